Source: an optimization exercise on an open RTL-to-GDS flow (aim: small area). Production flows keep margins and buffers that such runs may drop.
At most, simulation tests tie the RTL to the original design; equivalence was not proved.
Order is by start time. A run may have started before the one above it ended, and the first run may already hold edits.
Some runs may be left out. An edit can pass the tests and still lose a function that they never use.
Function not checked in runs 2 to 6, 10 and 11: the RTL went through the layout flow alone.

<file path="design/flow/run.sh">
#!/bin/bash
# synth_recipe.tcl (not shown) runs the flow's synth.tcl, then flattens the netlist and writes it again
# the make line also repeats each setting of config.mk as NAME=value (left out here)
make -C /OpenROAD-flow-scripts/flow DESIGN_CONFIG=/design/flow/config.mk WORK_HOME=/design/flow/orfs CLKGATE_MAP_FILE= SYNTH_SCRIPT=/design/flow/synth_recipe.tcl finish
</file>
<file path="design/flow/config.mk">
export PLATFORM = sky130hd
export DESIGN_NAME = ledcube_engine
export DESIGN_NICKNAME = ledcube_engine
export VERILOG_FILES = /design/flow/design.v
export SDC_FILE = /design/flow/constraint.sdc
export NUM_CORES = 4
export LEC_CHECK = 0
export CAP_MARGIN = 20
export CELL_PAD_IN_SITES_DETAIL_PLACEMENT = 2
export CELL_PAD_IN_SITES_GLOBAL_PLACEMENT = 2
export CORE_MARGIN = 2
export CORE_UTILIZATION = 30
export PLACE_DENSITY = 0.45
export SLEW_MARGIN = 20
</file>
<file path="design/flow/design.v">
module ledcube_engine (
    input             clk,
    input             rst,
    input      [1:0]  cfg_rot,
    input             cfg_inv,
    input             in_valid,
    input      [63:0] in_data,
    input             close,
    output reg [14:0] lines,
    output reg        done
);
    localparam T_ROW_SETTLE   = 2;
    localparam T_LATCH_SETTLE = 2;
    localparam T_STROBE       = 16;
    localparam T_CLEAR        = 2;
    localparam T_INIT_SETTLE  = 4;
    localparam L_SRCLK = 8;
    localparam L_RCLK  = 9;
    localparam L_SRCLR = 10;
    localparam L_OE    = 11;
    localparam L_SEL0  = 12;
    function [511:0] xform;
        input [511:0] f;
        input [1:0]   rot;
        input         inv;
        integer l, r, c;
        reg [511:0] g;
        begin
            for (l = 0; l < 8; l = l + 1)
                for (r = 0; r < 8; r = r + 1)
                    for (c = 0; c < 8; c = c + 1)
                        case (rot)
                            2'd0: g[l*64 + r*8 + c] = f[l*64 + r*8 + c];
                            2'd1: g[l*64 + r*8 + c] = f[(7-c)*64 + r*8 + l];
                            2'd2: g[l*64 + r*8 + c] = f[r*64 + (7-l)*8 + c];
                            default: g[l*64 + r*8 + c] = f[l*64 + (7-c)*8 + r];
                        endcase
            xform = inv ? ~g : g;
        end
    endfunction
    reg [511:0] w_frame;
    reg [2:0]   beat;
    reg         post_pending;
    reg         closed;
    reg [511:0] slot;
    reg         slot_full;
    reg [511:0] cur;
    wire accept = in_valid && !closed;
    always @(posedge clk) begin
        if (accept)
            w_frame[beat*64 +: 64] <= in_data;
    end
    always @(posedge clk) begin
        if (rst) begin
            beat         <= 3'd0;
            post_pending <= 1'b0;
            closed       <= 1'b0;
        end else begin
            if (close)
                closed <= 1'b1;
            post_pending <= accept && (beat == 3'd7);
            if (accept)
                beat <= beat + 3'd1;
        end
    end
    localparam S_CLAIM   = 5'd0;    
    localparam S_INIT    = 5'd1;    
    localparam S_DCLEAR  = 5'd2;    
    localparam S_SRCLRHI = 5'd3;    
    localparam S_DINIT   = 5'd4;    
    localparam S_PSTART  = 5'd5;
    localparam S_POLL    = 5'd6;
    localparam S_BX      = 5'd7;
    localparam S_DATA    = 5'd8;    
    localparam S_DROW    = 5'd9;    
    localparam S_CLKHI   = 5'd10;
    localparam S_CLKLO   = 5'd11;
    localparam S_BLANK   = 5'd12;
    localparam S_RCLKHI  = 5'd13;
    localparam S_SEL     = 5'd14;   
    localparam S_RCLKLO  = 5'd15;
    localparam S_DLATCH  = 5'd16;   
    localparam S_UNBLANK = 5'd17;
    localparam S_STROBE  = 5'd18;   
    localparam S_JMP     = 5'd19;
    localparam S_RELW    = 5'd20;   
    localparam S_UNCLAIM = 5'd21;   
    localparam S_PEXIT   = 5'd22;
    localparam S_HALT    = 5'd23;
    reg [4:0] state;
    reg [4:0] step;      
    reg [4:0] dly;       
    reg [2:0] layer;
    reg [2:0] row;
    reg       xflag;     
    function [3:0] init_line;
        input [4:0] n;
        begin
            case (n)
                5'd0:  init_line = L_OE;
                5'd9:  init_line = L_SRCLK;
                5'd10: init_line = L_RCLK;
                5'd11: init_line = 4'd12;
                5'd12: init_line = 4'd13;
                5'd13: init_line = 4'd14;
                5'd14, 5'd15: init_line = L_SRCLR;    
                default: init_line = n[3:0] - 4'd1;    
            endcase
        end
    endfunction
    function [3:0] rel_line;
        input [4:0] n;
        begin
            case (n)
                5'd0:  rel_line = L_OE;
                5'd1:  rel_line = 4'd12;
                5'd2:  rel_line = 4'd13;
                5'd3:  rel_line = 4'd14;
                5'd12: rel_line = L_SRCLK;
                5'd13: rel_line = L_RCLK;
                5'd14: rel_line = L_SRCLR;
                default: rel_line = n[3:0] - 4'd4;     
            endcase
        end
    endfunction
    wire [7:0] cur_row = cur[layer*64 + row*8 +: 8];
    always @(posedge clk) begin
        if (rst) begin
            state     <= S_CLAIM;
            step      <= 5'd0;
            dly       <= 5'd0;
            layer     <= 3'd0;
            row       <= 3'd0;
            xflag     <= 1'b0;
            lines     <= 15'd0;
            done      <= 1'b0;
            slot_full <= 1'b0;
        end else begin
            if (post_pending) begin
                slot      <= xform(w_frame, cfg_rot, cfg_inv);
                slot_full <= 1'b1;
            end
            case (state)
                S_CLAIM: begin
                    if (step == 5'd14) begin
                        step  <= 5'd0;
                        state <= S_INIT;
                    end else
                        step <= step + 5'd1;
                end
                S_INIT: begin
                    lines[init_line(step)] <= (step == 5'd14);
                    if (step == 5'd15) begin
                        step  <= 5'd0;
                        dly   <= T_CLEAR - 1;
                        state <= S_DCLEAR;
                    end else
                        step <= step + 5'd1;
                end
                S_DCLEAR: begin
                    if (dly == 5'd0) state <= S_SRCLRHI;
                    else dly <= dly - 5'd1;
                end
                S_SRCLRHI: begin
                    lines[L_SRCLR] <= 1'b1;
                    dly   <= T_INIT_SETTLE - 1;
                    state <= S_DINIT;
                end
                S_DINIT: begin
                    if (dly == 5'd0) state <= S_PSTART;
                    else dly <= dly - 5'd1;
                end
                S_PSTART: begin
                    cur   <= 512'd0;
                    state <= S_POLL;
                end
                S_POLL: begin
                    if (slot_full) begin
                        cur   <= slot;
                        if (!post_pending)
                            slot_full <= 1'b0;
                        xflag <= 1'b0;
                    end else
                        xflag <= closed && !post_pending;
                    state <= S_BX;
                end
                S_BX: begin
                    layer <= 3'd0;
                    row   <= 3'd0;
                    step  <= 5'd0;
                    state <= xflag ? S_RELW : S_DATA;
                end
                S_DATA: begin
                    lines[{1'b0, step[2:0]}] <= cur_row[step[2:0]];
                    if (step == 5'd7) begin
                        step  <= 5'd0;
                        dly   <= T_ROW_SETTLE - 1;
                        state <= S_DROW;
                    end else
                        step <= step + 5'd1;
                end
                S_DROW: begin
                    if (dly == 5'd0) state <= S_CLKHI;
                    else dly <= dly - 5'd1;
                end
                S_CLKHI: begin
                    lines[L_SRCLK] <= 1'b1;
                    state <= S_CLKLO;
                end
                S_CLKLO: begin
                    lines[L_SRCLK] <= 1'b0;
                    row <= row + 3'd1;
                    state <= (row == 3'd7) ? S_BLANK : S_DATA;
                end
                S_BLANK: begin
                    lines[L_OE] <= 1'b0;
                    state <= S_RCLKHI;
                end
                S_RCLKHI: begin
                    lines[L_RCLK] <= 1'b1;
                    step  <= 5'd0;
                    state <= S_SEL;
                end
                S_SEL: begin
                    lines[4'(L_SEL0) + {2'b0, step[1:0]}] <= layer[step[1:0]];
                    if (step == 5'd2) begin
                        step  <= 5'd0;
                        state <= S_RCLKLO;
                    end else
                        step <= step + 5'd1;
                end
                S_RCLKLO: begin
                    lines[L_RCLK] <= 1'b0;
                    dly   <= T_LATCH_SETTLE - 1;
                    state <= S_DLATCH;
                end
                S_DLATCH: begin
                    if (dly == 5'd0) state <= S_UNBLANK;
                    else dly <= dly - 5'd1;
                end
                S_UNBLANK: begin
                    lines[L_OE] <= 1'b1;
                    dly   <= T_STROBE - 1;
                    state <= S_STROBE;
                end
                S_STROBE: begin
                    if (dly != 5'd0)
                        dly <= dly - 5'd1;
                    else if (layer == 3'd7)
                        state <= S_JMP;
                    else begin
                        layer <= layer + 3'd1;
                        step  <= 5'd0;
                        state <= S_DATA;
                    end
                end
                S_JMP: begin
                    state <= S_POLL;
                end
                S_RELW: begin
                    lines[rel_line(step)] <= 1'b0;
                    if (step == 5'd14) begin
                        step  <= 5'd0;
                        state <= S_UNCLAIM;
                    end else
                        step <= step + 5'd1;
                end
                S_UNCLAIM: begin
                    if (step == 5'd14) state <= S_PEXIT;
                    else step <= step + 5'd1;
                end
                S_PEXIT: begin
                    state <= S_HALT;
                end
                S_HALT: begin
                    done <= 1'b1;
                end
                default: state <= S_HALT;
            endcase
        end
    end
endmodule
</file>
<file path="design/flow/constraint.sdc">
create_clock -name core_clock -period 10.0 [get_ports {clk}]
set_input_delay 2.0000 -clock core_clock [delete_from_list [all_inputs] [get_ports {clk}]]
set_output_delay 2.0000 -clock core_clock [all_outputs]
set_load 0.01 [all_outputs]
</file>
==> results.cfg, run 1 <==
[routing]
drc = 0
vias_per_cell = 5.96
drt_iter0_drc = 9150
drt_wl_total_um = 404000
ant_nets = 0
wl_per_cell_um = 40.2
drt_first_pass_iters = 14
vias = 59900

[sta]
fin_skew_ns = 0.0560
hold_viol = 0
relSlewSlack = 0.163
rsz0062_at_grt = false
timing.final.crit_period_ns = 5.39
period_share = 0.539
max_clock_freq_ghz = 0.186
tns_ns = 0
final-max-slew-violation-count = 0
finalSetupViolations = 0
tightest_slew_ns = 1.26
setup_ws_ns = 4.61

[run_status]
status = timing/DRC/antenna clean

[clock_network]
cts_resized = 0
clock_sinks = 1580
path_clk_slew_ns = 0.06
numCtsBuffers = 205
cts_tree = built
cts-root-buf = clkbuf_16
htree_levels = 4
post_cts_buffers = 0
clk_latency_ns = 0.91
cts_buffer_depth = 4
cts_hold_buf = 0

[yosys]
synth_edf_count = 1536
yosys_warnings = 1
ys_types = 84
seq_area_frac_synth = 0.592
synth_seq_cells = 1580
avgSynthCellArea_um2 = 12.2
synthCells = 6497
synth_area_um2 = 79400
synthArstFlopShare = 0
ys.flop_type = edfxtp_1
syn_nets = 6603

[setup_path]
rr_endpoint = lines[8]
crit_required_ns = 10.76
r2r-start = step[0]
slowest_stage = ha_1
crit_family = compound AO/OA/AOI/OAI gates
reg2regPathDepth = 15
path_cells = inv_1 > ha_1 > o32a_2 > o21ai_0 > a21o_1 > inv_1 > ha_1 > and3b_1 > a31o_2 > a211oi_2 > o211ai_1 > o311ai_1 > o31ai_2 > nor3_1 > a2111oi_2
crit_buf_inv = 2
arrival_ns = 6.15
r2r_slack_ns = 4.61
worst-setup-path-type = register to register
slowest_delay_ns = 0.70
worst-path-max-fanout = 20
cp-end-kind = register
start_kind = register

[hold_path]
hold_path_end = dly[4]
hold_depth = 1
min_path_type = register to register
min_from = dly[4]

[job]
drv_cap = 0

[global_routing]
grt_util_all_layers = 0.291
grt_pass1_wl_um = 544000
grt_start_max_net_pins = 205
antenna_found_initial = 68
grt_pass1_vias = 59900
gr-total-overflow = 0

[die]
fp.dieArea_um2 = 269000
initial_utilization = 0.302
io_pins = 87
die-width_um = 518
fp-row-count = 188
coreArea_um2 = 263000
fp.dieH_um = 518

[placed_design]
place_ws_ns = 4.07
gp_congestion = 0.828
io_buffers = 86
hpwl_um = 267000

[finish]
syn2layout_area_growth_pct = 14.2
drive_gt1_frac = 0.0966
nets = 6448
==> through the flow <==
| step | cells | utilization | hold WS, ns | cell area, µm² |
|---|---|---|---|---|
| after floorplan | 6497 | - | 0.445 | 79400 |
| after global placement | 9649 | 0.320 | 0.456 | 84000 |
| after detailed placement | 9650 | 0.320 | 0.462 | 84100 |
| after CTS | 10000 | 0.345 | 0.469 | 90600 |
| after global routing | 10000 | 0.345 | 0.478 | 90600 |
| final | 10000 | 0.345 | 0.465 | 90700 |
==> cell usage after synthesis, drive strengths merged, types with 5 or more instances <==
cell	n	area share
a211oi	15	0.0015
a21boi	6	0.00057
a21oi	551	0.035
a221o	9	0.0011
a222oi	488	0.062
a22o	321	0.035
a22oi	55	0.0052
a31oi	22	0.0017
and2	520	0.041
and3	8	0.00066
buf	100	0.0069
clkbuf	501	0.024
dfxtp	44	0.011
edfxtp	1536	0.58
ha	35	0.0055
inv	36	0.0017
mux2	10	0.0014
mux2i	116	0.015
mux4	78	0.022
nand2	284	0.013
nand2b	67	0.0053
nand3	46	0.0029
nand4	23	0.0018
nor2	600	0.028
nor2b	74	0.0058
nor3	32	0.0021
nor4	8	0.00079
o211ai	15	0.0014
o21a	7	0.00066
o21ai	252	0.016
o22ai	12	0.00095
o311ai	8	0.00088
o31ai	6	0.00063
o41ai	7	0.00077
or2	5	0.00039
or3	7	0.00061
xnor2	34	0.0038
xor2	490	0.054
==> how the worst max path moves through the flow <==
stage | slack (ns) | endpoint | cells past startpoint | start
after floorplan | -8.73 | cur[0] | 2 | rst
after global placement | 4.14 | slot[124] | 9 | cfg_rot[0]
after detailed placement | 4.07 | slot[52] | 9 | cfg_rot[0]
after CTS | 4.57 | lines[8] | 15 | step[0]
after global routing | 4.15 | lines[8] | 15 | step[0]
final | 4.61 | lines[8] | 15 | step[0]
==> registers in the layout, indices dropped and copies added (netlist names) <==
| signal | flops |
|---|---|
| post_pending | 1 |
| layer | 3 |
| step | 5 |
| dly | 5 |
| slot_full | 1 |
| beat | 3 |
| cur | 512 |
| state | 5 |
| w_frame | 512 |
| closed | 1 |
| lines | 15 |
| slot | 512 |
| done | 1 |
| xflag | 1 |
| row | 3 |
==> layout make-up <==
type,count,area [µm²]
antenna,24,60.1
clock buffer,246,5330
clock inverter,122,1180
fill,27100,172000
inverter,37,146
multi-input combinational,4279,30200
sequential,1580,47000
tap,3515,4400
timing repair buffer,239,2330
==> kinds of logic (layout without fill, tap and decap cells) <==
kind of cell / after synthesis / in the layout / share of synthesized area
multiplexers: 204 / 204 / 0.0382
AND/OR/NAND/NOR: 1698 / 1698 / 0.106
flip-flops: 1580 / 1580 / 0.592
adder cells (fa/ha/maj): 35 / 35 / 0.00552
AO/OA/AOI/OAI: 1818 / 1818 / 0.168
buffers and inverters: 638 / 644 / 0.0324
XOR/XNOR: 524 / 524 / 0.0578
other: 0 / 24 / 0
==> cells in the final DEF, fill, tap and decap left out, types with 24 or more instances in the layout <==
| cell type | count |
|---|---|
| dfxtp_1 | 39 |
| clkdlybuf4s50_1 | 80 |
| clkbuf_1 | 39 |
| a222oi_1 | 488 |
| clkinv_2 | 38 |
| clkbuf_16 | 207 |
| o21ai_0 | 249 |
| nor2_1 | 590 |
| a21oi_1 | 551 |
| edfxtp_1 | 1536 |
| xnor2_1 | 34 |
| mux4_2 | 78 |
| nand3_1 | 44 |
| clkinv_1 | 49 |
| nor3_1 | 27 |
| diode_2 | 24 |
| nand2b_1 | 67 |
| nor2b_2 | 29 |
| nor2b_1 | 42 |
| a22o_1 | 321 |
| xor2_1 | 490 |
| buf_4 | 125 |
| ha_1 | 31 |
| and2_1 | 520 |
| nand2_1 | 275 |
| inv_1 | 33 |
| a22oi_1 | 55 |
| mux2i_1 | 114 |
| buf_12 | 27 |
==> routing by layer <==
layer | vias to the layer above | wire length (µm) | GRT usage
li1 | 24900 | - | -
met1 | 32300 | 184000 | 0.422
met2 | 2311 | 185000 | 0.459
met3 | 418 | 22900 | 0.0314
met4 | 4 | 11700 | 0.0801
met5 | - | 29 | 0
Power of run 1 is not shown: the default activity estimate is doubtful for this run.
==> inputs of run 2 (changes only) <==
==> design/flow/design.v (replaced) <==
module ledcube_engine (
    input             clk,
    input             rst,
    input      [1:0]  cfg_rot,
    input             cfg_inv,
    input             in_valid,
    input      [63:0] in_data,
    input             close,
    output reg [14:0] lines,
    output reg        done
);
    reg [63:0] w [0:6];
    reg [63:0] p [0:7];
    reg [63:0] c [0:7];
    reg [2:0]  beat;
    reg        closed;
    reg        p_valid;
    reg [2:0]  p_base;
    wire accept = in_valid && !closed;
    wire p_load = accept && (beat == 3'd7);
    reg [3:0] k;         
    reg [3:0] s;         
    reg [2:0] layer;
    integer i;
    always @(posedge clk) begin
        if (accept) begin
            for (i = 0; i < 6; i = i + 1)
                w[i] <= w[i + 1];
            w[6] <= in_data;
        end
    end
    always @(posedge clk) begin
        if (p_load) begin
            for (i = 0; i < 7; i = i + 1)
                p[i] <= w[i];
            p[7] <= in_data;
        end else begin
            for (i = 0; i < 7; i = i + 1)
                p[i] <= p[i + 1];
            p[7] <= p[0];
        end
    end
    always @(posedge clk) begin
        if (rst) begin
            beat    <= 3'd0;
            closed  <= 1'b0;
            p_valid <= 1'b0;
        end else begin
            if (close)
                closed <= 1'b1;
            if (accept)
                beat <= beat + 3'd1;
            if (p_load) begin
                p_valid <= 1'b1;
                p_base  <= k[2:0] + 3'd1;
            end
        end
    end
    reg        xact;      
    reg [2:0]  xcnt;
    reg        c_valid;   
    reg        c_is_p;    
    reg [2:0]  c_base;
    always @(posedge clk) begin
        for (i = 0; i < 7; i = i + 1)
            c[i] <= c[i + 1];
        c[7] <= xact ? p[0] : c[0];
    end
    wire row_slot  = !s[3];
    wire [2:0] row = s[2:0];
    wire at_end    = (layer == 3'd7) && (s == 4'd9) && (k == 4'd6);
    wire release_now = at_end && closed && (c_is_p || !p_valid);
    always @(posedge clk) begin
        if (rst) begin
            xact    <= 1'b0;
            xcnt    <= 3'd0;
            c_valid <= 1'b0;
            c_is_p  <= 1'b0;
        end else begin
            if (xact) begin
                if (xcnt == 3'd7) begin
                    xact    <= 1'b0;
                    c_valid <= 1'b1;
                    c_base  <= p_base;
                end
                xcnt <= (p_load && xcnt != 3'd7) ? 3'd0 : xcnt + 3'd1;
            end else if (at_end && !release_now && p_valid && !done) begin
                xact <= 1'b1;
                xcnt <= 3'd0;
            end
            if (p_load)
                c_is_p <= 1'b0;
            else if (xact && xcnt == 3'd7)
                c_is_p <= 1'b1;
        end
    end
    wire [63:0] tap = c[0];
    wire [2:0]  tl  = k[2:0] - c_base;        
    wire [2:0]  rsel = (cfg_rot == 2'd2) ? ~layer : row;
    wire [7:0]  rbus = tap[rsel*8 +: 8];      
    reg  [7:0]  cbus;                         
    always @(*)
        for (i = 0; i < 8; i = i + 1)
            cbus[i] = tap[i*8 + row];
    wire        rbit = rbus[layer];
    reg [7:0] dnew;
    reg [7:0] den;
    always @(*) begin
        for (i = 0; i < 8; i = i + 1) begin
            case (cfg_rot)
                2'd0: begin dnew[i] = rbus[i];     den[i] = (tl == layer); end
                2'd1: begin dnew[i] = rbit;        den[i] = (~tl == i[2:0]); end
                2'd2: begin dnew[i] = rbus[i];     den[i] = (tl == row); end
                default: begin dnew[i] = cbus[7-i]; den[i] = (tl == layer); end
            endcase
            dnew[i] = c_valid & (dnew[i] ^ cfg_inv);
            den[i]  = den[i] & row_slot & !k[3];
        end
    end
    always @(posedge clk) begin
        if (rst) begin
            k     <= 4'd0;
            s     <= 4'd9;
            layer <= 3'd7;
            lines <= 15'd0;
            done  <= 1'b0;
        end else begin
            k <= k + 4'd1;
            if (k == 4'd15) begin
                if (s == 4'd10) begin
                    s     <= 4'd0;
                    layer <= layer + 3'd1;
                end else
                    s <= s + 4'd1;
            end
            if (!done) begin
                if (k != 4'd0)
                    lines[10] <= 1'b1;                    
                for (i = 0; i < 8; i = i + 1)
                    if (den[i])
                        lines[i] <= dnew[i];
                if (row_slot) begin
                    if (k == 4'd9)  lines[8] <= 1'b1;     
                    if (k == 4'd10) lines[8] <= 1'b0;
                end
                if (s == 4'd8) begin
                    if (k == 4'd1) begin
                        lines[9]     <= 1'b1;             
                        lines[14:12] <= layer;            
                    end
                    if (k == 4'd2) lines[9]  <= 1'b0;
                    if (k == 4'd4) lines[11] <= 1'b1;     
                end
                if (s == 4'd9 && k == 4'd5)
                    lines[11] <= 1'b0;
                if (release_now) begin
                    lines <= 15'd0;
                    done  <= 1'b1;
                end
            end
        end
    end
endmodule
==> run 2 against run 1 <==
Compared with the run above: highest routed layer is now met4; cell area down 40%; maximum frequency up 0.66%; still clean; sequential share of layout area up 13 points; via count down 56%; count of clock-buffer cells in the layout up 16; worst setup slack better by 0.035 ns.
==> results.cfg, run 2 <==
[die]
initial_utilization = 0.302
die-width_um = 392
coreArea_um2 = 150000
fp-row-count = 142
fp.dieArea_um2 = 154000
io_pins = 87
fp.dieH_um = 392

[sta]
finalSetupViolations = 0
fin_skew_ns = 0.0321
period_share = 0.535
final-max-slew-violation-count = 0
relSlewSlack = 0.257
max_clock_freq_ghz = 0.187
rsz0062_at_grt = false
hold_viol = 0
timing.final.crit_period_ns = 5.35
tightest_slew_ns = 1.11
tns_ns = 0

[global_routing]
grt_util_all_layers = 0.140
grt_start_max_net_pins = 194
grt_pass1_vias = 28800
antenna_found_initial = 3
grt_pass1_wl_um = 166000
gr-total-overflow = 0

[finish]
most-common-layout-cells = nand2_1, dfxtp_1, edfxtp_1
multi_input_area_um2 = 9580
final_common_cell = nand2_1
regArea_um2 = 34900
fillCellCount = 15400
syn2layout_area_growth_pct = 19.7
final_cells = 6004
reg.largest.list = c: 512 flops, p: 512 flops, w: 448 flops
drive_gt1_frac = 0.0988
finalCoreUtilization = 0.362
nets = 3929

[clock_network]
cts_hold_buf = 0
path_clk_slew_ns = 0.06
htree_levels = 4
post_cts_buffers = 0
cts_tree = built
cts-root-buf = clkbuf_16
cts_resized = 0
cts_buffer_depth = 3
clock_sinks = 1516
clk_latency_ns = 0.78
numCtsBuffers = 167

[yosys]
syn_nets = 3813
synthCells = 3726
ys_types = 70
synth_seq_cells = 1516
synthTopCellsByArea = dfxtp_1, edfxtp_1, nand2_1, mux2_2, clkbuf_1
ys.flop_type = dfxtp_1
synth_top_area_share = 0.471
avgSynthCellArea_um2 = 12.1
seq_area_frac_synth = 0.772
synth.most_common_cell = nand2_1
synth_edf_count = 454
synth_area_um2 = 45200
yosysTopAreaCell = dfxtp_1
synthArstFlopShare = 0
yosys_warnings = 4
synthTopCellsByCount = nand2_1, dfxtp_1, edfxtp_1

[routing]
drt_first_pass_iters = 4
wl_per_cell_um = 17.6
vias = 26100
drt_wl_total_um = 106000
vias_per_cell = 4.35
drc = 0
ant_nets = 0
drt_iter0_drc = 906

[setup_path]
start_kind = input port
path_cells = clkdlybuf4s50_1 > inv_1 > ha_1 > buf_4 > nor2_1 > a21oi_1 > a31oi_1 > o22ai_1 > a32o_1 > or4_1 > nand3_1
worst-path-max-fanout = 25
cp.depth = 11
r2r_slack_ns = 6.21
rr_endpoint = lines[3]
slowest_delay_ns = 0.70
worst-setup-path-type = input port to register
cp-end-kind = register
r2r-start = s[0]
crit_buf_inv = 3
reg2regPathDepth = 9
crit_family = compound AO/OA/AOI/OAI gates
arrival_ns = 6.07
slowest_stage = nor2_1
crit_required_ns = 10.72

[placed_design]
gp_congestion = 0.734
place_inst = 5689
io_buffers = 86
hpwl_um = 64000

[hold_path]
min_path_type = register to register
min_from = c[6][62]
hold_path_end = c[5][62]
hold_depth = 0

[job]
drv_cap = 0

[run_status]
status = timing/DRC/antenna clean
==> run 2: cells by family after synthesis <==
group	Yosys count	synth area share
mux	92	0.0268
compound gates	171	0.0277
flops	1516	0.772
buf+inv	180	0.0160
fa+ha+maj	16	0.00460
simple gates	1737	0.150
xor+xnor	14	0.00271
==> run 2: worst register-to-register path: cells and delay by family, from the launching register on <==
family	cells	cell delay, ns
buffers and inverters	2	0.99
AND/OR/NAND/NOR	3	0.84
flip-flops	1	0.47
AO/OA/AOI/OAI	4	1.43
==> run 2: layout make-up <==
type	instances	share of cell area
sequential	1516	0.645
clock inverter	52	0.0123
inverter	14	0.000972
tap	2016	0.0466
antenna	1	0.0000463
timing repair buffer	113	0.0208
multi-input combinational	2030	0.177
clock buffer	262	0.0967
==> run 2: routing by layer <==
metal  GRT usage  routed length [µm]
met1       0.184               49800
met2       0.229               49500
met3      0.0298                3850
met4      0.0425                2540
met5           0                   0
==> run 2: worst max path at each step <==
| stage | to | start | slack, ns |
|---|---|---|---|
| finish | lines[3] | cfg_rot[0] | 4.65 |
| global route | lines[3] | cfg_rot[0] | 4.52 |
| CTS | lines[5] | cfg_rot[0] | 4.67 |
| detailed placement | lines[5] | cfg_rot[0] | 3.88 |
| global placement | lines[3] | cfg_rot[0] | 3.78 |
| floorplan | p[0][55] | in_valid | 0.70 |
==> run 2: stage by stage <==
step	hold slack, ns	instance area, µm²	setup WS [ns]
6_report	0.303	54100	4.65
5_1_grt	0.314	54100	4.52
4_1_cts	0.308	54100	4.67
3_5_place_dp	0.313	48200	3.88
3_3_place_gp	0.310	48200	3.78
2_1_floorplan	0.310	45200	0.695
Power of run 2 is not shown: the default activity estimate is doubtful for this run.
==> inputs of run 3 (changes only) <==
--- a/design/flow/config.mk
+++ b/design/flow/config.mk
@@ -10,5 +10,6 @@
 export CELL_PAD_IN_SITES_GLOBAL_PLACEMENT = 2
 export CORE_MARGIN = 2
 export CORE_UTILIZATION = 30
+export CTS_BUF_LIST = sky130_fd_sc_hd__clkbuf_4
 export PLACE_DENSITY = 0.45
 export SLEW_MARGIN = 20
==> run 3 against run 2 <==
Compared with the run above: critical path depth did not move; register-to-register slack improved by 0.03 ns; worst hold slack got worse by 0.062 ns; wire length rose by 2.1%; first-iteration DRC count fell by 4.6%; synthesized area did not move; global-route usage rose by 0.28 points; die area did not move; non-clock buffer count did not move; via count rose by 6.4%; critical path type unchanged; critical endpoint is now lines[5]; highest routed layer unchanged.
==> results.cfg, run 3 <==
[sta]
tns_ns = 0
period_share = 0.484
timing.final.crit_period_ns = 4.84
finalSetupViolations = 0
relSlewSlack = 0.291
tightest_slew_ns = 1.06
rsz0062_at_grt = false
final-max-slew-violation-count = 0
fin_skew_ns = 0.0974
hold_viol = 0
timing.hold.ws_ns = 0.241
max_clock_freq_ghz = 0.206

[setup_path]
crit_family = compound AO/OA/AOI/OAI gates
worst-path-max-fanout = 25
cp-end-kind = register
crit_buf_inv = 4
crit_required_ns = 11.04
slowest_delay_ns = 0.72
cpMostUsedCell = inv_1
worst-setup-path-type = input port to register
slowest_stage = mux2i_1
path_cells = clkdlybuf4s50_1 > inv_1 > ha_1 > buf_4 > inv_1 > mux2i_1 > a31oi_1 > o22ai_1 > a32o_1 > nor4_1 > nand3b_1
arrival_ns = 5.89
start_kind = input port

[global_routing]
antenna_found_initial = 5
grt_start_max_net_pins = 194
grt_util_all_layers = 0.142
grt_pass1_vias = 31000
gr-total-overflow = 0
grt_pass1_wl_um = 170000

[yosys]
synth_area_um2 = 45200
synth_edf_count = 454
yosys_warnings = 4
yosysTopAreaCell = dfxtp_1
synthTopCellsByCount = nand2_1, dfxtp_1, edfxtp_1
synth_seq_cells = 1516
syn_nets = 3813
synthArstFlopShare = 0
synth_top_area_share = 0.471
synth.most_common_cell = nand2_1
ys.flop_type = dfxtp_1
ys_types = 70
seq_area_frac_synth = 0.772
avgSynthCellArea_um2 = 12.1
synthTopCellsByArea = dfxtp_1, edfxtp_1, nand2_1, mux2_2, clkbuf_1
synthCells = 3726

[routing]
drc = 0
wl_per_cell_um = 16.7
drt_first_pass_iters = 4
ant_nets = 0
vias = 27800
vias_per_cell = 4.31
drt_wl_total_um = 108000
drt_iter0_drc = 864

[clock_network]
cts-root-buf = clkbuf_4
clock_sinks = 1516
path_clk_slew_ns = 0.06
htree_levels = 5
cts_tree = built
cts_hold_buf = 0
post_cts_buffers = 0
clk_latency_ns = 1.25
cts_resized = 0
numCtsBuffers = 421
cts_buffer_depth = 4

[placed_design]
gp_congestion = 0.734
place_inst = 5689
io_buffers = 86
hpwl_um = 64000

[die]
coreArea_um2 = 150000
fp-row-count = 142
io_pins = 87
fp.dieH_um = 392
initial_utilization = 0.302
die-width_um = 392
fp.dieArea_um2 = 154000

[run_status]
status = timing/DRC/antenna clean

[finish]
drive_gt1_frac = 0.179
nets = 4183
final_cells = 6453
reg.largest.list = c: 512 flops, p: 512 flops, w: 448 flops
most-common-layout-cells = nand2_1, dfxtp_1, clkbuf_4
final_common_cell = nand2_1
syn2layout_area_growth_pct = 18.5

[job]
drv_cap = 0

[hold_path]
min_path_type = register to register
==> run 3: cell counts after synthesis <==
Identical to the previous run, type by type.
==> run 3: area by class of cell <==
type | count | area, µm²
Antenna cell | 14 | 35.0
Clock buffer | 655 | 4920
Clock inverter | 95 | 398
Fill cell | 15900 | 96100
Inverter | 14 | 52.6
Multi-Input combinational cell | 2030 | 9580
Sequential cell | 1516 | 34900
Tap cell | 2016 | 2520
Timing Repair Buffer | 113 | 1130
==> run 3: stage by stage <==
step | util | setup slack (ns) | instance area (µm²)
5_1_grt | 0.358 | 5.10 | 53500
2_1_floorplan | - | 0.695 | 45200
6_report | 0.358 | 5.16 | 53500
3_3_place_gp | 0.322 | 3.78 | 48200
4_1_cts | 0.358 | 5.22 | 53500
3_5_place_dp | 0.322 | 3.88 | 48200
==> run 3: final timing paths <==
kind	to	slack, ns	cells after the start	from
worst max register to register	lines[3]	6.24	9	s[0]
worst min register to register	c[1][23]	0.24	0	c[2][23]
worst min-delay path	c[1][23]	0.24	0	c[2][23]
worst max-delay path	lines[5]	5.16	11	cfg_rot[0]
==> run 3: logic make-up after synthesis <==
logic type | after synthesis | synth area share
and+or+nand+nor | 1737 | 0.150
DFF | 1516 | 0.772
buffers and inverters | 180 | 0.0160
AOI/OAI and AO/OA | 171 | 0.0277
muxes | 92 | 0.0268
adders and majority gates | 16 | 0.00460
xor gates and xnor gates | 14 | 0.00271
==> run 3: worst reg2reg max path, delay by kind of cell (launching register included) <==
family / cells / cell delay (ns)
compound gates: 4 / 1.04
flops: 1 / 0.46
simple gates: 3 / 1.20
buf+inv: 2 / 1.01
==> run 3: layer usage <==
metal / global-route usage / wire length, µm / vias to the layer above
met1: 0.179 / 49500 / 13800
met4: 0.0671 / 3410 / 0
li1: - / - / 13200
met3: 0.0349 / 4240 / 274
met2: 0.229 / 50800 / 507
met5: 0 / 0 / -
Power of run 3 is not shown: the default activity estimate is doubtful for this run.
==> inputs of run 4 (changes only) <==
--- a/design/flow/design.v
+++ b/design/flow/design.v
@@ -32,12 +32,12 @@
     always @(posedge clk) begin
         if (p_load) begin
             for (i = 0; i < 7; i = i + 1)
-                p[i] <= w[i];
-            p[7] <= in_data;
+                p[i] <= ~w[i];
+            p[7] <= ~in_data;
         end else begin
             for (i = 0; i < 7; i = i + 1)
-                p[i] <= p[i + 1];
-            p[7] <= p[0];
+                p[i] <= ~p[i + 1];
+            p[7] <= ~p[0];
         end
     end
     always @(posedge clk) begin
@@ -113,7 +113,7 @@
                 2'd2: begin dnew[i] = rbus[i];     den[i] = (tl == row); end
                 default: begin dnew[i] = cbus[7-i]; den[i] = (tl == layer); end
             endcase
-            dnew[i] = c_valid & (dnew[i] ^ cfg_inv);
+            dnew[i] = c_valid & (dnew[i] ^ cfg_inv ^ ~tl[0]);
             den[i]  = den[i] & row_slot & !k[3];
         end
     end
==> design/flow/config.mk (replaced) <==
export PLATFORM = sky130hd
export DESIGN_NAME = ledcube_engine
export DESIGN_NICKNAME = ledcube_engine
export VERILOG_FILES = /design/flow/design.v
export SDC_FILE = /design/flow/constraint.sdc
export NUM_CORES = 4
export LEC_CHECK = 0
export ABC_AREA = 1
export CAP_MARGIN = 20
export CELL_PAD_IN_SITES_DETAIL_PLACEMENT = 1
export CELL_PAD_IN_SITES_GLOBAL_PLACEMENT = 1
export CORE_MARGIN = 2
export CORE_UTILIZATION = 50
export CTS_BUF_LIST = sky130_fd_sc_hd__clkbuf_8
export CTS_CLUSTER_DIAMETER = 50
export CTS_CLUSTER_SIZE = 18
export PLACE_DENSITY = 0.6
export SLEW_MARGIN = 20
==> run 4 against run 3 <==
Compared with the run above: still clean on timing, DRC and antenna; cell count is 35% lower; worst hold slack better by 0.074 ns; synthesized area fell by 3.4%; sequential share of layout area is 6.3 points higher; clock skew decreased by 0.061 ns; critical path type unchanged.
==> results.cfg, run 4 <==
[global_routing]
grt_pass1_wl_um = 118000
antenna_found_initial = 3
grt_pass1_vias = 22200
grt_util_all_layers = 0.167
grt_start_max_net_pins = 169
gr-total-overflow = 0

[sta]
tightest_slew_ns = 1.20
timing.final.crit_period_ns = 5.01
tns_ns = 0
setup_ws_ns = 4.99
hold_viol = 0
final-max-slew-violation-count = 0
rsz0062_at_grt = false
finalSetupViolations = 0
period_share = 0.501
max_clock_freq_ghz = 0.200
relSlewSlack = 0.202
fin_skew_ns = 0.0363

[clock_network]
numCtsBuffers = 133
cts_buffer_depth = 3
post_cts_buffers = 0
cts_hold_buf = 0
htree_levels = 4
cts_resized = 0
cts-root-buf = clkbuf_8
path_clk_slew_ns = 0.10
cts_tree = built
clk_latency_ns = 0.80
clock_sinks = 1516

[setup_path]
path_cells = clkdlybuf4s50_1 > nand2_1 > clkinvlp_4 > nand2_4 > buf_12 > buf_16 > mux2i_1
worst-path-max-fanout = 107
cp-end-kind = register
slowest_stage = nand2_4
start_kind = input port
worst-setup-path-type = input port to register
crit_buf_inv = 4
arrival_ns = 5.73
crit_family = buffers and inverters
crit_required_ns = 10.72
slowest_delay_ns = 1.09

[routing]
vias = 20700
drt_iter0_drc = 998
vias_per_cell = 4.92
ant_nets = 0
drt_first_pass_iters = 5
wl_per_cell_um = 17.6
drt_wl_total_um = 74000
drc = 0

[die]
fp-row-count = 108
io_pins = 87
die-width_um = 299
coreArea_um2 = 86600
initial_utilization = 0.504
fp.dieH_um = 299
fp.dieArea_um2 = 89700

[placed_design]
io_buffers = 86
place_inst = 3965
hpwl_um = 45200
gp_congestion = 0.856
place_ws_ns = 3.91

[job]
drv_cap = 0

[yosys]
seq_area_frac_synth = 0.799
yosys_warnings = 4
synthCells = 2797
synthArstFlopShare = 0
avgSynthCellArea_um2 = 15.6
ys_types = 41
synthTopCellsByCount = dfxtp_1, mux2i_1, edfxtp_1
synth_edf_count = 454
yosysTopAreaCell = dfxtp_1
synth_area_um2 = 43700
synth_top_area_share = 0.487
synth_seq_cells = 1516
syn_nets = 2884
synthTopCellsByArea = dfxtp_1, edfxtp_1, mux2i_1, nand2_1, nand3_1
synth.most_common_cell = dfxtp_1
ys.flop_type = dfxtp_1

[finish]
final_common_cell = dfxtp_1
most-common-layout-cells = dfxtp_1, mux2i_1, edfxtp_1
nets = 3033
final_cells = 4212
drive_gt1_frac = 0.0900
reg.largest.list = c: 512 flops, p: 512 flops, w: 448 flops
syn2layout_area_growth_pct = 11.7

[hold_path]
min_path_type = register to register

[run_status]
status = timing/DRC/antenna clean
## run 4: cell types whose count changed in the layout (fill, tap and decap cells not counted), sizes merged, moves of 58 or more
cell	change
clkbuf	-506
clkinv	-58
inv	+70
mux2	-61
mux2i	+497
nand2	-1248
nand3	+80
## run 4: area by class of cell
class	count	area (µm²)
Tap cell	1155	1450
Multi-Input combinational cell	1141	8120
Timing Repair Buffer	105	1080
Inverter	49	188
Clock buffer	149	2050
Antenna cell	2	5.00
Fill cell	8007	37800
Clock inverter	95	998
Sequential cell	1516	34900
## run 4: kinds of logic (layout without fill, tap and decap cells)
kind of cell             count (synthesis)  count (layout)  share of synthesized area
AO/OA/AOI/OAI                           92              92                     0.0136
XOR/XNOR                                 5               5                    0.00100
adder cells (fa/ha/maj)                 16              16                    0.00476
buffers and inverters                  140             398                     0.0148
flip-flops                            1516            1516                      0.799
multiplexers                           512             512                      0.117
other                                    0               2                          0
AND/OR/NAND/NOR                        516             516                     0.0491
## run 4: through the flow
step	utilization	area [µm²]	hold slack, ns
6_report	0.563	48800	0.315
5_1_grt	0.563	48800	0.323
4_1_cts	0.563	48700	0.314
3_5_place_dp	0.528	45700	0.313
3_3_place_gp	0.528	45700	0.310
2_1_floorplan	-	43700	0.310
## run 4: metal layers
| metal | global-route usage | share of wire | vias up | routed length (µm) |
|---|---|---|---|---|
| met5 | 0 | 0.00018 | - | 13 |
| met4 | 0.0625 | 0.024 | 2 | 1790 |
| met3 | 0.0388 | 0.039 | 138 | 2890 |
| met2 | 0.276 | 0.48 | 294 | 35800 |
| met1 | 0.215 | 0.45 | 10300 | 33500 |
| li1 | - | - | 10000 | - |
## run 4: path summary, 6_finish.rpt
check	start	end	slack [ns]	cells past startpoint
worst max-delay path	in_valid	p[1][31]	4.99	7
worst min-delay path	c[7][29]	c[6][29]	0.31	0
worst max register to register	closed	p[1][31]	6.15	7
worst min register to register	c[7][29]	c[6][29]	0.31	0
Power of run 4 is not shown: the default activity estimate is doubtful for this run.
==> inputs of run 5 (changes only) <==
--- a/design/flow/config.mk
+++ b/design/flow/config.mk
@@ -11,8 +11,8 @@
 export CELL_PAD_IN_SITES_GLOBAL_PLACEMENT = 1
 export CORE_MARGIN = 2
 export CORE_UTILIZATION = 50
-export CTS_BUF_LIST = sky130_fd_sc_hd__clkbuf_8
-export CTS_CLUSTER_DIAMETER = 50
-export CTS_CLUSTER_SIZE = 18
+export CTS_BUF_LIST = sky130_fd_sc_hd__clkbuf_4
+export CTS_CLUSTER_DIAMETER = 40
+export CTS_CLUSTER_SIZE = 10
 export PLACE_DENSITY = 0.6
 export SLEW_MARGIN = 20
==> run 5 against run 4 <==
Compared with the run above: still clean; die area did not move; register-to-register slack improved by 0.02 ns; cell count rose by 1.9%; maximum frequency rose by 6.2%; synthesized area did not move; non-clock buffer count fell by 1; via count rose by 2.1%; worst hold slack got worse by 0.0017 ns; clock skew rose by 0.0088 ns; first-iteration DRC count rose by 0.50%; critical path type unchanged; critical endpoint is now p[5][34].
==> results.cfg, run 5 <==
[die]
fp-row-count = 108
io_pins = 87
fp.dieArea_um2 = 89700
initial_utilization = 0.504
die-width_um = 299
coreArea_um2 = 86600
fp.dieH_um = 299

[sta]
period_share = 0.472
max_clock_freq_ghz = 0.212
timing.final.crit_period_ns = 4.72
finalSetupViolations = 0
final-max-slew-violation-count = 0
relSlewSlack = 0.182
tightest_slew_ns = 1.23
fin_skew_ns = 0.0451
rsz0062_at_grt = false
tns_ns = 0
hold_viol = 0

[yosys]
synthMuxAreaShare = 0.117
synth_edf_count = 454
synth.most_common_cell = dfxtp_1
synth_top_area_share = 0.487
seq_area_frac_synth = 0.799
synth_compound_area_frac = 0.0136
synthCells = 2797
synth_area_um2 = 43700
synth_simple_gate_area_frac = 0.0491
ys_types = 41
ys.flop_type = dfxtp_1
synth_seq_cells = 1516
syn_nets = 2884
yosys_warnings = 4
synthAdderAreaFrac = 0.00476
yosysTopAreaCell = dfxtp_1
synthArstFlopShare = 0
synth_xor_xnor_area_share = 0.00100
synthTopCellsByCount = dfxtp_1, mux2i_1, edfxtp_1
avgSynthCellArea_um2 = 15.6
synth_comb_area_leader = multiplexers
synthTopCellsByArea = dfxtp_1, edfxtp_1, mux2i_1, nand2_1, nand3_1

[routing]
drt_first_pass_iters = 5
vias_per_cell = 4.93
ant_nets = 0
drt_iter0_drc = 1003
vias = 21200
drc = 0
wl_per_cell_um = 17.3
drt_wl_total_um = 74100

[setup_path]
rr_endpoint = p[5][34]
slowest_delay_ns = 1.09
arrival_ns = 5.70
start_kind = input port
slowest_stage = nand2_4
r2r-start = closed
r2r_slack_ns = 6.17
cp-end-kind = register
crit_family = buffers and inverters
worst-setup-path-type = input port to register
crit_required_ns = 10.98
crit_buf_inv = 3
worst-path-max-fanout = 149
reg2regPathDepth = 6
path_cells = clkdlybuf4s50_1 > nand2_1 > clkinvlp_4 > nand2_4 > buf_12 > mux2i_1

[hold_path]
min_path_type = register to register
hold_depth = 0
hold_path_end = c[2][37]
min_from = c[3][37]

[finish]
most-common-layout-cells = dfxtp_1, mux2i_1, edfxtp_1
nets = 3082
fillCellCount = 8151
reg.largest.list = c: 512 flops, p: 512 flops, w: 448 flops
final_common_cell = dfxtp_1
syn2layout_area_growth_pct = 10.3
drive_gt1_frac = 0.111

[job]
drv_cap = 0

[clock_network]
cts_hold_buf = 0
post_cts_buffers = 0
cts-root-buf = clkbuf_4
path_clk_slew_ns = 0.10
clk_latency_ns = 1.08
numCtsBuffers = 183
cts_buffer_depth = 3
clock_sinks = 1516
cts_tree = built
cts_resized = 0
htree_levels = 4

[global_routing]
antenna_found_initial = 4
grt_pass1_wl_um = 119000
gr-total-overflow = 0
grt_pass1_vias = 22700
grt_start_max_net_pins = 169
grt_util_all_layers = 0.169

[run_status]
status = timing/DRC/antenna clean

[placed_design]
hpwl_um = 45200
io_buffers = 86
gp_congestion = 0.856
[run 5: stage by stage]
stage / hold slack (ns) / cell area (µm²) / std cells / utilization / setup slack [ns]
global placement: 0.310 / 45700 / 3965 / 0.528 / 4.05
finish: 0.313 / 48100 / 4293 / 0.556 / 5.28
detailed placement: 0.313 / 45700 / 3965 / 0.528 / 3.91
global route: 0.305 / 48100 / 4292 / 0.556 / 5.14
CTS: 0.292 / 48100 / 4288 / 0.556 / 5.16
floorplan: 0.310 / 43700 / 2797 / - / 0.685
[run 5: cell families (layout without fill, tap and decap cells)]
group                    after synthesis  after routing
AO/OA/AOI/OAI                         92             92
XOR/XNOR                               5              5
adder cells (fa/ha/maj)               16             16
buffers and inverters                140            476
flip-flops                          1516           1516
multiplexers                         512            512
other                                  0              5
AND/OR/NAND/NOR                      516            516
[run 5: cell type report]
cell class,instances,area (µm²),share of cell area
well taps,1155,1450,0.0300
repair buffers,104,1050,0.0218
diodes,5,12.5,0.000260
clock inverters,50,384,0.00798
clock buffers,273,2050,0.0426
multi-input cells,1141,8120,0.169
inverters,49,188,0.00390
flip-flops and latches,1516,34900,0.725
[run 5: worst max-delay path by stage]
stage,startpoint,endpoint,slack [ns],cells after the start
after floorplan,in_valid,w[0][0],0.68,2
after global placement,in_valid,w[6][37],4.05,6
after detailed placement,in_valid,w[2][38],3.91,6
after CTS,in_valid,w[0][38],5.16,6
after global routing,in_valid,p[6][28],5.14,6
final,in_valid,p[5][34],5.28,6
[run 5: metal layers]
layer / GRT usage / vias up / routed length (µm)
li1: - / 10200 / -
met1: 0.214 / 10400 / 33100
met2: 0.274 / 339 / 35600
met3: 0.0454 / 177 / 3240
met4: 0.0721 / 4 / 2110
met5: 0 / - / 14
[run 5: worst register-to-register path: cells and delay by family (launching register included)]
kind                   cells  cell delay, ns
muxes                      1            0.67
buffers and inverters      3            1.47
DFF                        1            0.34
and+or+nand+nor            2            1.29
Power of run 5 is not shown: the default activity estimate is doubtful for this run.
==> inputs of run 6 (changes only) <==
==> design/flow/flow/run.sh (new file) <==
#!/bin/bash
set -e
export CTS_ARGS="-sink_clustering_enable -repair_clock_nets -dont_use_dummy_load -buf_list sky130_fd_sc_hd__clkbuf_4 -sink_clustering_size 10 -sink_clustering_max_diameter 40"
export BUFFER_PORTS_ARGS="-buffer_cell sky130_fd_sc_hd__buf_1"
bash standard.sh > standard.log 2>&1
==> design/flow/standard.sh (new file) <==
#!/bin/bash
# synth_recipe.tcl (not shown) runs the flow's synth.tcl, then flattens the netlist and writes it again
# the make line also repeats each setting of config.mk as NAME=value (left out here)
make -C /OpenROAD-flow-scripts/flow DESIGN_CONFIG=/design/flow/config.mk WORK_HOME=/design/flow/orfs CLKGATE_MAP_FILE= SYNTH_SCRIPT=/design/flow/synth_recipe.tcl "${@:-finish}"
removed: design/flow/run.sh
==> run 6 against run 5 <==
Compared with the run above: non-clock buffer count is 2 lower; cell area shrank 3.3%; via count fell by 1.8%; maximum frequency is 5.6% higher; global-route usage down 0.40 points; worst setup slack better by 0.25 ns; sequential share of layout area rose by 2.5 points; worst hold slack worse by 0.043 ns; highest routed layer is now met4.
==> results.cfg, run 6 <==
[clock_network]
clock_sinks = 1516
post_cts_buffers = 0
path_clk_slew_ns = 0.10
cts_hold_buf = 0
numCtsBuffers = 184
cts-root-buf = clkbuf_4
cts_resized = 0
cts_buffer_depth = 3
htree_levels = 4
cts_tree = built
clk_latency_ns = 1.04

[sta]
fin_skew_ns = 0.119
finalSetupViolations = 0
tightest_slew_ns = 1.22
relSlewSlack = 0.186
period_share = 0.447
tns_ns = 0
hold_viol = 0
max_clock_freq_ghz = 0.224
final-max-slew-violation-count = 0
timing.final.crit_period_ns = 4.47
rsz0062_at_grt = false

[finish]
syn2layout_area_growth_pct = 6.61
most-common-layout-cells = dfxtp_1, mux2i_1, edfxtp_1
drive_gt1_frac = 0.0752
fillCellCount = 8275
regArea_um2 = 34900
nets = 3081
final_cells = 4148
multi_input_area_um2 = 8120
reg.largest.list = c: 512 flops, p: 512 flops, w: 448 flops
final_common_cell = dfxtp_1

[setup_path]
worst-setup-path-type = input port to register
cp-end-kind = register
arrival_ns = 5.41
r2r_slack_ns = 6.08
worst-path-max-fanout = 144
start_kind = input port
crit_required_ns = 10.94

[yosys]
yosys_warnings = 4
synthTopCellsByArea = dfxtp_1, edfxtp_1, mux2i_1, nand2_1, nand3_1
ys_types = 41
seq_area_frac_synth = 0.799
synth_edf_count = 454
synth_top_area_share = 0.487
avgSynthCellArea_um2 = 15.6
synthArstFlopShare = 0
synth_seq_cells = 1516
ys.flop_type = dfxtp_1
synth.most_common_cell = dfxtp_1
yosysTopAreaCell = dfxtp_1
syn_nets = 2884
synthTopCellsByCount = dfxtp_1, mux2i_1, edfxtp_1
synthCells = 2797
synth_area_um2 = 43700

[job]
drv_cap = 0

[die]
fp.dieArea_um2 = 89700
initial_utilization = 0.504
die-width_um = 299
coreArea_um2 = 86600
fp.dieH_um = 299
io_pins = 87
fp-row-count = 108

[placed_design]
io_buffers = 86
gp_congestion = 0.856
place_inst = 3962
hpwl_um = 44800

[routing]
vias = 20800
ant_nets = 0
wl_per_cell_um = 17.4
drt_first_pass_iters = 5
drt_wl_total_um = 72200
drt_iter0_drc = 846
drc = 0
vias_per_cell = 5.01

[global_routing]
grt_start_max_net_pins = 177
grt_pass1_wl_um = 116000
antenna_found_initial = 1
gr-total-overflow = 0
grt_util_all_layers = 0.165
grt_pass1_vias = 22100

[run_status]
status = timing/DRC/antenna clean

[hold_path]
min_path_type = register to register
## run 6: through the flow
stage	hold slack, ns	cell area [µm²]	utilization	setup slack, ns
final	0.270	46500	0.537	5.53
after global routing	0.272	46500	0.537	5.37
after CTS	0.265	46500	0.537	5.12
after detailed placement	0.313	45100	0.521	3.92
after global placement	0.310	45100	0.521	4.08
after floorplan	0.310	43700	-	0.685
## run 6: routing by layer
metal  up-vias  part of all wire  global-route usage
met5         -                 0                   0
met4         0             0.026              0.0639
met3       148             0.041              0.0391
met2       312              0.48               0.265
met1     10300              0.46               0.217
li1      10100                 -                   -
## run 6: path summary, 6_finish.rpt
path / depth (start not counted) / start / to
worst max-delay path: 8 / in_valid / p[2][23]
worst max register to register: 7 / closed / w[4][39]
worst min register to register: 0 / c[1][32] / c[0][32]
worst min-delay path: 0 / c[1][32] / c[0][32]
## run 6: logic make-up (layout without fill, tap and decap cells)
family          Yosys count  count (layout)  synth area share
buf+inv                 140             335            0.0148
fa+ha+maj                16              16           0.00476
xor+xnor                  5               5           0.00100
flops                  1516            1516             0.799
simple gates            516             516            0.0491
compound gates           92              92            0.0136
mux                     512             512             0.117
other cells               0               1                 0
## run 6: cell type report
cell class | instances | share of cell area
Sequential cell | 1516 | 0.750
Multi-Input combinational cell | 1141 | 0.175
Tap cell | 1155 | 0.0311
Clock buffer | 184 | 0.0297
Timing Repair Buffer | 102 | 0.0109
Inverter | 49 | 0.00403
Antenna cell | 1 | 0.0000538
## run 6: critical path: stages
cell and delay, ns:
buf_1 0.07, nand2_1 0.17, clkinvlp_4 0.41, buf_12 0.33
nand2_4 0.65, buf_12 0.64, buf_12 0.47, mux2i_1 0.27
Power of run 6 is not shown: the default activity estimate is doubtful for this run.
==> inputs of run 7 (changes only) <==
--- a/design/flow/design.v
+++ b/design/flow/design.v
@@ -6,7 +6,7 @@
     input             in_valid,
     input      [63:0] in_data,
     input             close,
-    output reg [14:0] lines,
+    output reg [14:0] lines,    
     output reg        done
 );
     reg [63:0] w [0:6];
@@ -117,12 +117,26 @@
             den[i]  = den[i] & row_slot & !k[3];
         end
     end
+    reg [7:0] dl;
+    reg       srclr;
+    wire srclk = row_slot && (k == 4'd10);
+    wire rclk  = (s == 4'd8) && (k == 4'd2);
+    wire oe    = ((s == 4'd8) && (k >= 4'd5)) || ((s == 4'd9) && (k <= 4'd5));
+    always @(*) begin
+        lines[7:0]   = dl;
+        lines[8]     = srclr & srclk;
+        lines[9]     = srclr & rclk;
+        lines[10]    = srclr;
+        lines[11]    = srclr & oe;
+        lines[14:12] = srclr ? layer : 3'd0;
+    end
     always @(posedge clk) begin
         if (rst) begin
-            k     <= 4'd0;
+            k     <= 4'd6;
             s     <= 4'd9;
             layer <= 3'd7;
-            lines <= 15'd0;
+            dl    <= 8'd0;
+            srclr <= 1'b0;
             done  <= 1'b0;
         end else begin
             k <= k + 4'd1;
@@ -134,27 +148,14 @@
                     s <= s + 4'd1;
             end
             if (!done) begin
-                if (k != 4'd0)
-                    lines[10] <= 1'b1;                    
+                if (k[0])
+                    srclr <= 1'b1;
                 for (i = 0; i < 8; i = i + 1)
                     if (den[i])
-                        lines[i] <= dnew[i];
-                if (row_slot) begin
-                    if (k == 4'd9)  lines[8] <= 1'b1;     
-                    if (k == 4'd10) lines[8] <= 1'b0;
-                end
-                if (s == 4'd8) begin
-                    if (k == 4'd1) begin
-                        lines[9]     <= 1'b1;             
-                        lines[14:12] <= layer;            
-                    end
-                    if (k == 4'd2) lines[9]  <= 1'b0;
-                    if (k == 4'd4) lines[11] <= 1'b1;     
-                end
-                if (s == 4'd9 && k == 4'd5)
-                    lines[11] <= 1'b0;
+                        dl[i] <= dnew[i];
                 if (release_now) begin
-                    lines <= 15'd0;
+                    dl    <= 8'd0;
+                    srclr <= 1'b0;
                     done  <= 1'b1;
                 end
             end
==> run 7 against run 6 <==
Compared with the run above: synthesized area down 0.62%; synthesized cell count down 0.79%; via count down 1.2%; worst setup slack worse by 0.74 ns; critical path type is now register to output port; largest cell class unchanged; highest routed layer unchanged.
==> results.cfg, run 7 <==
[run_status]
status = timing/DRC/antenna clean

[hold_path]
min_from = c[6][46]
min_path_type = register to register

[setup_path]
worst-setup-path-type = register to output port
worst-path-max-fanout = 17
crit_required_ns = 8.00
reg2regPathDepth = 6
start_kind = register
slowest_stage = clkinv_1
r2r_slack_ns = 6.27
r2r-start = closed
arrival_ns = 3.21
cpMostUsedCell = nor2_1
crit_path_start = s[0]
rr_endpoint = w[1][32]
cp-end-kind = output port
cp-endpoint = lines[11]
slowest_delay_ns = 0.51
path_cells = inv_2 > nor2_1 > clkinv_1 > nor2_1 > nand2_1 > a21boi_0 > buf_1

[yosys]
synthTopCellsByArea = dfxtp_1, edfxtp_1, mux2i_1, nand2_1, nand3_1
ys.flop_type = dfxtp_1
synthTopCellsByCount = dfxtp_1, mux2i_1, edfxtp_1
synthCells = 2775
synth.most_common_cell = dfxtp_1
avgSynthCellArea_um2 = 15.6
yosysTopAreaCell = dfxtp_1
synth_top_area_share = 0.487
synth_edf_count = 454
synth_seq_cells = 1510
ys_types = 35
yosys_warnings = 4
synth_area_um2 = 43400
synthArstFlopShare = 0
seq_area_frac_synth = 0.802
syn_nets = 2862

[sta]
timing.final.crit_period_ns = 5.21
fin_skew_ns = 0.0597
tns_ns = 0
finalSetupViolations = 0
tightest_slew_ns = 1.24
max_clock_freq_ghz = 0.192
hold_viol = 0
final-max-slew-violation-count = 0
rsz0062_at_grt = false
period_share = 0.521
relSlewSlack = 0.171

[die]
io_pins = 87
initial_utilization = 0.502
fp.dieArea_um2 = 89100
fp-row-count = 108
coreArea_um2 = 86300
die-width_um = 299
fp.dieH_um = 299

[placed_design]
place_area_um2 = 44900
io_buffers = 86
hpwl_um = 45100
place_inst = 3945
gp_congestion = 0.826

[clock_network]
cts_hold_buf = 0
htree_levels = 4
clock_sinks = 1510
cts_tree = built
cts-root-buf = clkbuf_4
numCtsBuffers = 181
cts_resized = 0
path_clk_slew_ns = 0.10
clk_latency_ns = 1.02
post_cts_buffers = 0
cts_buffer_depth = 3

[routing]
wl_per_cell_um = 17.5
drt_first_pass_iters = 5
vias = 20500
ant_nets = 0
vias_per_cell = 4.98
drc = 0
drt_wl_total_um = 72200
drt_iter0_drc = 1079

[global_routing]
grt_util_all_layers = 0.165
grt_pass1_wl_um = 116000
gr-total-overflow = 0
grt_pass1_vias = 21700
antenna_found_initial = 1
grt_start_max_net_pins = 179

[finish]
reg.largest.list = c: 512 flops, p: 512 flops, w: 448 flops
final_cells = 4127
final_common_cell = dfxtp_1
nets = 3060
drive_gt1_frac = 0.0737
syn2layout_area_growth_pct = 6.72
most-common-layout-cells = dfxtp_1, mux2i_1, edfxtp_1
finalInstanceArea_um2 = 46300

[job]
drv_cap = 0
## run 7: cell types whose count changed after synthesis, moves of 4 or more
| cell | delta |
|---|---|
| buf_1 | +11 |
| xor2_1 | +5 |
| nand2_1 | +4 |
| nor2_1 | -12 |
| nand3_1 | -4 |
| buf_2 | -8 |
| dfxtp_1 | -6 |
## run 7: how the worst min path moves through the flow
stage	to	depth (start not counted)	slack, ns
5_1_grt	c[3][46]	0	0.29
4_1_cts	c[5][46]	0	0.29
3_5_place_dp	c[0][3]	0	0.31
2_1_floorplan	c[0][0]	0	0.31
3_3_place_gp	c[5][8]	0	0.31
6_report	c[5][46]	0	0.29
## run 7: metal layers
metal,GRT usage,part of all wire
met5,0,0
met4,0.0603,0.023
met3,0.0385,0.037
met2,0.268,0.48
met1,0.216,0.46
## run 7: kinds of logic (layout without fill, tap and decap cells)
| logic type | after synthesis | after routing | share of synthesized area |
|---|---|---|---|
| XOR/XNOR | 10 | 10 | 0.00202 |
| adder cells (fa/ha/maj) | 16 | 16 | 0.00479 |
| AO/OA/AOI/OAI | 89 | 89 | 0.0127 |
| other | 0 | 1 | 0 |
| buffers and inverters | 138 | 334 | 0.0139 |
| AND/OR/NAND/NOR | 500 | 500 | 0.0469 |
| multiplexers | 512 | 512 | 0.118 |
| flip-flops | 1510 | 1510 | 0.802 |
## run 7: final cells by class
type,count,area [µm²]
sequential,1510,34800
multi-input combinational,1127,8010
timing repair buffer,106,523
fill,8153,40100
tap,1155,1450
antenna,1,2.50
inverter,47,180
clock buffer,181,1360
## run 7: worst max-delay path, delay by kind of cell, from the launching register on
kind                   cells  cell delay [ns]
AO/OA/AOI/OAI              1             0.35
buffers and inverters      3             0.83
flip-flops                 1             0.45
AND/OR/NAND/NOR            3             0.56
## run 7: per-stage QoR
step	util	hold WS, ns	setup WS (ns)
final	0.536	0.290	4.79
after global routing	0.536	0.288	4.42
after CTS	0.536	0.289	4.50
after detailed placement	0.520	0.313	4.56
after global placement	0.520	0.309	4.74
after floorplan	-	0.310	0.573
Power of run 7 is not shown: the default activity estimate is doubtful for this run.
==> inputs of run 8 (changes only) <==
==> design/flow/flow/run.sh (replaced) <==
#!/bin/bash
set -e
export CTS_ARGS="-sink_clustering_enable -repair_clock_nets -dont_use_dummy_load -buf_list sky130_fd_sc_hd__clkbuf_8 -sink_clustering_size 20 -sink_clustering_max_diameter 50"
export BUFFER_PORTS_ARGS="-buffer_cell sky130_fd_sc_hd__buf_1"
bash standard.sh > standard.log 2>&1
--- a/design/flow/config.mk
+++ b/design/flow/config.mk
@@ -10,9 +10,6 @@
 export CELL_PAD_IN_SITES_DETAIL_PLACEMENT = 1
 export CELL_PAD_IN_SITES_GLOBAL_PLACEMENT = 1
 export CORE_MARGIN = 2
-export CORE_UTILIZATION = 50
-export CTS_BUF_LIST = sky130_fd_sc_hd__clkbuf_4
-export CTS_CLUSTER_DIAMETER = 40
-export CTS_CLUSTER_SIZE = 10
-export PLACE_DENSITY = 0.6
+export CORE_UTILIZATION = 65
+export PLACE_DENSITY = 0.75
 export SLEW_MARGIN = 20
==> run 8 against run 7 <==
Compared with the run above: still clean; critical path depth stayed put; non-clock buffer count is 4 lower; register-to-register slack worse by 0.68 ns; cell area is 0.55% lower; worst hold slack worse by 0.031 ns; worst setup slack worse by 0.19 ns; cell count is 8.9% lower; utilization is 16 points higher; critical path type is now input port to register.
==> results.cfg, run 8 <==
[yosys]
syn_nets = 2862
synth_top_area_share = 0.487
synth.most_common_cell = dfxtp_1
synth_xor_xnor_area_share = 0.00202
seq_area_frac_synth = 0.802
synth_area_um2 = 43400
synthCells = 2775
synthTopCellsByCount = dfxtp_1, mux2i_1, edfxtp_1
synth_comb_area_leader = multiplexers
ys_types = 35
synth_compound_area_frac = 0.0127
yosysTopAreaCell = dfxtp_1
synth_seq_cells = 1510
yosys_warnings = 4
synth_edf_count = 454
synthArstFlopShare = 0
synthMuxAreaShare = 0.118
synth_simple_gate_area_frac = 0.0469
avgSynthCellArea_um2 = 15.6
synthTopCellsByArea = dfxtp_1, edfxtp_1, mux2i_1, nand2_1, nand3_1
ys.flop_type = dfxtp_1
synthAdderAreaFrac = 0.00479

[die]
die-width_um = 262
coreArea_um2 = 65900
fp-row-count = 94
io_pins = 87
initial_utilization = 0.659
fp.dieArea_um2 = 68800
fp.dieH_um = 262

[global_routing]
grt_util_all_layers = 0.231
grt_start_max_net_pins = 137
antenna_found_initial = 1
busiest_layer = met2
globalRouteMet3Util = 0.0361
grt_pass1_wl_um = 125000
grt_pass1_vias = 22800
grt_use_met1 = 0.287
gr-total-overflow = 0
grtUsageMet2 = 0.418

[setup_path]
rr_endpoint = p[6][30]
cp-end-kind = register
cp-endpoint = p[6][30]
start_kind = input port
crit_path_start = in_valid
arrival_ns = 6.02
crit_required_ns = 10.62
r2r-start = closed
reg2regPathDepth = 7
worst-setup-path-type = input port to register
worst-path-max-fanout = 117
r2r_slack_ns = 5.59

[sta]
fin_skew_ns = 0.0808
tightest_slew_ns = 1.11
tns_ns = 0
timing.final.crit_period_ns = 5.40
setup_ws_ns = 4.60
hold_viol = 0
period_share = 0.540
final-max-slew-violation-count = 0
rsz0062_at_grt = false
max_clock_freq_ghz = 0.185
relSlewSlack = 0.257
finalSetupViolations = 0

[clock_network]
numCtsBuffers = 108
cts_buffer_depth = 3
cts-root-buf = clkbuf_8
post_cts_buffers = 0
clk_latency_ns = 0.74
htree_levels = 3
cts_hold_buf = 0
path_clk_slew_ns = 0.10
clock_sinks = 1510
cts_resized = 0
cts_tree = built

[routing]
wl_per_cell_um = 21.1
drt_wl_total_um = 79200
vias_per_cell = 5.45
ant_nets = 0
drt_iter0_drc = 1111
drt_first_pass_iters = 5
drc = 0
vias = 20500

[placed_design]
place_inst = 3649
hpwl_um = 51600
io_buffers = 86
gp_congestion = 0.843
place_ws_ns = 3.81

[hold_path]
min_path_type = register to register

[finish]
drive_gt1_frac = 0.0491
most-common-layout-cells = dfxtp_1, mux2i_1, edfxtp_1
nets = 2983
reg.largest.list = c: 512 flops, p: 512 flops, w: 448 flops
final_cells = 3759
fillCellCount = 5640
finalCoreUtilization = 0.699
syn2layout_area_growth_pct = 6.13
final_common_cell = dfxtp_1

[job]
drv_cap = 0

[run_status]
status = timing/DRC/antenna clean
run 8: cell counts after synthesis:
Identical to the previous run, type by type.
run 8: cells by family (layout without fill, tap and decap cells):
logic type | Yosys count | after routing
AND/OR/NAND/NOR | 500 | 500
adder cells (fa/ha/maj) | 16 | 16
other | 0 | 1
multiplexers | 512 | 512
buffers and inverters | 138 | 257
flip-flops | 1510 | 1510
XOR/XNOR | 10 | 10
AO/OA/AOI/OAI | 89 | 89
run 8: cell type report:
cell class / count / area (µm²) / share of cell area
inverters: 47 / 180 / 0.00391
diodes: 1 / 2.50 / 0.0000544
well taps: 864 / 1080 / 0.0235
repair buffers: 102 / 504 / 0.0110
multi-input cells: 1127 / 8010 / 0.174
clock buffers: 108 / 1490 / 0.0323
flip-flops and latches: 1510 / 34800 / 0.755
run 8: worst min path at each step:
stage / from / slack (ns) / cells after the start / endpoint
after global routing: c[7][44] / 0.26 / 0 / c[6][44]
final: c[3][45] / 0.26 / 0 / c[2][45]
after detailed placement: c[2][24] / 0.31 / 0 / c[1][24]
after floorplan: c[1][0] / 0.31 / 0 / c[0][0]
after CTS: c[3][45] / 0.26 / 0 / c[2][45]
after global placement: c[3][20] / 0.31 / 0 / c[2][20]
run 8: routing by layer:
metal,part of all wire,vias up
met5,0,-
met3,0.031,136
met4,0.024,0
met2,0.53,317
li1,-,9722
met1,0.42,10300
run 8: per-stage QoR:
step	cell area, µm²	hold WS, ns
final	46000	0.259
after global routing	46000	0.265
after detailed placement	44500	0.313
after global placement	44500	0.310
after floorplan	43400	0.310
after CTS	46000	0.259
run 8: critical path, stage by stage:
cell and delay, ns:
buf_1 0.08, nand2_1 0.18, clkinvlp_4 0.77, nand2_4 0.86, buf_4 0.90, buf_12 0.60, mux2i_1 0.29
Power of run 8 is not shown: the default activity estimate is doubtful for this run.
==> inputs of run 9 (changes only) <==
==> design/flow/flow/run.sh (replaced) <==
#!/bin/bash
set -e
export CTS_ARGS="-sink_clustering_enable -repair_clock_nets -dont_use_dummy_load -buf_list sky130_fd_sc_hd__clkbuf_4 -sink_clustering_size 10 -sink_clustering_max_diameter 40"
export BUFFER_PORTS_ARGS="-buffer_cell sky130_fd_sc_hd__buf_1"
bash standard.sh > standard.log 2>&1
--- a/design/flow/config.mk
+++ b/design/flow/config.mk
@@ -10,6 +10,6 @@
 export CELL_PAD_IN_SITES_DETAIL_PLACEMENT = 1
 export CELL_PAD_IN_SITES_GLOBAL_PLACEMENT = 1
 export CORE_MARGIN = 2
-export CORE_UTILIZATION = 65
-export PLACE_DENSITY = 0.75
+export CORE_UTILIZATION = 72
+export PLACE_DENSITY = 0.8
 export SLEW_MARGIN = 20
==> run 9 against run 8 <==
Compared with the run above: the run now fails in global routing (5_1_grt); synthesized cell count unchanged; synthesized area unchanged.
==> results.cfg, run 9 <==
[yosys]
ys_types = 35
synth_top_area_share = 0.487
synthCells = 2775
yosysTopAreaCell = dfxtp_1
synth_seq_cells = 1510
synthTopCellsByArea = dfxtp_1, edfxtp_1, mux2i_1, nand2_1, nand3_1
yosys_warnings = 4
syn_nets = 2862
synth_area_um2 = 43400
ys.flop_type = dfxtp_1
synthArstFlopShare = 0
synth.most_common_cell = dfxtp_1
seq_area_frac_synth = 0.802
synthTopCellsByCount = dfxtp_1, mux2i_1, edfxtp_1
synth_edf_count = 454
avgSynthCellArea_um2 = 15.6

[global_routing]
antenna_found_initial = 68
grt_start_max_net_pins = 182
gr-total-overflow = 959
grt_util_all_layers = 0.843

[die]
fp-row-count = 89
die-width_um = 249
fp.dieH_um = 249
initial_utilization = 0.732
io_pins = 87

[clock_network]
cts_resized = 0
clock_sinks = 1510
htree_levels = 4
cts_buffer_depth = 3
post_cts_buffers = 0
cts_hold_buf = 0
cts-root-buf = clkbuf_4
numCtsBuffers = 173

[placed_design]
io_buffers = 86
place_ws_ns = 4.20
hpwl_um = 64600
gp_congestion = 0.899

[run_status]
status = did not finish
failing_step = global routing (5_1_grt)
stop_error = [ERROR GRT-0232] Routing congestion too high. Check the congestion heatmap in the GUI.
[run 9: worst min-delay path by stage]
stage | slack (ns) | to | start | cells past startpoint
CTS | 0.29 | c[3][52] | c[4][52] | 0
global placement | 0.31 | c[3][14] | c[4][14] | 0
floorplan | 0.31 | c[0][0] | c[1][0] | 0
detailed placement | 0.31 | c[4][39] | c[5][39] | 0
[run 9: layer usage]
layer / overflow / GRT usage
met2: 591 / 0.979
met4: 349 / 0.885
met1: 7 / 0.850
met5: 1 / 0.295
met3: 11 / 0.703
[run 9: through the flow]
stage	instances	utilization	instance area [µm²]
floorplan	2775	-	43400
global placement	3555	0.750	44400
detailed placement	3555	0.750	44400
CTS	3728	0.772	45700
[run 9: logic make-up after synthesis]
family                   Yosys count  share of synthesized area
adder cells (fa/ha/maj)           16                    0.00479
flip-flops                      1510                      0.802
AO/OA/AOI/OAI                     89                     0.0127
multiplexers                     512                      0.118
XOR/XNOR                          10                    0.00202
buffers and inverters            138                     0.0139
AND/OR/NAND/NOR                  500                     0.0469
==> inputs of run 10 (changes only) <==
--- a/design/flow/design.v
+++ b/design/flow/design.v
@@ -15,7 +15,7 @@
     reg [2:0]  beat;
     reg        closed;
     reg        p_valid;
-    reg [2:0]  p_base;
+    reg [2:0]  ptl;       
     wire accept = in_valid && !closed;
     wire p_load = accept && (beat == 3'd7);
     reg [3:0] k;         
@@ -40,6 +40,8 @@
             p[7] <= ~p[0];
         end
     end
+    always @(posedge clk)
+        ptl <= p_load ? 3'd0 : ptl + 3'd1;
     always @(posedge clk) begin
         if (rst) begin
             beat    <= 3'd0;
@@ -50,17 +52,15 @@
                 closed <= 1'b1;
             if (accept)
                 beat <= beat + 3'd1;
-            if (p_load) begin
+            if (p_load)
                 p_valid <= 1'b1;
-                p_base  <= k[2:0] + 3'd1;
-            end
         end
     end
     reg        xact;      
-    reg [2:0]  xcnt;
+    reg        seen0;     
     reg        c_valid;   
     reg        c_is_p;    
-    reg [2:0]  c_base;
+    reg [2:0]  ctl;       
     always @(posedge clk) begin
         for (i = 0; i < 7; i = i + 1)
             c[i] <= c[i + 1];
@@ -70,32 +70,34 @@
     wire [2:0] row = s[2:0];
     wire at_end    = (layer == 3'd7) && (s == 4'd9) && (k == 4'd6);
     wire release_now = at_end && closed && (c_is_p || !p_valid);
+    wire x_end = xact && seen0 && (ptl == 3'd7);
+    always @(posedge clk)
+        ctl <= x_end ? 3'd0 : ctl + 3'd1;
     always @(posedge clk) begin
         if (rst) begin
             xact    <= 1'b0;
-            xcnt    <= 3'd0;
             c_valid <= 1'b0;
             c_is_p  <= 1'b0;
         end else begin
             if (xact) begin
-                if (xcnt == 3'd7) begin
+                if (ptl == 3'd0)
+                    seen0 <= 1'b1;
+                if (x_end) begin
                     xact    <= 1'b0;
                     c_valid <= 1'b1;
-                    c_base  <= p_base;
                 end
-                xcnt <= (p_load && xcnt != 3'd7) ? 3'd0 : xcnt + 3'd1;
             end else if (at_end && !release_now && p_valid && !done) begin
-                xact <= 1'b1;
-                xcnt <= 3'd0;
+                xact  <= 1'b1;
+                seen0 <= 1'b0;
             end
             if (p_load)
                 c_is_p <= 1'b0;
-            else if (xact && xcnt == 3'd7)
+            else if (x_end)
                 c_is_p <= 1'b1;
         end
     end
     wire [63:0] tap = c[0];
-    wire [2:0]  tl  = k[2:0] - c_base;        
+    wire [2:0]  tl  = ctl;                    
     wire [2:0]  rsel = (cfg_rot == 2'd2) ? ~layer : row;
     wire [7:0]  rbus = tap[rsel*8 +: 8];      
     reg  [7:0]  cbus;                         
--- a/design/flow/config.mk
+++ b/design/flow/config.mk
@@ -10,6 +10,6 @@
 export CELL_PAD_IN_SITES_DETAIL_PLACEMENT = 1
 export CELL_PAD_IN_SITES_GLOBAL_PLACEMENT = 1
 export CORE_MARGIN = 2
-export CORE_UTILIZATION = 72
-export PLACE_DENSITY = 0.8
+export CORE_UTILIZATION = 65
+export PLACE_DENSITY = 0.75
 export SLEW_MARGIN = 20
==> run 10 against run 9 <==
Compared with the run above: the run now finishes clean; synthesized area about the same; synthesized cell count grew 0.36%.
==> results.cfg, run 10 <==
[run_status]
status = timing/DRC/antenna clean

[finish]
syn2layout_area_growth_pct = 5.66
finalCoreUtilization = 0.695
most-common-layout-cells = dfxtp_1, mux2i_1, edfxtp_1
drive_gt1_frac = 0.0728
fillCellCount = 5779
final_common_cell = dfxtp_1
nets = 3060
reg.largest.list = c: 512 flops, p: 512 flops, w: 448 flops

[clock_network]
cts_hold_buf = 0
cts_buffer_depth = 3
cts_resized = 0
cts-root-buf = clkbuf_4
clk_latency_ns = 1.02
clock_sinks = 1508
numCtsBuffers = 173
post_cts_buffers = 0
htree_levels = 4
cts_tree = built
path_clk_slew_ns = 0.10

[sta]
setup_ws_ns = 4.62
timing.final.crit_period_ns = 5.38
period_share = 0.538
rsz0062_at_grt = false
timing.hold.ws_ns = 0.259
tns_ns = 0
fin_skew_ns = 0.0967
final-max-slew-violation-count = 0
max_clock_freq_ghz = 0.186
relSlewSlack = 0.226
tightest_slew_ns = 1.16
finalSetupViolations = 0
hold_viol = 0

[setup_path]
reg2regPathDepth = 7
crit_required_ns = 8.00
r2r_slack_ns = 5.99
crit_buf_inv = 3
cp-end-kind = output port
start_kind = register
worst-path-max-fanout = 19
arrival_ns = 3.38
path_cells = inv_1 > nor2_1 > clkinv_1 > nor2_1 > o311ai_0 > a21oi_1 > buf_1
crit_family = buffers and inverters
slowest_delay_ns = 0.58
cpMostUsedCell = nor2_1
crit_path_start = s[0]
worst-setup-path-type = register to output port
slowest_stage = clkinv_1
r2r-start = closed
rr_endpoint = p[4][38]

[yosys]
ys_types = 34
synthTopCellsByArea = dfxtp_1, edfxtp_1, mux2i_1, nand2_1, nand3_1
synth_edf_count = 449
syn_nets = 2877
yosysTopAreaCell = dfxtp_1
synth_seq_cells = 1508
seq_area_frac_synth = 0.799
synthCells = 2785
yosys_warnings = 4
synthTopCellsByCount = dfxtp_1, mux2i_1, edfxtp_1
avgSynthCellArea_um2 = 15.6
synth_area_um2 = 43400
ys.flop_type = dfxtp_1
synth_top_area_share = 0.488
synthArstFlopShare = 0
synth.most_common_cell = dfxtp_1

[routing]
drc = 0
ant_nets = 0
drt_wl_total_um = 77500
wl_per_cell_um = 20.2
drt_first_pass_iters = 7
drt_iter0_drc = 1031
vias = 20800
vias_per_cell = 5.44

[die]
die-width_um = 262
coreArea_um2 = 66000
fp-row-count = 94
fp.dieArea_um2 = 68900
fp.dieH_um = 262
initial_utilization = 0.658
io_pins = 87

[global_routing]
grt_pass1_vias = 23300
grt_start_max_net_pins = 175
grt_util_all_layers = 0.230
gr-total-overflow = 0
antenna_found_initial = 2
grt_pass1_wl_um = 123000

[placed_design]
gp_congestion = 0.852
io_buffers = 86
hpwl_um = 50300
place_ws_ns = 4.39

[hold_path]
hold_depth = 0
hold_path_end = c[3][52]
min_from = c[4][52]
min_path_type = register to register

[job]
drv_cap = 0
## run 10: cell count changes after synthesis, sizes merged, moves of 6 or more
cell   change
inv       +10
nand2      -9
nand3      +9
a21oi      +6
ha         +6
nor3       -6
## run 10: layer usage
layer,track usage,up-vias,share of wire
li1,-,9940,-
met1,0.287,10400,0.43
met2,0.399,357,0.51
met3,0.0463,144,0.036
met4,0.0839,0,0.025
met5,0,-,0
## run 10: per-stage QoR
stage,area (µm²),std cells
2_1_floorplan,43400,2785
3_5_place_dp,44600,3657
4_1_cts,45900,3830
3_3_place_gp,44600,3657
5_1_grt,45900,3831
6_report,45900,3832
## run 10: worst max-delay path by stage
stage | slack [ns] | cells after the start | end
after floorplan | 0.31 | 7 | p[0][58]
after global placement | 4.61 | 7 | p[1][45]
after detailed placement | 4.39 | 7 | p[3][42]
after CTS | 4.57 | 7 | lines[11]
after global routing | 4.39 | 7 | lines[11]
final | 4.62 | 7 | lines[11]
## run 10: kinds of logic (layout without fill, tap and decap cells)
group                      after synthesis  count (layout)  synth area share
other                                    0               2                 0
and+or+nand+nor                        496             496            0.0481
DFF                                   1508            1508             0.799
muxes                                  512             512             0.118
xor gates and xnor gates                 4               4          0.000807
adders and majority gates               21              21           0.00605
buffers and inverters                  149             330            0.0147
AOI/OAI and AO/OA                       95              95            0.0135
## run 10: worst reg2reg max path, delay by kind of cell (launching register included)
| kind | cells | cell delay, ns |
|---|---|---|
| muxes | 1 | 0.54 |
| DFF | 1 | 0.38 |
| buffers and inverters | 4 | 1.85 |
| and+or+nand+nor | 2 | 1.16 |
## run 10: layout make-up
class                   count  area [µm²]  share of cell area
clock buffers             173        1300              0.0283
repair buffers            101         485              0.0106
well taps                 864        1080              0.0236
diodes                      2        5.00            0.000109
inverters                  56         214             0.00466
flip-flops and latches   1508       34700               0.756
multi-input cells        1128        8110               0.177
Power of run 10 is not shown: the default activity estimate is doubtful for this run.
==> inputs of run 11 (changes only) <==
==> design/flow/config.mk (replaced) <==
export PLATFORM = sky130hd
export DESIGN_NAME = ledcube_engine
export DESIGN_NICKNAME = ledcube_engine
export VERILOG_FILES = /design/flow/design.v
export SDC_FILE = /design/flow/constraint.sdc
export NUM_CORES = 4
export LEC_CHECK = 0
export ABC_AREA = 1
export CAP_MARGIN = 20
export CELL_PAD_IN_SITES_DETAIL_PLACEMENT = 0
export CELL_PAD_IN_SITES_GLOBAL_PLACEMENT = 0
export CORE_MARGIN = 2
export CORE_UTILIZATION = 70
export PLACE_DENSITY = 0.8
export SLEW_MARGIN = 20
==> run 11 against run 10 <==
Compared with the run above: global-route usage fell by 2.0 points; register-to-register slack got worse by 0.04 ns; via count fell by 1.8%.
==> results.cfg, run 11 <==
[setup_path]
cp-end-kind = output port
reg2regPathDepth = 7
worst-setup-path-type = register to output port
crit_required_ns = 8.00
arrival_ns = 3.21
worst-path-max-fanout = 19
r2r_slack_ns = 5.95
start_kind = register

[yosys]
synthAdderAreaFrac = 0.00605
synth_seq_cells = 1508
yosys_warnings = 4
synth_comb_area_leader = multiplexers
synth_area_um2 = 43400
synthMuxAreaShare = 0.118
yosysTopAreaCell = dfxtp_1
synth_simple_gate_area_frac = 0.0481
synth_edf_count = 449
synthArstFlopShare = 0
synth.most_common_cell = dfxtp_1
ys_types = 34
synthTopCellsByArea = dfxtp_1, edfxtp_1, mux2i_1, nand2_1, nand3_1
avgSynthCellArea_um2 = 15.6
synthCells = 2785
synth_xor_xnor_area_share = 0.000807
synth_top_area_share = 0.488
ys.flop_type = dfxtp_1
synth_compound_area_frac = 0.0135
seq_area_frac_synth = 0.799
synthTopCellsByCount = dfxtp_1, mux2i_1, edfxtp_1
syn_nets = 2877

[sta]
timing.final.crit_period_ns = 5.21
tightest_slew_ns = 1.06
relSlewSlack = 0.293
period_share = 0.521
setup_ws_ns = 4.79
finalSetupViolations = 0
tns_ns = 0
max_clock_freq_ghz = 0.192
final-max-slew-violation-count = 0
rsz0062_at_grt = false
hold_viol = 0
fin_skew_ns = 0.0897

[clock_network]
cts_buffer_depth = 3
cts_hold_buf = 0
clock_sinks = 1508
clk_latency_ns = 1.04
cts-root-buf = clkbuf_4
numCtsBuffers = 173
htree_levels = 4
cts_tree = built
cts_resized = 0
post_cts_buffers = 0
path_clk_slew_ns = 0.10

[routing]
drc = 0
vias = 20500
drt_wl_total_um = 65000
drt_iter0_drc = 1258
vias_per_cell = 5.43
wl_per_cell_um = 17.3
ant_nets = 0
drt_first_pass_iters = 5

[finish]
drive_gt1_frac = 0.0738
reg.largest.list = c: 512 flops, p: 512 flops, w: 448 flops
fillCellCount = 3777
nets = 3063
final_common_cell = dfxtp_1
most-common-layout-cells = dfxtp_1, mux2i_1, edfxtp_1
syn2layout_area_growth_pct = 5.51

[global_routing]
grt_start_max_net_pins = 178
gr-total-overflow = 0
grt_pass1_vias = 21100
antenna_found_initial = 2
grt_pass1_wl_um = 105000
grt_util_all_layers = 0.210

[hold_path]
hold_depth = 0
min_path_type = register to register

[die]
coreArea_um2 = 61500
die-width_um = 253
fp-row-count = 91
initial_utilization = 0.706
io_pins = 87
fp.dieArea_um2 = 64000
fp.dieH_um = 253

[job]
drv_cap = 0

[placed_design]
gp_congestion = 0.897
io_buffers = 86
place_ws_ns = 4.27
hpwl_um = 40600

[run_status]
status = timing/DRC/antenna clean
-- run 11: cell counts after synthesis --
Identical to the previous run, type by type.
-- run 11: cells by family after synthesis --
group | count (synthesis)
AO/OA/AOI/OAI | 95
XOR/XNOR | 4
adder cells (fa/ha/maj) | 21
buffers and inverters | 149
flip-flops | 1508
multiplexers | 512
AND/OR/NAND/NOR | 496
-- run 11: layout make-up --
class | instances | area, µm² | share of cell area
flip-flops and latches | 1508 | 34700 | 0.757
multi-input cells | 1128 | 8110 | 0.177
clock buffers | 173 | 1300 | 0.0284
well taps | 790 | 988 | 0.0216
repair buffers | 104 | 495 | 0.0108
inverters | 56 | 214 | 0.00467
diodes | 9 | 22.5 | 0.000492
-- run 11: worst paths after layout --
path	start	to
hold / removal	c[1][55]	c[0][55]
setup / recovery	s[0]	lines[11]
hold reg to reg	c[1][55]	c[0][55]
setup reg to reg	closed	p[7][25]
-- run 11: per-stage QoR --
step                cells  area, µm²  hold slack [ns]  utilization
floorplan            2785      43400            0.310            -
global placement     3586      44500            0.310        0.724
detailed placement   3586      44500            0.312        0.724
CTS                  3759      45800            0.258        0.745
global route         3766      45800            0.270        0.745
finish               3768      45800            0.277        0.745
-- run 11: per-layer routing --
layer  wire length, µm  track usage  share of wire
met3              3130       0.0514          0.048
met1             29300        0.279           0.45
met5                 0            0              0
met2             30700        0.335           0.47
met4              1810       0.0822          0.028
-- run 11: worst max-delay path, stage by stage, from the launching register on --
cell and delay [ns]:
dfxtp_1 0.46, inv_1 0.17, nor2_1 0.12, clkinv_1 0.51, nor2_1 0.31, o311ai_0 0.18, a21oi_1 0.18, buf_1 0.27
Power of run 11 is not shown: the default activity estimate is doubtful for this run.
==> inputs of run 12 (changes only) <==
==> design/flow/design.v: back to that of run 7 <==
==> design/flow/config.mk (replaced) <==
export PLATFORM = sky130hd
export DESIGN_NAME = ledcube_engine
export DESIGN_NICKNAME = ledcube_engine
export VERILOG_FILES = /design/flow/design.v
export SDC_FILE = /design/flow/constraint.sdc
export NUM_CORES = 4
export LEC_CHECK = 0
export ABC_AREA = 1
export CAP_MARGIN = 20
export CELL_PAD_IN_SITES_DETAIL_PLACEMENT = 1
export CELL_PAD_IN_SITES_GLOBAL_PLACEMENT = 1
export CORE_MARGIN = 2
export CORE_UTILIZATION = 65
export PLACE_DENSITY = 0.75
export SLEW_MARGIN = 20
==> run 12 against run 11 <==
Compared with the run above: cell count grew 1.6%; critical path type unchanged; synthesized area is essentially flat; still clean; cell area is essentially flat; via count grew 2.0%; synthesized cell count shrank 0.36%; worst setup slack lost 0.019 ns; count of clock-buffer cells in the layout is the same; maximum frequency shrank 0.36%; first-iteration DRC count shrank 11%; die area grew 7.5%; flip-flop and latch count grew 2.
==> results.cfg, run 12 <==
[run_status]
status = timing/DRC/antenna clean

[yosys]
synthTopCellsByCount = dfxtp_1, mux2i_1, edfxtp_1
ys_types = 35
synthCells = 2775
avgSynthCellArea_um2 = 15.6
synth_edf_count = 454
synth_area_um2 = 43400
syn_nets = 2862
synth.most_common_cell = dfxtp_1
synthTopCellsByArea = dfxtp_1, edfxtp_1, mux2i_1, nand2_1, nand3_1
yosysTopAreaCell = dfxtp_1
synth_seq_cells = 1510
yosys_warnings = 4
synthArstFlopShare = 0
ys.flop_type = dfxtp_1
seq_area_frac_synth = 0.802
synth_top_area_share = 0.487

[setup_path]
r2r_slack_ns = 5.52
arrival_ns = 3.23
worst-setup-path-type = register to output port
worst-path-max-fanout = 18
cp-end-kind = output port
start_kind = register
crit_required_ns = 8.00

[routing]
vias_per_cell = 5.45
drt_first_pass_iters = 5
wl_per_cell_um = 20.7
ant_nets = 0
vias = 20900
drt_wl_total_um = 79100
drt_iter0_drc = 1114
drc = 0

[clock_network]
clock_sinks = 1510
cts_buffer_depth = 3
numCtsBuffers = 173
clk_latency_ns = 1.00
path_clk_slew_ns = 0.10
htree_levels = 4
cts-root-buf = clkbuf_4
cts_resized = 0
cts_hold_buf = 0
cts_tree = built
post_cts_buffers = 0

[sta]
tightest_slew_ns = 1.08
timing.final.crit_period_ns = 5.23
finalSetupViolations = 0
relSlewSlack = 0.279
max_clock_freq_ghz = 0.191
final-max-slew-violation-count = 0
period_share = 0.523
tns_ns = 0
fin_skew_ns = 0.0984
hold_viol = 0
timing.hold.ws_ns = 0.275
rsz0062_at_grt = false

[die]
initial_utilization = 0.659
fp-row-count = 94
fp.dieH_um = 262
fp.dieArea_um2 = 68800
die-width_um = 262
coreArea_um2 = 65900
io_pins = 87

[finish]
syn2layout_area_growth_pct = 5.66
nets = 3047
reg.largest.list = c: 512 flops, p: 512 flops, w: 448 flops
final_common_cell = dfxtp_1
most-common-layout-cells = dfxtp_1, mux2i_1, edfxtp_1
drive_gt1_frac = 0.0696
finalCoreUtilization = 0.696
final_cells = 3827

[placed_design]
place_inst = 3649
gp_congestion = 0.843
io_buffers = 86
hpwl_um = 51600

[global_routing]
grt_pass1_vias = 23300
antenna_found_initial = 2
grt_pass1_wl_um = 126000
grt_util_all_layers = 0.234
gr-total-overflow = 0
grt_start_max_net_pins = 137

[job]
drv_cap = 0

[hold_path]
min_path_type = register to register
run 12: path summary, 6_finish.rpt:
kind,startpoint,to,cells past startpoint
max,s[0],lines[9],4
min,c[7][39],c[6][39],0
max reg2reg,closed,p[1][28],7
min reg2reg,c[7][39],c[6][39],0
run 12: final cells by class:
| class | count | area, µm² |
|---|---|---|
| multi-input cells | 1127 | 8010 |
| fillers | 5715 | 20000 |
| flip-flops and latches | 1510 | 34800 |
| diodes | 5 | 12.5 |
| well taps | 864 | 1080 |
| clock buffers | 173 | 1300 |
| inverters | 47 | 180 |
| repair buffers | 101 | 477 |
run 12: logic make-up (layout without fill, tap and decap cells):
kind of cell	count (synthesis)	after routing	synth area share
AO/OA/AOI/OAI	89	89	0.0127
XOR/XNOR	10	10	0.00202
adder cells (fa/ha/maj)	16	16	0.00479
buffers and inverters	138	321	0.0139
flip-flops	1510	1510	0.802
multiplexers	512	512	0.118
other	0	5	0
AND/OR/NAND/NOR	500	500	0.0469
run 12: metrics by stage:
stage	setup WS, ns	cell area, µm²
global placement	4.13	44500
global route	4.52	45800
CTS	4.71	45800
finish	4.77	45800
detailed placement	3.81	44500
floorplan	0.573	43400
run 12: critical path, stage by stage, from the launching register on:
cell     delay (ns)
dfxtp_1        0.39
inv_2          0.16
nand2_1        0.51
nor4_1         0.98
buf_1          0.22
run 12: routing by layer:
layer,up-vias,GRT usage,share of wire,routed length [µm]
met2,371,0.414,0.52,41000
met1,10400,0.286,0.42,33500
met5,-,0,0.00016,13
met4,2,0.0868,0.026,2080
li1,9917,-,-,-
met3,173,0.0439,0.033,2600
Power of run 12 is not shown: the default activity estimate is doubtful for this run.
==> inputs of run 13 (changes only) <==
==> design/flow/flow/run.sh (replaced) <==
#!/bin/bash
set -e
export CTS_ARGS="-sink_clustering_enable -repair_clock_nets -dont_use_dummy_load -buf_list sky130_fd_sc_hd__clkbuf_16 -sink_clustering_size 30 -sink_clustering_max_diameter 45"
export BUFFER_PORTS_ARGS="-buffer_cell sky130_fd_sc_hd__buf_1"
bash standard.sh > standard.log 2>&1
==> run 13 against run 12 <==
Compared with the run above: still clean on timing, DRC and antenna; global-route usage up 5.4 points; critical path depth increased by 3; utilization increased by 3.2 points; die area stayed put; register-to-register slack got worse by 0.64 ns; worst setup slack worse by 0.85 ns; synthesized area stayed put; first-iteration DRC count is 39% higher; flip-flop and latch count is the same; synthesized cell count unchanged; clock skew is 0.030 ns lower; sequential share of layout area shrank 3.3 points; largest cell class unchanged.
==> results.cfg, run 13 <==
[yosys]
seq_area_frac_synth = 0.802
synth_edf_count = 454
synth_top_area_share = 0.487
synth_seq_cells = 1510
synthCells = 2775
synth_area_um2 = 43400
synth.most_common_cell = dfxtp_1
avgSynthCellArea_um2 = 15.6
synthTopCellsByArea = dfxtp_1, edfxtp_1, mux2i_1, nand2_1, nand3_1
syn_nets = 2862
yosys_warnings = 4
synthArstFlopShare = 0
yosysTopAreaCell = dfxtp_1
ys.flop_type = dfxtp_1
ys_types = 35
synthTopCellsByCount = dfxtp_1, mux2i_1, edfxtp_1

[routing]
wl_per_cell_um = 26.2
vias_per_cell = 5.73
drt_wl_total_um = 99300
ant_nets = 0
vias = 21700
drt_iter0_drc = 1552
drt_first_pass_iters = 5
drc = 0

[clock_network]
htree_levels = 4
cts_hold_buf = 0
clk_latency_ns = 0.71
path_clk_slew_ns = 0.10
cts-root-buf = clkbuf_16
clock_sinks = 1510
numCtsBuffers = 134
cts_buffer_depth = 3
post_cts_buffers = 0
cts_resized = 0
cts_tree = built

[sta]
tightest_slew_ns = 1.05
max_clock_freq_ghz = 0.165
tns_ns = 0
final-max-slew-violation-count = 0
relSlewSlack = 0.297
timing.final.crit_period_ns = 6.07
rsz0062_at_grt = false
hold_viol = 0
finalSetupViolations = 0
timing.hold.ws_ns = 0.289
period_share = 0.607
fin_skew_ns = 0.0687

[finish]
reg.largest.list = c: 512 flops, p: 512 flops, w: 448 flops
fillCellCount = 5372
nets = 3010
drive_gt1_frac = 0.0579
final_common_cell = dfxtp_1
most-common-layout-cells = dfxtp_1, mux2i_1, edfxtp_1
finalInstanceArea_um2 = 47900
syn2layout_area_growth_pct = 10.4

[global_routing]
grt_start_max_net_pins = 137
grt_util_all_layers = 0.288
grt_pass1_vias = 24300
gr-total-overflow = 0
grt_pass1_wl_um = 151000
antenna_found_initial = 1

[job]
drv_cap = 0

[die]
fp-row-count = 94
initial_utilization = 0.659
io_pins = 87
coreArea_um2 = 65900
fp.dieH_um = 262
die-width_um = 262
fp.dieArea_um2 = 68800

[hold_path]
min_path_type = register to register

[setup_path]
arrival_ns = 6.65
worst-setup-path-type = input port to register
cp-end-kind = register
start_kind = input port
crit_required_ns = 10.57
worst-path-max-fanout = 60

[placed_design]
hpwl_um = 51600
place_area_um2 = 44500
io_buffers = 86
gp_congestion = 0.843

[run_status]
status = timing/DRC/antenna clean
## run 13: area by class of cell
type,instances,area (µm²),share of cell area
Antenna cell,1,2.50,0.0000522
Clock buffer,134,3350,0.0700
Inverter,47,180,0.00376
Multi-Input combinational cell,1127,8010,0.167
Sequential cell,1510,34800,0.726
Tap cell,864,1080,0.0226
Timing Repair Buffer,103,509,0.0106
## run 13: per-stage QoR
step	worst slack, ns	util	cells
6_report	3.93	0.727	3786
5_1_grt	3.74	0.727	3785
4_1_cts	4.48	0.727	3783
3_5_place_dp	3.81	0.676	3649
3_3_place_gp	4.13	0.676	3649
2_1_floorplan	0.573	-	2775
## run 13: path summary, 6_finish.rpt
kind,slack [ns],start,end,cells past startpoint
setup / recovery,3.93,in_valid,p[7][21],7
hold / removal,0.29,c[3][52],c[2][52],0
setup reg to reg,4.88,closed,p[7][21],7
hold reg to reg,0.29,c[3][52],c[2][52],0
## run 13: cells by family (layout without fill, tap and decap cells)
kind of cell / after synthesis / count (layout) / synth area share
buffers and inverters: 138 / 284 / 0.0139
and+or+nand+nor: 500 / 500 / 0.0469
muxes: 512 / 512 / 0.118
adders and majority gates: 16 / 16 / 0.00479
DFF: 1510 / 1510 / 0.802
other: 0 / 1 / 0
xor gates and xnor gates: 10 / 10 / 0.00202
AOI/OAI and AO/OA: 89 / 89 / 0.0127
## run 13: critical path, stage by stage
cell and delay, ns:
buf_1 0.08, nand2_1 0.19, clkinvlp_4 0.79, nand2_4 0.90, buf_4 0.92, buf_4 0.82
mux2i_1 0.83
## run 13: routing by layer
metal  vias to the layer above  global-route usage  share of wire  wire length (µm)
met2                       510               0.525           0.54             53300
met3                       176              0.0454          0.034              3340
li1                       9801                   -              -                 -
met4                         0              0.0920          0.024              2430
met5                         -                   0              0                 0
met1                     11200               0.349           0.41             40200
Power of run 13 is not shown: the default activity estimate is doubtful for this run.
==> inputs of run 14 (changes only) <==
==> design/flow/flow/run.sh (replaced) <==
#!/bin/bash
set -e
export CTS_ARGS="-sink_clustering_enable -repair_clock_nets -dont_use_dummy_load -buf_list sky130_fd_sc_hd__clkbuf_4 -sink_clustering_size 10 -sink_clustering_max_diameter 55"
export BUFFER_PORTS_ARGS="-buffer_cell sky130_fd_sc_hd__buf_1"
bash standard.sh > standard.log 2>&1
==> run 14 against run 13 <==
Compared with the run above: first-iteration DRC count decreased by 33%; wire length down 20%; register-to-register slack better by 0.63 ns; count of clock-buffer cells in the layout rose by 35; utilization shrank 3.2 points; flip-flop and latch count is the same; global-route usage down 5.5 points; clock skew rose by 0.019 ns; cell area decreased by 4.4%; critical path depth is 3 lower; sequential share of layout area rose by 3.3 points; critical path type is now register to output port; critical endpoint is now lines[9]; largest cell class unchanged; highest routed layer unchanged.
==> results.cfg, run 14 <==
[sta]
relSlewSlack = 0.289
period_share = 0.533
max_clock_freq_ghz = 0.188
tightest_slew_ns = 1.07
rsz0062_at_grt = false
setup_ws_ns = 4.67
timing.final.crit_period_ns = 5.33
hold_viol = 0
final-max-slew-violation-count = 0
tns_ns = 0
fin_skew_ns = 0.0875
finalSetupViolations = 0

[die]
fp.dieArea_um2 = 68800
fp.dieH_um = 262
fp-row-count = 94
die-width_um = 262
coreArea_um2 = 65900
initial_utilization = 0.659
io_pins = 87

[global_routing]
grt_pass1_vias = 23500
grt_util_all_layers = 0.233
grt_start_max_net_pins = 137
grt_pass1_wl_um = 126000
gr-total-overflow = 0
antenna_found_initial = 2

[run_status]
status = timing/DRC/antenna clean

[yosys]
synth.most_common_cell = dfxtp_1
synthTopCellsByArea = dfxtp_1, edfxtp_1, mux2i_1, nand2_1, nand3_1
synth_edf_count = 454
avgSynthCellArea_um2 = 15.6
synth_top_area_share = 0.487
seq_area_frac_synth = 0.802
synth_area_um2 = 43400
synthArstFlopShare = 0
synthTopCellsByCount = dfxtp_1, mux2i_1, edfxtp_1
ys.flop_type = dfxtp_1
yosys_warnings = 4
synth_seq_cells = 1510
syn_nets = 2862
synthCells = 2775
yosysTopAreaCell = dfxtp_1
ys_types = 35

[setup_path]
start_kind = register
arrival_ns = 3.33
slowest_stage = nor4_1
crit_required_ns = 8.00
slowest_delay_ns = 1.03
crit_buf_inv = 2
worst-path-max-fanout = 18
path_cells = inv_2 > nand2_1 > nor4_1 > buf_1
cp-end-kind = output port
worst-setup-path-type = register to output port
crit_family = simple AND/OR/NAND/NOR gates

[finish]
nets = 3043
most-common-layout-cells = dfxtp_1, mux2i_1, edfxtp_1
reg.largest.list = c: 512 flops, p: 512 flops, w: 448 flops
syn2layout_area_growth_pct = 5.60
final_common_cell = dfxtp_1
drive_gt1_frac = 0.0684

[clock_network]
cts_tree = built
cts_resized = 0
cts-root-buf = clkbuf_4
numCtsBuffers = 169
htree_levels = 4
cts_hold_buf = 0
clk_latency_ns = 1.04
post_cts_buffers = 0
clock_sinks = 1510
path_clk_slew_ns = 0.09
cts_buffer_depth = 3

[routing]
drt_first_pass_iters = 5
vias_per_cell = 5.47
ant_nets = 0
drc = 0
drt_wl_total_um = 79700
vias = 20900
drt_iter0_drc = 1043
wl_per_cell_um = 20.8

[placed_design]
io_buffers = 86
hpwl_um = 51600
gp_congestion = 0.843
place_ws_ns = 3.81

[job]
drv_cap = 0

[hold_path]
min_path_type = register to register
==> run 14: cell counts after synthesis <==
Identical to the previous run, type by type.
==> run 14: cell families (layout without fill, tap and decap cells) <==
| group | Yosys count | count (layout) | share of synthesized area |
|---|---|---|---|
| flops | 1510 | 1510 | 0.802 |
| mux | 512 | 512 | 0.118 |
| simple gates | 500 | 500 | 0.0469 |
| buf+inv | 138 | 317 | 0.0139 |
| compound gates | 89 | 89 | 0.0127 |
| fa+ha+maj | 16 | 16 | 0.00479 |
| xor+xnor | 10 | 10 | 0.00202 |
| other cells | 0 | 7 | 0 |
==> run 14: final cells by class <==
type / instances / area [µm²]
tap: 864 / 1080
clock buffer: 169 / 1270
antenna: 7 / 17.5
multi-input combinational: 1127 / 8010
sequential: 1510 / 34800
fill: 5699 / 20100
timing repair buffer: 101 / 477
inverter: 47 / 180
==> run 14: path summary, 6_finish.rpt <==
path	startpoint	endpoint	slack [ns]	cells past startpoint
worst max-delay path	s[0]	lines[9]	4.67	4
worst min-delay path	c[3][52]	c[2][52]	0.27	0
worst max register to register	closed	p[2][15]	5.51	7
worst min register to register	c[3][52]	c[2][52]	0.27	0
==> run 14: per-stage QoR <==
step / utilization / instance area, µm² / hold slack (ns) / instances
finish: 0.696 / 45800 / 0.265 / 3825
global route: 0.695 / 45800 / 0.256 / 3824
CTS: 0.695 / 45800 / 0.239 / 3818
detailed placement: 0.676 / 44500 / 0.313 / 3649
global placement: 0.676 / 44500 / 0.310 / 3649
floorplan: - / 43400 / 0.310 / 2775
==> run 14: worst register-to-register path: stages (launching register included) <==
cell	delay, ns
dfxtp_1	0.34
inv_1	0.07
nand2_1	0.18
clkinvlp_4	0.77
nand2_4	0.89
buf_4	0.93
buf_4	0.86
mux2i_1	0.34
==> run 14: routing by layer <==
metal  up-vias  GRT usage  routed length [µm]
met5         -          0                   0
met2       362      0.413               41300
met1     10500      0.285               33900
met3       172     0.0431                2540
li1       9917          -                   -
met4         0     0.0845                2050
Power of run 14 is not shown: the default activity estimate is doubtful for this run.
==> inputs of run 15 (changes only) <==
==> design/flow/flow/run.sh (replaced) <==
#!/bin/bash
set -e
export CTS_ARGS="-sink_clustering_enable -repair_clock_nets -dont_use_dummy_load -buf_list {sky130_fd_sc_hd__clkbuf_2 sky130_fd_sc_hd__clkbuf_4} -sink_clustering_size 10 -sink_clustering_max_diameter 40"
export BUFFER_PORTS_ARGS="-buffer_cell sky130_fd_sc_hd__buf_1"
bash standard.sh > standard.log 2>&1
==> run 15 against run 14 <==
Compared with the run above: still clean; utilization about the same; synthesized area unchanged; global-route usage increased by 0.12 points; wire length decreased by 0.72%; synthesized cell count unchanged; worst setup slack improved by 0.10 ns; worst hold slack improved by 0.010 ns; critical path depth unchanged; register-to-register slack about the same; count of clock-buffer cells in the layout increased by 4; flip-flop and latch count unchanged; via count decreased by 0.27%; critical path type unchanged.
==> results.cfg, run 15 <==
[die]
die-width_um = 262
io_pins = 87
fp.dieH_um = 262
fp-row-count = 94
coreArea_um2 = 65900
fp.dieArea_um2 = 68800
initial_utilization = 0.659

[clock_network]
cts_tree = built
clk_latency_ns = 1.00
cts_resized = 0
clock_sinks = 1510
htree_levels = 4
post_cts_buffers = 0
cts-root-buf = clkbuf_4
numCtsBuffers = 173
cts_hold_buf = 0
path_clk_slew_ns = 0.10
cts_buffer_depth = 3

[global_routing]
grt_start_max_net_pins = 137
gr-total-overflow = 0
grt_util_all_layers = 0.234
antenna_found_initial = 2
grt_pass1_wl_um = 126000
grt_pass1_vias = 23300

[yosys]
synth_area_um2 = 43400
yosysTopAreaCell = dfxtp_1
synthTopCellsByArea = dfxtp_1, edfxtp_1, mux2i_1, nand2_1, nand3_1
synthTopCellsByCount = dfxtp_1, mux2i_1, edfxtp_1
syn_nets = 2862
seq_area_frac_synth = 0.802
ys.flop_type = dfxtp_1
synth_edf_count = 454
synthArstFlopShare = 0
avgSynthCellArea_um2 = 15.6
synth_seq_cells = 1510
synth.most_common_cell = dfxtp_1
ys_types = 35
synth_top_area_share = 0.487
yosys_warnings = 4
synthCells = 2775

[setup_path]
worst-setup-path-type = register to output port
crit_required_ns = 8.00
path_cells = inv_2 > nand2_1 > nor4_1 > buf_1
slowest_delay_ns = 0.98
crit_path_start = s[0]
start_kind = register
crit_family = simple AND/OR/NAND/NOR gates
crit_buf_inv = 2
cp-end-kind = output port
slowest_stage = nor4_1
worst-path-max-fanout = 18
arrival_ns = 3.23
r2r-start = closed

[sta]
relSlewSlack = 0.279
period_share = 0.523
hold_viol = 0
tns_ns = 0
tightest_slew_ns = 1.08
final-max-slew-violation-count = 0
max_clock_freq_ghz = 0.191
timing.final.crit_period_ns = 5.23
fin_skew_ns = 0.0984
rsz0062_at_grt = false
finalSetupViolations = 0

[routing]
drt_iter0_drc = 1114
vias = 20900
wl_per_cell_um = 20.7
drt_wl_total_um = 79100
ant_nets = 0
vias_per_cell = 5.45
drc = 0
drt_first_pass_iters = 5

[finish]
reg.largest.list = c: 512 flops, p: 512 flops, w: 448 flops
final_cells = 3827
finalInstanceArea_um2 = 45800
most-common-layout-cells = dfxtp_1, mux2i_1, edfxtp_1
syn2layout_area_growth_pct = 5.66
nets = 3047
drive_gt1_frac = 0.0696
final_common_cell = dfxtp_1
fillCellCount = 5715

[hold_path]
min_path_type = register to register
min_from = c[7][39]

[placed_design]
place_inst = 3649
io_buffers = 86
hpwl_um = 51600
place_area_um2 = 44500
gp_congestion = 0.843

[run_status]
status = timing/DRC/antenna clean

[job]
drv_cap = 0
==> run 15: cell counts after synthesis <==
No cell type changed its count.
==> run 15: cell families (layout without fill, tap and decap cells) <==
group / after synthesis / after routing / share of synthesized area
flops: 1510 / 1510 / 0.802
mux: 512 / 512 / 0.118
simple gates: 500 / 500 / 0.0469
buf+inv: 138 / 321 / 0.0139
compound gates: 89 / 89 / 0.0127
fa+ha+maj: 16 / 16 / 0.00479
xor+xnor: 10 / 10 / 0.00202
other cells: 0 / 5 / 0
==> run 15: metal layers <==
| layer | routed length (µm) | GRT usage | share of wire |
|---|---|---|---|
| met5 | 13 | 0 | 0.00016 |
| met4 | 2080 | 0.0868 | 0.026 |
| met3 | 2600 | 0.0439 | 0.033 |
| met2 | 41000 | 0.414 | 0.52 |
| met1 | 33500 | 0.286 | 0.42 |
==> run 15: area by class of cell <==
class / instances / area, µm² / area share
Sequential cell: 1510 / 34800 / 0.759
Multi-Input combinational cell: 1127 / 8010 / 0.175
Clock buffer: 173 / 1300 / 0.0283
Tap cell: 864 / 1080 / 0.0236
Timing Repair Buffer: 101 / 477 / 0.0104
Inverter: 47 / 180 / 0.00393
Antenna cell: 5 / 12.5 / 0.000273
==> run 15: through the flow <==
step / hold WS [ns] / util / worst slack [ns]
after floorplan: 0.310 / - / 0.573
after global placement: 0.310 / 0.676 / 4.13
after detailed placement: 0.313 / 0.676 / 3.81
after CTS: 0.268 / 0.696 / 4.71
after global routing: 0.258 / 0.696 / 4.52
final: 0.275 / 0.696 / 4.77
==> run 15: path summary, 6_finish.rpt <==
| kind | to | slack (ns) | depth (start not counted) |
|---|---|---|---|
| max | lines[9] | 4.77 | 4 |
| min | c[6][39] | 0.28 | 0 |
| max reg2reg | p[1][28] | 5.52 | 7 |
| min reg2reg | c[6][39] | 0.28 | 0 |
==> run 15: worst reg2reg max path: stages, from the launching register on <==
cell	delay (ns)
dfxtp_1	0.34
inv_1	0.07
nand2_1	0.18
clkinvlp_4	0.78
nand2_4	0.89
buf_4	0.93
buf_12	0.72
mux2i_1	0.47
Power of run 15 is not shown: the default activity estimate is doubtful for this run.
==> inputs of run 16 (changes only) <==
==> design/flow/flow/run.sh (replaced) <==
#!/bin/bash
set -e
export CTS_ARGS="-sink_clustering_enable -repair_clock_nets -dont_use_dummy_load -buf_list sky130_fd_sc_hd__clkbuf_4 -sink_clustering_size 10 -sink_clustering_max_diameter 40"
export BUFFER_PORTS_ARGS="-buffer_cell sky130_fd_sc_hd__buf_1"
bash standard.sh > standard.log 2>&1
--- a/design/flow/config.mk
+++ b/design/flow/config.mk
@@ -6,10 +6,10 @@
 export NUM_CORES = 4
 export LEC_CHECK = 0
 export ABC_AREA = 1
-export CAP_MARGIN = 20
+export CAP_MARGIN = 0
 export CELL_PAD_IN_SITES_DETAIL_PLACEMENT = 1
 export CELL_PAD_IN_SITES_GLOBAL_PLACEMENT = 1
 export CORE_MARGIN = 2
 export CORE_UTILIZATION = 65
 export PLACE_DENSITY = 0.75
-export SLEW_MARGIN = 20
+export SLEW_MARGIN = 0
==> run 16 against run 15 <==
Compared with the run above: still clean on timing, DRC and antenna; cell count unchanged; largest cell class unchanged; worst hold slack got worse by 0.0020 ns; maximum frequency increased by 1.5%.
==> results.cfg, run 16 <==
[run_status]
status = timing/DRC/antenna clean

[global_routing]
grt_pass1_vias = 23300
gr-total-overflow = 0
grt_util_all_layers = 0.234
grt_pass1_wl_um = 126000
grt_start_max_net_pins = 137
antenna_found_initial = 2

[finish]
syn2layout_area_growth_pct = 5.65
final_common_cell = dfxtp_1
nets = 3047
fillCellCount = 5715
most-common-layout-cells = dfxtp_1, mux2i_1, edfxtp_1
reg.largest.list = c: 512 flops, p: 512 flops, w: 448 flops
drive_gt1_frac = 0.0696

[sta]
hold_viol = 0
final-max-slew-violation-count = 0
rsz0062_at_grt = false
tightest_slew_ns = 1.13
tns_ns = 0
relSlewSlack = 0.245
finalSetupViolations = 0
max_clock_freq_ghz = 0.194
timing.final.crit_period_ns = 5.15
period_share = 0.515
fin_skew_ns = 0.0994

[die]
io_pins = 87
fp-row-count = 94
fp.dieArea_um2 = 68800
die-width_um = 262
coreArea_um2 = 65900
initial_utilization = 0.659
fp.dieH_um = 262

[yosys]
syn_nets = 2862
synth_compound_area_frac = 0.0127
synthTopCellsByArea = dfxtp_1, edfxtp_1, mux2i_1, nand2_1, nand3_1
synth_xor_xnor_area_share = 0.00202
synth_comb_area_leader = multiplexers
synth_edf_count = 454
seq_area_frac_synth = 0.802
synth_top_area_share = 0.487
ys.flop_type = dfxtp_1
yosys_warnings = 4
avgSynthCellArea_um2 = 15.6
synthMuxAreaShare = 0.118
yosysTopAreaCell = dfxtp_1
synth.most_common_cell = dfxtp_1
synth_area_um2 = 43400
synthArstFlopShare = 0
synth_simple_gate_area_frac = 0.0469
ys_types = 35
synthCells = 2775
synth_seq_cells = 1510
synthTopCellsByCount = dfxtp_1, mux2i_1, edfxtp_1
synthAdderAreaFrac = 0.00479

[setup_path]
crit_buf_inv = 2
worst-path-max-fanout = 18
r2r_slack_ns = 5.53
slowest_stage = nor4_1
cp.depth = 4
slowest_delay_ns = 0.91
reg2regPathDepth = 7
path_cells = inv_2 > nand2_1 > nor4_1 > buf_1
r2r-start = closed
crit_family = simple AND/OR/NAND/NOR gates
cp-end-kind = output port
crit_required_ns = 8.00
start_kind = register
rr_endpoint = p[7][16]
arrival_ns = 3.15
worst-setup-path-type = register to output port

[job]
drv_cap = 0

[routing]
vias = 20900
wl_per_cell_um = 20.7
drt_wl_total_um = 79100
drc = 0
drt_iter0_drc = 1049
drt_first_pass_iters = 5
ant_nets = 0
vias_per_cell = 5.46

[clock_network]
clk_latency_ns = 1.00
path_clk_slew_ns = 0.11
clock_sinks = 1510
cts_hold_buf = 0
cts-root-buf = clkbuf_4
cts_buffer_depth = 3
post_cts_buffers = 0
numCtsBuffers = 173
cts_tree = built
cts_resized = 0
htree_levels = 4

[placed_design]
hpwl_um = 51600
gp_congestion = 0.843
io_buffers = 86

[hold_path]
min_from = c[7][39]
hold_path_end = c[6][39]
hold_depth = 0
min_path_type = register to register
[run 16: cells by family (layout without fill, tap and decap cells)]
family                     Yosys count  count (layout)
and+or+nand+nor                    500             500
AOI/OAI and AO/OA                   89              89
muxes                              512             512
xor gates and xnor gates            10              10
buffers and inverters              138             321
DFF                               1510            1510
adders and majority gates           16              16
other                                0               5
[run 16: worst max path at each step]
stage | start | to | slack, ns
detailed placement | in_valid | p[3][26] | 3.81
global route | s[0] | lines[11] | 4.52
finish | s[0] | lines[9] | 4.85
CTS | s[0] | lines[9] | 4.71
floorplan | in_valid | p_base[0] | 0.57
global placement | in_valid | p[6][21] | 4.13
[run 16: cell type report]
type / count / area [µm²] / share of cell area
flip-flops and latches: 1510 / 34800 / 0.759
inverters: 47 / 180 / 0.00393
well taps: 864 / 1080 / 0.0236
diodes: 5 / 12.5 / 0.000273
clock buffers: 173 / 1300 / 0.0283
repair buffers: 101 / 473 / 0.0103
multi-input cells: 1127 / 8010 / 0.175
[run 16: layer usage]
metal | share of wire | GRT usage | up-vias
li1 | - | - | 9924
met1 | 0.42 | 0.286 | 10400
met2 | 0.52 | 0.414 | 367
met3 | 0.033 | 0.0439 | 170
met4 | 0.026 | 0.0868 | 2
met5 | 0.00016 | 0 | -
[run 16: stage by stage]
step | std cells | hold WS, ns | worst slack (ns) | util | cell area, µm²
after detailed placement | 3649 | 0.313 | 3.81 | 0.676 | 44500
after CTS | 3822 | 0.268 | 4.71 | 0.696 | 45800
after global placement | 3649 | 0.310 | 4.13 | 0.676 | 44500
after global routing | 3827 | 0.258 | 4.52 | 0.696 | 45800
after floorplan | 2775 | 0.310 | 0.573 | - | 43400
final | 3827 | 0.273 | 4.85 | 0.696 | 45800
Power of run 16 is not shown: the default activity estimate is doubtful for this run.

what the ideal ports hide:
Ports are ideal in the flow. The routed layouts listed here were re-timed in OpenROAD.
Step 1 assumes that a clkbuf_16 drives the clock port and a buf_2 every other input.
Step 2 times the ports against the registers' clock, not the clock port: input delays grow and output delays shrink by t, the midpoint of the rising clock arrivals with the driver on.
Three values: ideal ports, drivers, drivers and shift; two values: the first two.
| run | t, ns | setup WS [ns] | hold slack, ns | worst setup path at the end |
|---|---|---|---|---|
| run 1 | 0.970 | 4.611 / 4.611 / 3.911 | 0.465 / 0.465 / 0.465 | input to register |
| run 2 | 0.833 | 4.647 / 4.688 / 3.855 | 0.303 / 0.303 / 0.303 | input to register |
| run 3 | 1.255 | 5.157 / 5.193 / 3.938 | 0.241 / 0.241 / 0.241 | input to register |
| run 4 | 0.843 | 4.988 / 5.022 / 4.179 | 0.315 / 0.315 / 0.315 | input to register |
| run 5 | 1.122 | 5.280 / 5.316 / 4.195 | 0.313 / 0.313 / 0.313 | input to register |
| run 6 | 1.043 | 5.530 / 5.565 / 4.522 | 0.270 / 0.270 / 0.270 | input to register |
| run 7 | 1.056 | 4.792 / 4.726 / 4.619 | 0.290 / 0.290 / 0.290 | input to register |
| run 8 | 0.775 | 4.600 / 4.631 / 3.856 | 0.259 / 0.259 / 0.259 | input to register |
| run 10 | 1.033 | 4.623 / 4.557 / 4.430 | 0.259 / 0.259 / 0.259 | input to register |
| run 11 | 1.042 | 4.791 / 4.730 / 4.432 | 0.277 / 0.277 / 0.277 | input to register |
| run 12 | 1.031 | 4.772 / 4.704 / 3.852 | 0.275 / 0.275 / 0.275 | input to register |
| run 13 | 0.769 | 3.926 / 3.963 / 3.193 | 0.289 / 0.289 / 0.289 | input to register |
| run 14 | 1.073 | 4.671 / 4.605 / 3.848 | 0.265 / 0.265 / 0.265 | input to register |
| run 15 | 1.031 | 4.772 / 4.704 / 3.852 | 0.275 / 0.275 / 0.275 | input to register |
| run 16 | 1.029 | 4.847 / 4.779 / 3.866 | 0.273 / 0.273 / 0.273 | input to register |
After both steps setup and hold are still met in every run listed. For run 3, which loses most, drivers alone change the setup slack by +0.036 ns; drivers and shift together by -1.219 ns.
